This is an optimization exercise on Yosys and OpenROAD, whose aim is small area and a short achievable clock period, not a production implementation. The RTL was checked by simulation tests, not by an equivalence proof against the original design. Runs are listed by start time; runs that overlapped did not see each other's results, and the first one shown may already differ from the original design. Some runs may be left out. An edit can pass the tests and still lose a function that they never use. No activity file was given, so power comes from the tool's default toggle rates.

File: design.v
module swp_core (
    input  wire        clk,
    input  wire        rst,           
    input  wire [31:0] prog_n,        
    output wire        prog_req,
    output wire [31:0] prog_addr,
    input  wire [63:0] prog_word,
    input  wire        prog_valid,
    output wire        dmem_re,
    output wire        dmem_we,
    output wire [31:0] dmem_addr,
    output wire [31:0] dmem_wdata,
    input  wire [31:0] dmem_rdata,
    input  wire        dmem_valid,
    input  wire [4:0]  dbg_addr,
    output wire [31:0] dbg_data,
    output wire        zflag,
    output wire        done,
    output wire        fault,
    output wire [1:0]  fault_reason,
    output wire [31:0] fault_addr,
    output wire [31:0] fault_pc,
    output wire [31:0] cycle,
    output wire [31:0] completed
);
    localparam [3:0] OP_MOVC  = 4'd0,  OP_ADD  = 4'd1,  OP_SUB  = 4'd2,
                     OP_AND   = 4'd3,  OP_OR   = 4'd4,  OP_XOR  = 4'd5,
                     OP_MUL   = 4'd6,  OP_LOAD = 4'd7,  OP_STORE = 4'd8,
                     OP_BZ    = 4'd9,  OP_BNZ  = 4'd10, OP_JUMP = 4'd11,
                     OP_HALT  = 4'd12, OP_NONE = 4'd15;
    localparam [31:0] PC_BASE = 32'd4000;
    reg [31:0] x [0:31];        
    reg [31:0] pend;            
    reg        z;               
    reg [31:0] pc;
    reg [31:0] cycle_q;
    reg [31:0] completed_q;
    reg        flt_q;
    reg [1:0]  flt_reason_q;
    reg [31:0] flt_addr_q;
    reg [31:0] flt_pc_q;
    reg [31:0] f_pc, d_pc, e_pc, m_pc, w_pc;
    reg [3:0]  f_op, d_op, e_op, m_op, w_op;
    reg [4:0]  f_rd, d_rd, e_rd, m_rd, w_rd;
    reg [4:0]  f_rs1, d_rs1, e_rs1, m_rs1, w_rs1;
    reg [4:0]  f_rs2, d_rs2, e_rs2, m_rs2, w_rs2;
    reg [31:0] f_imm, d_imm, e_imm, m_imm, w_imm;
    reg [31:0] f_v1, d_v1, e_v1, m_v1, w_v1;
    reg [31:0] f_v2, d_v2, e_v2, m_v2, w_v2;
    reg [31:0] f_buf, d_buf, e_buf, m_buf, w_buf;
    reg [31:0] f_ma, d_ma, e_ma, m_ma, w_ma;
    reg        f_busy, d_busy, e_busy, m_busy, w_busy;
    reg        f_stl, d_stl, e_stl, m_stl, w_stl;
    assign done = !flt_q && (completed_q == prog_n);
    wire   run  = !flt_q && !done;
    wire w_act = !w_busy && !w_stl;
    wire wb_we = w_act && (w_op <= OP_LOAD);
    function [31:0] live;
        input [4:0] idx;
        begin
            if (wb_we && w_rd == idx)
                live = w_buf;
            else
                live = x[idx];
        end
    endfunction
    reg [31:0] pend_wb;
    reg        f_stl_wb, d_stl_wb;
    always @* begin
        pend_wb  = pend;
        f_stl_wb = f_stl;
        d_stl_wb = d_stl;
        if (wb_we) begin
            pend_wb[w_rd] = 1'b0;
            f_stl_wb      = 1'b0;
            d_stl_wb      = 1'b0;
        end
    end
    wire m_act   = !m_busy && !m_stl;
    wire m_load  = m_act && (m_op == OP_LOAD);
    wire m_store = m_act && (m_op == OP_STORE);
    wire mem_fault = (m_load || m_store) && !dmem_valid;
    assign dmem_addr  = m_ma;
    assign dmem_re    = run && m_load;
    assign dmem_we    = run && m_store && dmem_valid;
    assign dmem_wdata = live(m_rs1);
    wire [31:0] m_buf_n = m_load ? dmem_rdata : m_buf;
    wire e_act = !e_busy && !e_stl;
    wire [31:0] e_live1 = live(e_rs1);
    wire [31:0] e_live2 = live(e_rs2);
    reg [31:0] e_buf_n, e_ma_n, pc_ex;
    reg        z_ex, mul_ex;
    always @* begin
        e_buf_n = e_buf;
        e_ma_n  = e_ma;
        pc_ex   = pc;
        z_ex    = z;
        mul_ex  = 1'b0;
        if (e_act) begin
            case (e_op)
                OP_MOVC: e_buf_n = e_imm;
                OP_ADD: begin
                    if (e_live1 == 32'd0)      e_buf_n = e_v2 + e_imm;
                    else if (e_live2 == 32'd0) e_buf_n = e_v1 + e_imm;
                    else                       e_buf_n = e_v1 + e_v2;
                    z_ex = (e_buf_n == 32'd0);
                end
                OP_SUB: begin
                    if (e_live1 == 32'd0)      e_buf_n = e_v2 - e_imm;
                    else if (e_live2 == 32'd0) e_buf_n = e_v1 - e_imm;
                    else                       e_buf_n = e_v1 - e_v2;
                    z_ex = (e_buf_n == 32'd0);
                end
                OP_AND: e_buf_n = e_v1 & e_v2;
                OP_OR:  e_buf_n = e_v1 | e_v2;
                OP_XOR: e_buf_n = e_v1 ^ e_v2;
                OP_MUL: begin
                    mul_ex  = 1'b1;
                    e_buf_n = e_v1 * e_v2;
                    z_ex    = (e_buf_n == 32'd0);
                end
                OP_LOAD:  e_ma_n = e_v1 + e_imm;
                OP_STORE: e_ma_n = e_v2 + e_imm;
                OP_BZ: begin
                    if (z) begin
                        pc_ex = e_pc + e_imm;
                        z_ex  = 1'b0;
                    end
                end
                OP_BNZ: begin
                    if (!z) pc_ex = e_pc + e_imm;
                end
                OP_JUMP: pc_ex = e_v1 + e_imm;
                default: ;
            endcase
        end
    end
    wire d_act = !d_busy && !d_stl_wb;
    wire [31:0] d_live1 = live(d_rs1);
    wire [31:0] d_live2 = live(d_rs2);
    reg [31:0] pend_de, d_v1_n, d_v2_n;
    reg        f_stl_de, d_stl_de;
    always @* begin
        pend_de  = pend_wb;
        f_stl_de = f_stl_wb;
        d_stl_de = d_stl_wb;
        d_v1_n   = d_v1;
        d_v2_n   = d_v2;
        if (d_act) begin
            case (d_op)
                OP_ADD, OP_SUB, OP_AND, OP_OR, OP_XOR, OP_MUL: begin
                    if (d_rd != d_rs1 && d_rd != d_rs2)
                        pend_de[d_rd] = 1'b1;
                    if (!pend_de[d_rs1] && !pend_de[d_rs2]) begin
                        f_stl_de = 1'b0;
                        d_stl_de = 1'b0;
                        d_v1_n   = d_live1;
                        d_v2_n   = d_live2;
                    end else begin
                        f_stl_de = 1'b1;
                        d_stl_de = 1'b1;
                    end
                end
                OP_LOAD: begin
                    if (d_rd != d_rs1 && d_rd != d_rs2)
                        pend_de[d_rd] = 1'b1;
                    d_v1_n = d_live1;
                end
                OP_STORE: begin
                    d_v1_n = d_live1;
                    d_v2_n = d_live2;
                end
                OP_JUMP:  d_v1_n = d_live1;
                OP_HALT:  f_stl_de = 1'b1;
                default: ;
            endcase
        end
    end
    wire f_act = !f_busy && !f_stl_de;
    assign prog_req  = run && f_act;
    assign prog_addr = pc_ex;
    wire fetch_fault = f_act && !prog_valid;
    wire [31:0] f_pc_n  = f_act ? pc_ex              : f_pc;
    wire [3:0]  f_op_n  = f_act ? prog_word[63:60]   : f_op;
    wire [4:0]  f_rd_n  = f_act ? prog_word[59:55]   : f_rd;
    wire [4:0]  f_rs1_n = f_act ? prog_word[54:50]   : f_rs1;
    wire [4:0]  f_rs2_n = f_act ? prog_word[49:45]   : f_rs2;
    wire [31:0] f_imm_n = f_act ? prog_word[31:0]    : f_imm;
    wire [31:0] pc_f    = f_act ? pc_ex + 32'd4      : pc_ex;
    integer i;
    always @(posedge clk) begin
        if (rst) begin
            for (i = 0; i < 32; i = i + 1)
                x[i] <= 32'd0;
            pend         <= 32'hffffffff;
            z            <= 1'b0;
            pc           <= PC_BASE;
            cycle_q      <= 32'd0;
            completed_q  <= 32'd0;
            flt_q        <= 1'b0;
            flt_reason_q <= 2'd0;
            flt_addr_q   <= 32'd0;
            flt_pc_q     <= 32'd0;
            {f_pc, f_op, f_rd, f_rs1, f_rs2, f_imm, f_v1, f_v2, f_buf, f_ma} <= {32'd0, OP_NONE, 15'd0, 160'd0};
            {d_pc, d_op, d_rd, d_rs1, d_rs2, d_imm, d_v1, d_v2, d_buf, d_ma} <= {32'd0, OP_NONE, 15'd0, 160'd0};
            {e_pc, e_op, e_rd, e_rs1, e_rs2, e_imm, e_v1, e_v2, e_buf, e_ma} <= {32'd0, OP_NONE, 15'd0, 160'd0};
            {m_pc, m_op, m_rd, m_rs1, m_rs2, m_imm, m_v1, m_v2, m_buf, m_ma} <= {32'd0, OP_NONE, 15'd0, 160'd0};
            {w_pc, w_op, w_rd, w_rs1, w_rs2, w_imm, w_v1, w_v2, w_buf, w_ma} <= {32'd0, OP_NONE, 15'd0, 160'd0};
            f_busy <= 1'b0; d_busy <= 1'b1; e_busy <= 1'b1; m_busy <= 1'b1; w_busy <= 1'b1;
            f_stl  <= 1'b0; d_stl  <= 1'b0; e_stl  <= 1'b0; m_stl  <= 1'b0; w_stl  <= 1'b0;
        end else if (run) begin
            if (wb_we)
                x[w_rd] <= w_buf;
            completed_q <= completed_q + {31'd0, w_act};
            if (mem_fault) begin
                pend         <= pend_wb;
                f_stl        <= f_stl_wb;
                d_stl        <= d_stl_wb;
                flt_q        <= 1'b1;
                flt_reason_q <= 2'd2;
                flt_addr_q   <= m_ma;
                flt_pc_q     <= m_pc;
            end else begin
                {w_pc, w_op, w_rd, w_rs1, w_rs2, w_imm, w_v1, w_v2, w_buf, w_ma, w_busy, w_stl} <=
                    {m_pc, m_op, m_rd, m_rs1, m_rs2, m_imm, m_v1, m_v2, m_buf_n, m_ma, m_busy, m_stl};
                {m_pc, m_op, m_rd, m_rs1, m_rs2, m_imm, m_v1, m_v2, m_buf, m_ma, m_busy, m_stl} <=
                    {e_pc, e_op, e_rd, e_rs1, e_rs2, e_imm, e_v1, e_v2, e_buf_n, e_ma_n, e_busy, e_stl};
                {e_pc, e_op, e_rd, e_rs1, e_rs2, e_imm, e_v1, e_v2, e_buf, e_ma, e_busy, e_stl} <=
                    {d_pc, d_op, d_rd, d_rs1, d_rs2, d_imm, d_v1_n, d_v2_n, d_buf, d_ma, d_busy, d_stl_de};
                z    <= z_ex;
                pend <= pend_de;
                if (fetch_fault) begin
                    pc           <= pc_ex;
                    f_stl        <= f_stl_de;
                    d_stl        <= d_stl_de;
                    d_v1         <= d_v1_n;
                    d_v2         <= d_v2_n;
                    cycle_q      <= cycle_q + {31'd0, mul_ex};
                    flt_q        <= 1'b1;
                    flt_reason_q <= 2'd1;
                    flt_addr_q   <= pc_ex;
                    flt_pc_q     <= pc_ex;
                end else begin
                    pc      <= pc_f;
                    cycle_q <= cycle_q + 32'd1 + {31'd0, mul_ex};
                    {f_pc, f_op, f_rd, f_rs1, f_rs2, f_imm, f_stl} <=
                        {f_pc_n, f_op_n, f_rd_n, f_rs1_n, f_rs2_n, f_imm_n, f_stl_de};
                    {d_pc, d_op, d_rd, d_rs1, d_rs2, d_imm, d_v1, d_v2, d_buf, d_ma, d_busy, d_stl} <=
                        {f_pc_n, f_op_n, f_rd_n, f_rs1_n, f_rs2_n, f_imm_n, f_v1, f_v2, f_buf, f_ma, f_busy, f_stl_de};
                end
            end
        end
    end
    assign dbg_data     = x[dbg_addr];
    assign zflag        = z;
    assign fault        = flt_q;
    assign fault_reason = flt_reason_q;
    assign fault_addr   = flt_addr_q;
    assign fault_pc     = flt_pc_q;
    assign cycle        = cycle_q;
    assign completed    = completed_q;
endmodule
File: constraint.sdc
create_clock -name core_clock -period 12.0 [get_ports {clk}]
set_input_delay 2.4000 -clock core_clock [delete_from_list [all_inputs] [get_ports {clk}]]
set_output_delay 2.4000 -clock core_clock [all_outputs]
set_load 0.01 [all_outputs]
File: run.sh
#!/bin/bash
# synth_recipe.tcl (not shown) runs the flow's synth.tcl, then flattens the netlist and writes it again
# the make line also repeats each setting of config.mk as NAME=value (left out here)
make -C /OpenROAD-flow-scripts/flow DESIGN_CONFIG=/design/flow/config.mk WORK_HOME=/design/flow/orfs CLKGATE_MAP_FILE= SYNTH_SCRIPT=/design/flow/synth_recipe.tcl finish
File: config.mk
export PLATFORM = sky130hd
export DESIGN_NAME = swp_core
export DESIGN_NICKNAME = swp_core
export VERILOG_FILES = /design/flow/design.v
export SDC_FILE = /design/flow/constraint.sdc
export NUM_CORES = 4
export LEC_CHECK = 0
export CAP_MARGIN = 20
export CORE_MARGIN = 2
export CORE_UTILIZATION = 40
export SLEW_MARGIN = 20
==> qor.txt, run 1 <==
Cts repair resizes = 0
XOR/XNOR Fraction of Synth Area = 2.57%
Setup violations, final = 0
Latest clock arrival within the worst-skew pair = 940 ps
Final net count = 13200
Drt wl/cell = 37.2 microns
Top FF cell, synth = edfxtp_1
Crit Path Category = flop to flop
Row count = 211
Number of global-route vias before repair = 107000
Synthesized area per cell = 10.7 sq um
Final setup TNS = 0 ps
Setup crit end kind = flop
Top cell type's share of synthesized area = 23.2%
Adder-Cell Fraction of Synth Area = 9.63%
Number of enable flip-flop cells after synthesis = 1024
Critical path's top delay family = adder cells
Via count = 114000
Final period util = 84.8%
Ranking of synthesized cells by area = edfxtp_1 23%, mux4_2 22%, dfxtp_1 10%
DIE WIDTH = 579 microns
Max VDD drop = 124 uV
Switching share of power = 34.2%
Chip Height = 579 microns
Final Max Tran Viols = 0
Mapped cell area = 132000 sq um
H-tree lvl count = 4
Seq. cell area = 44300 sq um
IO buf count = 387
Headroom to the max-slew limit = 7.55%
Worst Max-Slew Pin Slew = 1370 ps
CP Max Fanout = 18
Hold depth = 2
Sequential fraction of the synthesis area = 33.4%
WL met2 = 249000 microns
Net Sw Power = 0.00600 W
Met3 WL = 98500 microns
Outcome = timing/DRC/antenna clean
Post-DRT Antenna Nets = 0
Fin util = 45.0%
Post-Route WL = 626000 microns
Clk root buf = clkbuf_16
Grt ovf = 0
Largest reg by FF count = x
Initial Util = 40.1%
Combinational share of power = 25.6%
Die area = 335000 sq um
Largest family of logic cells by synthesized area = multiplexers
Clock Sink Count = 1696
Bufs on Longest Clock Path = 4
Hold Path Origin = d_pc[20]
Total nets after synthesis = 13200
Ratio of cells with drive above 1 in the final layout = 18.3%
Post-synthesis mux area share = 24.0%
Io pins = 401
Pwr Total = 0.0175 W
Initial antenna violation count = 52
Via density per instance = 6.79
Worst-path clk slew = 70 ps
First DRT Iteration DRCs = 19700
Yosys Warn Count = 1
RSZ-0062 raised after global routing = no
Post-synth ARST share = 0%
Area of the multi-input gates = 82800 sq um
Largest net degree at the start of global routing = 180
Simple-gate share of the synthesized area = 16.1%
Top sig layer = met5
Detailed Place HPWL = 445000 microns
Layout area overhead = 12.1%
R2r worst-path depth = 29
Reg-to-reg setup timing slack = 1830 ps
WHS Endpoint = e_pc[20]
CTS buffer count = 197
First-pass GRT wire length = 861000 microns
CTS tree = built
Total Routing Usage GR = 36.6%
Power per cell area = 118 nW/um^2
Crit-path max cell delay = 950 ps
Worst EP required = 12780 ps
Type of origin of the critical path = flop
CP dominant cell by count = fa_1
Flops & latches, synth = 1696
Post-CTS Setup Repair Bufs = 0
# hold bufs at CTS = 0
Clock skew = 118 ps
Clock power share = 35.6%
Gpl congestion = 1.08
Hold crit path type = flop to flop
Fmax achieved = 0.0983 GHz
CP max stage cell = xor2_1
Crit path buffers/inverters = 3
Wl on met1 = 227000 microns
Reg2reg end = z
Synth cell types = 101
Number of flip-flops in the largest register = 1024
Max cap viols = 0
Fin crit period = 10170 ps
Syn Inst Count = 12300
Core area = 330000 sq um
Compound-cell area share of the yosys netlist = 9.65%
Fillers = 30500
Yosys top cell by area = edfxtp_1
Drt drc = 0
Worst EP arrival = 10950 ps
First drt pass iteration count = 7
FF-to-FF Start = e_v2[3]
Leakage power = 52.0 nW
Final Hold Fails = 0
Int Pwr = 0.0115 W
Part of the power in registers = 38.8%
final cells by class:
| class | count | share of cell area [%] |
|---|---|---|
| diodes | 25 | 0.0422 |
| clock buffers | 249 | 3.64 |
| clock inverters | 104 | 0.686 |
| inverters | 579 | 1.47 |
| multi-input cells | 9021 | 55.8 |
| flip-flops and latches | 1696 | 29.8 |
| well taps | 4366 | 3.68 |
| repair buffers | 799 | 4.79 |
logic make-up after synthesis:
kind of cell,count (synthesis)
flops,1696
xor+xnor,388
simple gates,4363
compound gates,1980
fa+ha+maj,770
buf+inv,1621
mux,1520
cell usage in the layout, fill, tap and decap left out, drive strengths merged, types with 162 or more instances in the layout:
cell,Yosys,final
a211oi,172,172
a21oi,595,595
a22oi,173,173
and2,1045,1045
buf,212,418
clkbuf,830,249
clkdlybuf4s50,0,381
dfxtp,672,672
edfxtp,1024,1024
fa,414,414
ha,356,356
inv,564,569
mux2i,162,162
mux4,1315,1315
nand2,1108,1108
nand3,167,167
nor2,1198,1198
nor3,194,194
nor4,232,232
o21ai,400,400
xnor2,255,255
power groups by stage:
stage	registers [W]	clock network (W)	logic, W
after global placement	0.00687	0	0.00425
after CTS	0.00676	0.00625	0.00428
after floorplan	0.00669	0	0.00256
final	0.00679	0.00625	0.00449
after detailed placement	0.00688	0	0.00426
after global routing	0.00680	0.00645	0.00460
tightest hold or removal path, stage by stage (launching register included):
cell,delay (ps)
dfxtp_1,310
nand2_1,60
a21oi_1,50
cell usage after synthesis (47+ instances only):
library cell  instances
mux2i_1             162
a31oi_1              68
nor2_1             1195
xnor2_1             255
inv_1               556
xor2_1              133
or3_1                47
nor3_1              193
fa_1                414
o21ai_0             389
ha_1                356
o21a_1               47
and2_1             1043
a21oi_1             595
edfxtp_1           1024
clkbuf_1            830
buf_1               187
mux4_2             1315
nand2_1            1107
o211ai_1            100
nor4_1              230
nand4_1             108
nand3_1             167
a211oi_1            172
a22oi_1             173
dfxtp_1             672
a21o_1               49
nor2b_1              63
per-layer routing:
metal	track usage [%]	vias to the layer above
met1	48.1	57300
met2	49.9	9491
met4	23.4	28
met5	0	-
li1	-	45700
met3	14.4	1814
worst max path at each step:
stage	end	cells past startpoint	slack [ps]	start
2_1_floorplan	m_buf[30]	32	3890	e_v1[6]
3_3_place_gp	z	29	2210	e_v2[3]
3_5_place_dp	z	29	2190	e_v2[3]
4_1_cts	z	29	2140	e_v2[3]
5_1_grt	z	29	1340	e_v2[3]
6_report	z	29	1830	e_v2[3]
through the flow:
stage	setup slack, ps	instances	hold WS (ps)	instance area (sq um)
global placement	2210	16500	437	142000
detailed placement	2190	16500	441	142000
global route	1340	16800	426	148000
floorplan	3890	12300	431	132000
CTS	2140	16800	398	148000
finish	1830	16800	413	148000
==> run 2, diff against run 1 <==
==> design.v (replaced) <==
module swp_core (
    input  wire        clk,
    input  wire        rst,           
    input  wire [31:0] prog_n,        
    output wire        prog_req,
    output wire [31:0] prog_addr,
    input  wire [63:0] prog_word,
    input  wire        prog_valid,
    output wire        dmem_re,
    output wire        dmem_we,
    output wire [31:0] dmem_addr,
    output wire [31:0] dmem_wdata,
    input  wire [31:0] dmem_rdata,
    input  wire        dmem_valid,
    input  wire [4:0]  dbg_addr,
    output wire [31:0] dbg_data,
    output wire        zflag,
    output wire        done,
    output wire        fault,
    output wire [1:0]  fault_reason,
    output wire [31:0] fault_addr,
    output wire [31:0] fault_pc,
    output wire [31:0] cycle,
    output wire [31:0] completed
);
    localparam [3:0] OP_MOVC  = 4'd0,  OP_ADD  = 4'd1,  OP_SUB  = 4'd2,
                     OP_AND   = 4'd3,  OP_OR   = 4'd4,  OP_XOR  = 4'd5,
                     OP_MUL   = 4'd6,  OP_LOAD = 4'd7,  OP_STORE = 4'd8,
                     OP_BZ    = 4'd9,  OP_BNZ  = 4'd10, OP_JUMP = 4'd11,
                     OP_HALT  = 4'd12;
    localparam [31:0] PC_BASE = 32'd4000;
    wire [1023:0] xf;           
    reg [31:0] pend;            
    reg        z;               
    reg [31:0] pc;
    reg [31:0] cycle_q;
    reg [31:0] completed_q;
    reg        flt_q;
    reg        flt_f_q;         
    reg        flt_m_q;         
    reg [31:0] d_imm;
    reg [3:0]  d_op;
    reg [4:0]  d_rd, d_rs1, d_rs2;
    reg        d_busy, d_stl;
    reg        e_act;
    reg [3:0]  e_op;
    reg [4:0]  e_rd, e_rs1, e_rs2;
    reg [31:0] e_v1;            
    reg [31:0] e_v2;            
    reg [31:0] e_x;             
    reg        e_v1z, e_v2z;    
    reg        m_act, m_load, m_store, m_we;
    reg [4:0]  m_rd, m_rs1;
    reg [31:0] m_buf;           
    reg [31:0] m_c;             
    reg        m_mul;
    reg [31:0] m_ma, m_pc;
    reg        w_act, w_hit;    
    reg [4:0]  w_rd;
    reg [31:0] w_buf;
    reg        w_bz;            
    function [31:0] rd_port;
        input [1023:0] xs;
        input [31:0]   sel;
        integer k;
        begin
            rd_port = 32'd0;
            for (k = 0; k < 32; k = k + 1)
                rd_port = rd_port | (xs[32*k +: 32] & {32{sel[k]}});
        end
    endfunction
    assign done = !flt_q && (completed_q == prog_n);
    wire   run  = !flt_q && !done;
    wire [31:0] w_dec = w_hit ? (32'd1 << w_rd) : 32'd0;
    wire m_ls      = m_act && (m_load || m_store);
    wire mem_fault = m_ls && !dmem_valid;
    assign dmem_addr  = m_ma;
    assign dmem_re    = run && m_act && m_load;
    assign dmem_we    = run && m_act && m_store && dmem_valid;
    assign dmem_wdata = (w_hit && w_rd == m_rs1) ? w_buf : m_buf;
    wire [31:0] w_buf_n = m_load ? dmem_rdata : m_mul ? (m_buf + m_c) : m_buf;
    wire hit1 = w_hit && (w_rd == e_rs1);
    wire hit2 = w_hit && (w_rd == e_rs2);
    wire l1z  = hit1 ? w_bz : e_v1z;
    wire l2z  = hit2 ? w_bz : e_v2z;
    wire        is_sub = (e_op == OP_SUB);
    wire [31:0] opa    = l1z ? e_v2 : e_v1;
    wire [31:0] opb    = (l1z || l2z) ? e_x : e_v2;
    wire [31:0] addsub = is_sub ? (opa - opb) : (opa + opb);
    wire        add_z  = ((opa ^ opb) == {(opa[30:0] | opb[30:0]), 1'b0});
    wire        sub_z  = (opa == opb);
    wire [31:0] mul_s, mul_c;
    swp_mul_cs u_mul (.a(e_v1), .b(e_v2), .s(mul_s), .c(mul_c));
    wire        mul_z  = ((mul_s ^ mul_c) == {(mul_s[30:0] | mul_c[30:0]), 1'b0});
    wire [31:0] sdata  = hit1 ? w_buf : e_v1;
    reg [31:0] res;
    always @* begin
        case (e_op)
            OP_MOVC:          res = e_x;
            OP_ADD, OP_SUB:   res = addsub;
            OP_AND:           res = e_v1 & e_v2;
            OP_OR:            res = e_v1 | e_v2;
            OP_XOR:           res = e_v1 ^ e_v2;
            OP_MUL:           res = mul_s;
            default:          res = sdata;
        endcase
    end
    wire e_bz   = e_act && (e_op == OP_BZ);
    wire e_bnz  = e_act && (e_op == OP_BNZ);
    wire e_jmp  = e_act && (e_op == OP_JUMP);
    wire mul_ex = e_act && (e_op == OP_MUL);
    wire taken  = (e_bz && z) || (e_bnz && !z) || e_jmp;
    wire [31:0] pc_ex = taken ? e_x : pc;
    reg z_ex;
    always @* begin
        z_ex = z;
        if (e_act) begin
            case (e_op)
                OP_ADD:         z_ex = add_z;
                OP_SUB:         z_ex = sub_z;
                OP_MUL:         z_ex = mul_z;
                OP_BZ:          z_ex = 1'b0;
                default: ;
            endcase
        end
    end
    wire s_wb  = d_stl && !w_hit;
    wire d_act = !d_busy && !s_wb;
    wire [31:0] pend_wb = pend & ~w_dec;
    wire [31:0] x_rs1 = rd_port(xf, 32'd1 << d_rs1);
    wire [31:0] x_rs2 = rd_port(xf, 32'd1 << d_rs2);
    wire dh1 = w_hit && (w_rd == d_rs1);
    wire dh2 = w_hit && (w_rd == d_rs2);
    wire [31:0] d_live1 = dh1 ? w_buf : x_rs1;
    wire [31:0] d_live2 = dh2 ? w_buf : x_rs2;
    wire d_alu   = (d_op >= OP_ADD) && (d_op <= OP_MUL);
    wire d_ld    = (d_op == OP_LOAD);
    wire d_st    = (d_op == OP_STORE);
    wire d_br    = (d_op == OP_BZ) || (d_op == OP_BNZ);
    wire d_jmp   = (d_op == OP_JUMP);
    wire d_halt  = (d_op == OP_HALT);
    wire d_stall = d_alu && (pend_wb[d_rs1] || pend_wb[d_rs2]);
    wire d_mark  = d_act && (d_alu || d_ld) && (d_rd != d_rs1) && (d_rd != d_rs2);
    wire [31:0] pend_de = pend_wb | (d_mark ? (32'd1 << d_rd) : 32'd0);
    wire s_new   = d_act ? (d_stall || d_halt) : s_wb;
    wire e_act_n = d_act && !d_stall;
    wire [31:0] d_pc = pc - 32'd4;
    wire [31:0] ad_a = (d_jmp || d_ld) ? d_live1 :
                       d_st            ? d_live2 :
                       d_br            ? d_pc    : 32'd0;
    wire [31:0] e_x_n  = ad_a + d_imm;
    wire [31:0] e_v2_n = (d_ld || d_st) ? d_pc : d_live2;
    wire f_act       = !s_new;
    wire fetch_fault = f_act && !prog_valid;
    assign prog_req  = run && f_act;
    assign prog_addr = pc_ex;
    wire [31:0] wd = rst ? 32'd0 : w_buf;
    genvar gi;
    generate
        for (gi = 0; gi < 32; gi = gi + 1) begin : g_x
            reg [31:0] r;
            always @(posedge clk)
                if (rst || (run && w_dec[gi]))
                    r <= wd;
            assign xf[32*gi +: 32] = r;
        end
    endgenerate
    always @(posedge clk) begin
        if (rst) begin
            pend        <= 32'hffffffff;
            z           <= 1'b0;
            pc          <= PC_BASE;
            cycle_q     <= 32'd0;
            completed_q <= 32'd0;
            flt_q       <= 1'b0;
            flt_f_q     <= 1'b0;
            flt_m_q     <= 1'b0;
            d_busy      <= 1'b1;
            d_stl       <= 1'b0;
            e_act       <= 1'b0;
            m_act       <= 1'b0;
            w_act       <= 1'b0;
            w_hit       <= 1'b0;
        end else begin
            pend   <= pend_de;
            d_stl  <= s_new;
            d_busy <= 1'b0;
            e_act  <= e_act_n;
            m_act  <= e_act;
            w_act  <= m_act;
            w_hit  <= m_act && m_we;
            if (run) begin
                completed_q <= completed_q + {31'd0, w_act};
                if (mem_fault) begin
                    flt_q   <= 1'b1;
                    flt_m_q <= 1'b1;
                end else begin
                    z <= z_ex;
                    if (fetch_fault) begin
                        pc      <= pc_ex;
                        cycle_q <= cycle_q + {31'd0, mul_ex};
                        flt_q   <= 1'b1;
                        flt_f_q <= 1'b1;
                    end else begin
                        pc      <= f_act ? pc_ex + 32'd4 : pc_ex;
                        cycle_q <= cycle_q + 32'd1 + {31'd0, mul_ex};
                    end
                end
            end
        end
    end
    always @(posedge clk) begin
        if (f_act) begin
            d_op  <= prog_word[63:60];
            d_rd  <= prog_word[59:55];
            d_rs1 <= prog_word[54:50];
            d_rs2 <= prog_word[49:45];
            d_imm <= prog_word[31:0];
        end
    end
    always @(posedge clk) begin
        e_op  <= d_op;
        e_rd  <= d_rd;
        e_rs1 <= d_rs1;
        e_rs2 <= d_rs2;
        e_v1  <= d_live1;
        e_v2  <= e_v2_n;
        e_x   <= e_x_n;
        e_v1z <= (d_live1 == 32'd0);
        e_v2z <= (d_live2 == 32'd0);
        m_load  <= (e_op == OP_LOAD);
        m_store <= (e_op == OP_STORE);
        m_we    <= (e_op <= OP_LOAD);
        m_rd    <= e_rd;
        m_rs1   <= e_rs1;
        m_buf   <= res;
        m_c     <= mul_c;
        m_mul   <= (e_op == OP_MUL);
        w_rd  <= m_rd;
        w_buf <= w_buf_n;
        w_bz  <= (w_buf_n == 32'd0);
    end
    always @(posedge clk) begin
        if (!flt_q && !mem_fault) begin
            m_ma <= e_x;
            m_pc <= e_v2;
        end
    end
    assign dbg_data     = rd_port(xf, 32'd1 << dbg_addr);
    assign zflag        = z;
    assign fault        = flt_q;
    assign fault_reason = {flt_m_q, flt_f_q};
    assign fault_addr   = ({32{flt_m_q}} & m_ma) | ({32{flt_f_q}} & pc);
    assign fault_pc     = ({32{flt_m_q}} & m_pc) | ({32{flt_f_q}} & pc);
    assign cycle        = cycle_q;
    assign completed    = completed_q;
endmodule
module swp_mul_cs (
    input  wire [31:0] a,
    input  wire [31:0] b,
    output wire [31:0] s,
    output wire [31:0] c
);
    wire p0_0, p0_1, p0_2, p0_3, p0_4, p0_5, p0_6, p0_7, p0_8, p0_9, p0_10, p0_11, p0_12, p0_13, p0_14, p0_15, p0_16, p0_17, p0_18, p0_19, p0_20, p0_21, p0_22, p0_23, p0_24, p0_25, p0_26, p0_27, p0_28, p0_29, p0_30, p0_31, p1_0, p1_1, p1_2, p1_3, p1_4, p1_5, p1_6, p1_7, p1_8, p1_9, p1_10, p1_11, p1_12, p1_13, p1_14, p1_15, p1_16, p1_17, p1_18, p1_19, p1_20, p1_21, p1_22, p1_23, p1_24, p1_25, p1_26, p1_27, p1_28, p1_29, p1_30, p2_0, p2_1, p2_2, p2_3, p2_4, p2_5, p2_6, p2_7, p2_8, p2_9, p2_10, p2_11, p2_12, p2_13, p2_14, p2_15, p2_16, p2_17, p2_18, p2_19, p2_20, p2_21, p2_22, p2_23, p2_24, p2_25, p2_26, p2_27, p2_28, p2_29, p3_0, p3_1, p3_2, p3_3, p3_4, p3_5, p3_6, p3_7, p3_8, p3_9, p3_10, p3_11, p3_12, p3_13, p3_14, p3_15, p3_16, p3_17, p3_18, p3_19, p3_20, p3_21, p3_22, p3_23, p3_24, p3_25, p3_26, p3_27, p3_28, p4_0, p4_1, p4_2, p4_3, p4_4, p4_5, p4_6, p4_7, p4_8, p4_9, p4_10, p4_11, p4_12, p4_13, p4_14, p4_15, p4_16, p4_17, p4_18, p4_19, p4_20, p4_21, p4_22, p4_23, p4_24, p4_25, p4_26, p4_27, p5_0, p5_1, p5_2, p5_3, p5_4, p5_5, p5_6, p5_7, p5_8, p5_9, p5_10, p5_11, p5_12, p5_13, p5_14, p5_15, p5_16, p5_17, p5_18, p5_19, p5_20, p5_21, p5_22, p5_23, p5_24, p5_25, p5_26, p6_0, p6_1, p6_2, p6_3, p6_4, p6_5, p6_6, p6_7, p6_8, p6_9, p6_10, p6_11, p6_12, p6_13, p6_14, p6_15, p6_16, p6_17, p6_18, p6_19, p6_20, p6_21, p6_22, p6_23, p6_24, p6_25, p7_0, p7_1, p7_2, p7_3, p7_4, p7_5, p7_6, p7_7, p7_8, p7_9, p7_10, p7_11, p7_12, p7_13, p7_14, p7_15, p7_16, p7_17, p7_18, p7_19, p7_20, p7_21, p7_22, p7_23, p7_24, p8_0, p8_1, p8_2, p8_3, p8_4, p8_5, p8_6, p8_7, p8_8, p8_9, p8_10, p8_11, p8_12, p8_13, p8_14, p8_15, p8_16, p8_17, p8_18, p8_19, p8_20, p8_21, p8_22, p8_23, p9_0, p9_1, p9_2, p9_3, p9_4, p9_5, p9_6, p9_7, p9_8, p9_9, p9_10, p9_11, p9_12, p9_13, p9_14, p9_15, p9_16, p9_17, p9_18, p9_19, p9_20, p9_21, p9_22, p10_0, p10_1, p10_2, p10_3, p10_4, p10_5, p10_6, p10_7, p10_8, p10_9, p10_10, p10_11, p10_12, p10_13, p10_14, p10_15, p10_16, p10_17, p10_18, p10_19, p10_20, p10_21, p11_0, p11_1, p11_2, p11_3, p11_4, p11_5, p11_6, p11_7, p11_8, p11_9, p11_10, p11_11, p11_12, p11_13, p11_14, p11_15, p11_16, p11_17, p11_18, p11_19, p11_20, p12_0, p12_1, p12_2, p12_3, p12_4, p12_5, p12_6, p12_7, p12_8, p12_9, p12_10, p12_11, p12_12, p12_13, p12_14, p12_15, p12_16, p12_17, p12_18, p12_19, p13_0, p13_1, p13_2, p13_3, p13_4, p13_5, p13_6, p13_7, p13_8, p13_9, p13_10, p13_11, p13_12, p13_13, p13_14, p13_15, p13_16, p13_17, p13_18, p14_0, p14_1, p14_2, p14_3, p14_4, p14_5, p14_6, p14_7, p14_8, p14_9, p14_10, p14_11, p14_12, p14_13, p14_14, p14_15, p14_16, p14_17, p15_0, p15_1, p15_2, p15_3, p15_4, p15_5, p15_6, p15_7, p15_8, p15_9, p15_10, p15_11, p15_12, p15_13, p15_14, p15_15, p15_16, p16_0, p16_1, p16_2, p16_3, p16_4, p16_5, p16_6, p16_7, p16_8, p16_9, p16_10, p16_11, p16_12, p16_13, p16_14, p16_15, p17_0, p17_1, p17_2, p17_3, p17_4, p17_5, p17_6, p17_7, p17_8, p17_9, p17_10, p17_11, p17_12, p17_13, p17_14, p18_0, p18_1, p18_2, p18_3, p18_4, p18_5, p18_6, p18_7, p18_8, p18_9, p18_10, p18_11, p18_12, p18_13, p19_0, p19_1, p19_2, p19_3, p19_4, p19_5, p19_6, p19_7, p19_8, p19_9, p19_10, p19_11, p19_12, p20_0, p20_1, p20_2, p20_3, p20_4, p20_5, p20_6, p20_7, p20_8, p20_9, p20_10, p20_11, p21_0, p21_1, p21_2, p21_3, p21_4, p21_5, p21_6, p21_7, p21_8, p21_9, p21_10, p22_0, p22_1, p22_2, p22_3, p22_4, p22_5, p22_6, p22_7, p22_8, p22_9, p23_0, p23_1, p23_2, p23_3, p23_4, p23_5, p23_6, p23_7, p23_8, p24_0, p24_1, p24_2, p24_3, p24_4, p24_5, p24_6, p24_7, p25_0, p25_1, p25_2, p25_3, p25_4, p25_5, p25_6, p26_0, p26_1, p26_2, p26_3, p26_4, p26_5, p27_0, p27_1, p27_2, p27_3, p27_4, p28_0, p28_1, p28_2, p28_3, p29_0, p29_1, p29_2, p30_0, p30_1, p31_0, t1, t2, t3, t4, t5, t6, t7, t8, t9, t10, t11, t12, t13, t14, t15, t16, t17, t18, t19, t20, t21, t22, t23, t24, t25, t26, t27, t28, t29, t30, t31, t32, t33, t34, t35, t36, t37, t38, t39, t40, t41, t42, t43, t44, t45, t46, t47, t48, t49, t50, t51, t52, t53, t54, t55, t56, t57, t58, t59, t60, t61, t62, t63, t64, t65, t66, t67, t68, t69, t70, t71, t72, t73, t74, t75, t76, t77, t78, t79, t80, t81, t82, t83, t84, t85, t86, t87, t88, t89, t90, t91, t92, t93, t94, t95, t96, t97, t98, t99, t100, t101, t102, t103, t104, t105, t106, t107, t108, t109, t110, t111, t112, t113, t114, t115, t116, t117, t118, t119, t120, t121, t122, t123, t124, t125, t126, t127, t128, t129, t130, t131, t132, t133, t134, t135, t136, t137, t138, t139, t140, t141, t142, t143, t144, t145, t146, t147, t148, t149, t150, t151, t152, t153, t154, t155, t156, t157, t158, t159, t160, t161, t162, t163, t164, t165, t166, t167, t168, t169, t170, t171, t172, t173, t174, t175, t176, t177, t178, t179, t180, t181, t182, t183, t184, t185, t186, t187, t188, t189, t190, t191, t192, t193, t194, t195, t196, t197, t198, t199, t200, t201, t202, t203, t204, t205, t206, t207, t208, t209, t210, t211, t212, t213, t214, t215, t216, t217, t218, t219, t220, t221, t222, t223, t224, t225, t226, t227, t228, t229, t230, t231, t232, t233, t234, t235, t236, t237, t238, t239, t240, t241, t242, t243, t244, t245, t246, t247, t248, t249, t250, t251, t252, t253, t254, t255, t256, t257, t258, t259, t260, t261, t262, t263, t264, t265, t266, t267, t268, t269, t270, t271, t272, t273, t274, t275, t276, t277, t278, t279, t280, t281, t282, t283, t284, t285, t286, t287, t288, t289, t290, t291, t292, t293, t294, t295, t296, t297, t298, t299, t300, t301, t302, t303, t304, t305, t306, t307, t308, t309, t310, t311, t312, t313, t314, t315, t316, t317, t318, t319, t320, t321, t322, t323, t324, t325, t326, t327, t328, t329, t330, t331, t332, t333, t334, t335, t336, t337, t338, t339, t340, t341, t342, t343, t344, t345, t346, t347, t348, t349, t350, t351, t352, t353, t354, t355, t356, t357, t358, t359, t360, t361, t362, t363, t364, t365, t366, t367, t368, t369, t370, t371, t372, t373, t374, t375, t376, t377, t378, t379, t380, t381, t382, t383, t384, t385, t386, t387, t388, t389, t390, t391, t392, t393, t394, t395, t396, t397, t398, t399, t400, t401, t402, t403, t404, t405, t406, t407, t408, t409, t410, t411, t412, t413, t414, t415, t416, t417, t418, t419, t420, t421, t422, t423, t424, t425, t426, t427, t428, t429, t430, t431, t432, t433, t434, t435, t436, t437, t438, t439, t440, t441, t442, t443, t444, t445, t446, t447, t448, t449, t450, t451, t452, t453, t454, t455, t456, t457, t458, t459, t460, t461, t462, t463, t464, t465, t466, t467, t468, t469, t470, t471, t472, t473, t474, t475, t476, t477, t478, t479, t480, t481, t482, t483, t484, t485, t486, t487, t488, t489, t490, t491, t492, t493, t494, t495, t496, t497, t498, t499, t500, t501, t502, t503, t504, t505, t506, t507, t508, t509, t510, t511, t512, t513, t514, t515, t516, t517, t518, t519, t520, t521, t522, t523, t524, t525, t526, t527, t528, t529, t530, t531, t532, t533, t534, t535, t536, t537, t538, t539, t540, t541, t542, t543, t544, t545, t546, t547, t548, t549, t550, t551, t552, t553, t554, t555, t556, t557, t558, t559, t560, t561, t562, t563, t564, t565, t566, t567, t568, t569, t570, t571, t572, t573, t574, t575, t576, t577, t578, t579, t580, t581, t582, t583, t584, t585, t586, t587, t588, t589, t590, t591, t592, t593, t594, t595, t596, t597, t598, t599, t600, t601, t602, t603, t604, t605, t606, t607, t608, t609, t610, t611, t612, t613, t614, t615, t616, t617, t618, t619, t620, t621, t622, t623, t624, t625, t626, t627, t628, t629, t630, t631, t632, t633, t634, t635, t636, t637, t638, t639, t640, t641, t642, t643, t644, t645, t646, t647, t648, t649, t650, t651, t652, t653, t654, t655, t656, t657, t658, t659, t660, t661, t662, t663, t664, t665, t666, t667, t668, t669, t670, t671, t672, t673, t674, t675, t676, t677, t678, t679, t680, t681, t682, t683, t684, t685, t686, t687, t688, t689, t690, t691, t692, t693, t694, t695, t696, t697, t698, t699, t700, t701, t702, t703, t704, t705, t706, t707, t708, t709, t710, t711, t712, t713, t714, t715, t716, t717, t718, t719, t720, t721, t722, t723, t724, t725, t726, t727, t728, t729, t730, t731, t732, t733, t734, t735, t736, t737, t738, t739, t740, t741, t742, t743, t744, t745, t746, t747, t748, t749, t750, t751, t752, t753, t754, t755, t756, t757, t758, t759, t760, t761, t762, t763, t764, t765, t766, t767, t768, t769, t770, t771, t772, t773, t774, t775, t776, t777, t778, t779, t780, t781, t782, t783, t784, t785, t786, t787, t788, t789, t790, t791, t792, t793, t794, t795, t796, t797, t798, t799, t800, t801, t802, t803, t804, t805, t806, t807, t808, t809, t810, t811, t812, t813, t814, t815, t816, t817, t818, t819, t820, t821, t822, t823, t824, t825, t826, t827, t828, t829, t830, t831, t832, t833, t834, t835, t836, t837, t838, t839, t840, t841, t842, t843, t844, t845, t846, t847, t848, t849, t850, t851, t852, t853, t854, t855, t856, t857, t858, t859, t860, t861, t862, t863, t864, t865, t866, t867, t868, t869, t870, t871, t872, t873, t874, t875, t876, t877, t878, t879, t880, t881, t882, t883, t884, t885, t886, t887, t888, t889, t890, t891, t892, t893, t894, t895, t896, t897, t898, t899, t900;
    assign p0_0 = a[0] & b[0];
    assign p0_1 = a[1] & b[0];
    assign p0_2 = a[2] & b[0];
    assign p0_3 = a[3] & b[0];
    assign p0_4 = a[4] & b[0];
    assign p0_5 = a[5] & b[0];
    assign p0_6 = a[6] & b[0];
    assign p0_7 = a[7] & b[0];
    assign p0_8 = a[8] & b[0];
    assign p0_9 = a[9] & b[0];
    assign p0_10 = a[10] & b[0];
    assign p0_11 = a[11] & b[0];
    assign p0_12 = a[12] & b[0];
    assign p0_13 = a[13] & b[0];
    assign p0_14 = a[14] & b[0];
    assign p0_15 = a[15] & b[0];
    assign p0_16 = a[16] & b[0];
    assign p0_17 = a[17] & b[0];
    assign p0_18 = a[18] & b[0];
    assign p0_19 = a[19] & b[0];
    assign p0_20 = a[20] & b[0];
    assign p0_21 = a[21] & b[0];
    assign p0_22 = a[22] & b[0];
    assign p0_23 = a[23] & b[0];
    assign p0_24 = a[24] & b[0];
    assign p0_25 = a[25] & b[0];
    assign p0_26 = a[26] & b[0];
    assign p0_27 = a[27] & b[0];
    assign p0_28 = a[28] & b[0];
    assign p0_29 = a[29] & b[0];
    assign p0_30 = a[30] & b[0];
    assign p0_31 = a[31] & b[0];
    assign p1_0 = a[0] & b[1];
    assign p1_1 = a[1] & b[1];
    assign p1_2 = a[2] & b[1];
    assign p1_3 = a[3] & b[1];
    assign p1_4 = a[4] & b[1];
    assign p1_5 = a[5] & b[1];
    assign p1_6 = a[6] & b[1];
    assign p1_7 = a[7] & b[1];
    assign p1_8 = a[8] & b[1];
    assign p1_9 = a[9] & b[1];
    assign p1_10 = a[10] & b[1];
    assign p1_11 = a[11] & b[1];
    assign p1_12 = a[12] & b[1];
    assign p1_13 = a[13] & b[1];
    assign p1_14 = a[14] & b[1];
    assign p1_15 = a[15] & b[1];
    assign p1_16 = a[16] & b[1];
    assign p1_17 = a[17] & b[1];
    assign p1_18 = a[18] & b[1];
    assign p1_19 = a[19] & b[1];
    assign p1_20 = a[20] & b[1];
    assign p1_21 = a[21] & b[1];
    assign p1_22 = a[22] & b[1];
    assign p1_23 = a[23] & b[1];
    assign p1_24 = a[24] & b[1];
    assign p1_25 = a[25] & b[1];
    assign p1_26 = a[26] & b[1];
    assign p1_27 = a[27] & b[1];
    assign p1_28 = a[28] & b[1];
    assign p1_29 = a[29] & b[1];
    assign p1_30 = a[30] & b[1];
    assign p2_0 = a[0] & b[2];
    assign p2_1 = a[1] & b[2];
    assign p2_2 = a[2] & b[2];
    assign p2_3 = a[3] & b[2];
    assign p2_4 = a[4] & b[2];
    assign p2_5 = a[5] & b[2];
    assign p2_6 = a[6] & b[2];
    assign p2_7 = a[7] & b[2];
    assign p2_8 = a[8] & b[2];
    assign p2_9 = a[9] & b[2];
    assign p2_10 = a[10] & b[2];
    assign p2_11 = a[11] & b[2];
    assign p2_12 = a[12] & b[2];
    assign p2_13 = a[13] & b[2];
    assign p2_14 = a[14] & b[2];
    assign p2_15 = a[15] & b[2];
    assign p2_16 = a[16] & b[2];
    assign p2_17 = a[17] & b[2];
    assign p2_18 = a[18] & b[2];
    assign p2_19 = a[19] & b[2];
    assign p2_20 = a[20] & b[2];
    assign p2_21 = a[21] & b[2];
    assign p2_22 = a[22] & b[2];
    assign p2_23 = a[23] & b[2];
    assign p2_24 = a[24] & b[2];
    assign p2_25 = a[25] & b[2];
    assign p2_26 = a[26] & b[2];
    assign p2_27 = a[27] & b[2];
    assign p2_28 = a[28] & b[2];
    assign p2_29 = a[29] & b[2];
    assign p3_0 = a[0] & b[3];
    assign p3_1 = a[1] & b[3];
    assign p3_2 = a[2] & b[3];
    assign p3_3 = a[3] & b[3];
    assign p3_4 = a[4] & b[3];
    assign p3_5 = a[5] & b[3];
    assign p3_6 = a[6] & b[3];
    assign p3_7 = a[7] & b[3];
    assign p3_8 = a[8] & b[3];
    assign p3_9 = a[9] & b[3];
    assign p3_10 = a[10] & b[3];
    assign p3_11 = a[11] & b[3];
    assign p3_12 = a[12] & b[3];
    assign p3_13 = a[13] & b[3];
    assign p3_14 = a[14] & b[3];
    assign p3_15 = a[15] & b[3];
    assign p3_16 = a[16] & b[3];
    assign p3_17 = a[17] & b[3];
    assign p3_18 = a[18] & b[3];
    assign p3_19 = a[19] & b[3];
    assign p3_20 = a[20] & b[3];
    assign p3_21 = a[21] & b[3];
    assign p3_22 = a[22] & b[3];
    assign p3_23 = a[23] & b[3];
    assign p3_24 = a[24] & b[3];
    assign p3_25 = a[25] & b[3];
    assign p3_26 = a[26] & b[3];
    assign p3_27 = a[27] & b[3];
    assign p3_28 = a[28] & b[3];
    assign p4_0 = a[0] & b[4];
    assign p4_1 = a[1] & b[4];
    assign p4_2 = a[2] & b[4];
    assign p4_3 = a[3] & b[4];
    assign p4_4 = a[4] & b[4];
    assign p4_5 = a[5] & b[4];
    assign p4_6 = a[6] & b[4];
    assign p4_7 = a[7] & b[4];
    assign p4_8 = a[8] & b[4];
    assign p4_9 = a[9] & b[4];
    assign p4_10 = a[10] & b[4];
    assign p4_11 = a[11] & b[4];
    assign p4_12 = a[12] & b[4];
    assign p4_13 = a[13] & b[4];
    assign p4_14 = a[14] & b[4];
    assign p4_15 = a[15] & b[4];
    assign p4_16 = a[16] & b[4];
    assign p4_17 = a[17] & b[4];
    assign p4_18 = a[18] & b[4];
    assign p4_19 = a[19] & b[4];
    assign p4_20 = a[20] & b[4];
    assign p4_21 = a[21] & b[4];
    assign p4_22 = a[22] & b[4];
    assign p4_23 = a[23] & b[4];
    assign p4_24 = a[24] & b[4];
    assign p4_25 = a[25] & b[4];
    assign p4_26 = a[26] & b[4];
    assign p4_27 = a[27] & b[4];
    assign p5_0 = a[0] & b[5];
    assign p5_1 = a[1] & b[5];
    assign p5_2 = a[2] & b[5];
    assign p5_3 = a[3] & b[5];
    assign p5_4 = a[4] & b[5];
    assign p5_5 = a[5] & b[5];
    assign p5_6 = a[6] & b[5];
    assign p5_7 = a[7] & b[5];
    assign p5_8 = a[8] & b[5];
    assign p5_9 = a[9] & b[5];
    assign p5_10 = a[10] & b[5];
    assign p5_11 = a[11] & b[5];
    assign p5_12 = a[12] & b[5];
    assign p5_13 = a[13] & b[5];
    assign p5_14 = a[14] & b[5];
    assign p5_15 = a[15] & b[5];
    assign p5_16 = a[16] & b[5];
    assign p5_17 = a[17] & b[5];
    assign p5_18 = a[18] & b[5];
    assign p5_19 = a[19] & b[5];
    assign p5_20 = a[20] & b[5];
    assign p5_21 = a[21] & b[5];
    assign p5_22 = a[22] & b[5];
    assign p5_23 = a[23] & b[5];
    assign p5_24 = a[24] & b[5];
    assign p5_25 = a[25] & b[5];
    assign p5_26 = a[26] & b[5];
    assign p6_0 = a[0] & b[6];
    assign p6_1 = a[1] & b[6];
    assign p6_2 = a[2] & b[6];
    assign p6_3 = a[3] & b[6];
    assign p6_4 = a[4] & b[6];
    assign p6_5 = a[5] & b[6];
    assign p6_6 = a[6] & b[6];
    assign p6_7 = a[7] & b[6];
    assign p6_8 = a[8] & b[6];
    assign p6_9 = a[9] & b[6];
    assign p6_10 = a[10] & b[6];
    assign p6_11 = a[11] & b[6];
    assign p6_12 = a[12] & b[6];
    assign p6_13 = a[13] & b[6];
    assign p6_14 = a[14] & b[6];
    assign p6_15 = a[15] & b[6];
    assign p6_16 = a[16] & b[6];
    assign p6_17 = a[17] & b[6];
    assign p6_18 = a[18] & b[6];
    assign p6_19 = a[19] & b[6];
    assign p6_20 = a[20] & b[6];
    assign p6_21 = a[21] & b[6];
    assign p6_22 = a[22] & b[6];
    assign p6_23 = a[23] & b[6];
    assign p6_24 = a[24] & b[6];
    assign p6_25 = a[25] & b[6];
    assign p7_0 = a[0] & b[7];
    assign p7_1 = a[1] & b[7];
    assign p7_2 = a[2] & b[7];
    assign p7_3 = a[3] & b[7];
    assign p7_4 = a[4] & b[7];
    assign p7_5 = a[5] & b[7];
    assign p7_6 = a[6] & b[7];
    assign p7_7 = a[7] & b[7];
    assign p7_8 = a[8] & b[7];
    assign p7_9 = a[9] & b[7];
    assign p7_10 = a[10] & b[7];
    assign p7_11 = a[11] & b[7];
    assign p7_12 = a[12] & b[7];
    assign p7_13 = a[13] & b[7];
    assign p7_14 = a[14] & b[7];
    assign p7_15 = a[15] & b[7];
    assign p7_16 = a[16] & b[7];
    assign p7_17 = a[17] & b[7];
    assign p7_18 = a[18] & b[7];
    assign p7_19 = a[19] & b[7];
    assign p7_20 = a[20] & b[7];
    assign p7_21 = a[21] & b[7];
    assign p7_22 = a[22] & b[7];
    assign p7_23 = a[23] & b[7];
    assign p7_24 = a[24] & b[7];
    assign p8_0 = a[0] & b[8];
    assign p8_1 = a[1] & b[8];
    assign p8_2 = a[2] & b[8];
    assign p8_3 = a[3] & b[8];
    assign p8_4 = a[4] & b[8];
    assign p8_5 = a[5] & b[8];
    assign p8_6 = a[6] & b[8];
    assign p8_7 = a[7] & b[8];
    assign p8_8 = a[8] & b[8];
    assign p8_9 = a[9] & b[8];
    assign p8_10 = a[10] & b[8];
    assign p8_11 = a[11] & b[8];
    assign p8_12 = a[12] & b[8];
    assign p8_13 = a[13] & b[8];
    assign p8_14 = a[14] & b[8];
    assign p8_15 = a[15] & b[8];
    assign p8_16 = a[16] & b[8];
    assign p8_17 = a[17] & b[8];
    assign p8_18 = a[18] & b[8];
    assign p8_19 = a[19] & b[8];
    assign p8_20 = a[20] & b[8];
    assign p8_21 = a[21] & b[8];
    assign p8_22 = a[22] & b[8];
    assign p8_23 = a[23] & b[8];
    assign p9_0 = a[0] & b[9];
    assign p9_1 = a[1] & b[9];
    assign p9_2 = a[2] & b[9];
    assign p9_3 = a[3] & b[9];
    assign p9_4 = a[4] & b[9];
    assign p9_5 = a[5] & b[9];
    assign p9_6 = a[6] & b[9];
    assign p9_7 = a[7] & b[9];
    assign p9_8 = a[8] & b[9];
    assign p9_9 = a[9] & b[9];
    assign p9_10 = a[10] & b[9];
    assign p9_11 = a[11] & b[9];
    assign p9_12 = a[12] & b[9];
    assign p9_13 = a[13] & b[9];
    assign p9_14 = a[14] & b[9];
    assign p9_15 = a[15] & b[9];
    assign p9_16 = a[16] & b[9];
    assign p9_17 = a[17] & b[9];
    assign p9_18 = a[18] & b[9];
    assign p9_19 = a[19] & b[9];
    assign p9_20 = a[20] & b[9];
    assign p9_21 = a[21] & b[9];
    assign p9_22 = a[22] & b[9];
    assign p10_0 = a[0] & b[10];
    assign p10_1 = a[1] & b[10];
    assign p10_2 = a[2] & b[10];
    assign p10_3 = a[3] & b[10];
    assign p10_4 = a[4] & b[10];
    assign p10_5 = a[5] & b[10];
    assign p10_6 = a[6] & b[10];
    assign p10_7 = a[7] & b[10];
    assign p10_8 = a[8] & b[10];
    assign p10_9 = a[9] & b[10];
    assign p10_10 = a[10] & b[10];
    assign p10_11 = a[11] & b[10];
    assign p10_12 = a[12] & b[10];
    assign p10_13 = a[13] & b[10];
    assign p10_14 = a[14] & b[10];
    assign p10_15 = a[15] & b[10];
    assign p10_16 = a[16] & b[10];
    assign p10_17 = a[17] & b[10];
    assign p10_18 = a[18] & b[10];
    assign p10_19 = a[19] & b[10];
    assign p10_20 = a[20] & b[10];
    assign p10_21 = a[21] & b[10];
    assign p11_0 = a[0] & b[11];
    assign p11_1 = a[1] & b[11];
    assign p11_2 = a[2] & b[11];
    assign p11_3 = a[3] & b[11];
    assign p11_4 = a[4] & b[11];
    assign p11_5 = a[5] & b[11];
    assign p11_6 = a[6] & b[11];
    assign p11_7 = a[7] & b[11];
    assign p11_8 = a[8] & b[11];
    assign p11_9 = a[9] & b[11];
    assign p11_10 = a[10] & b[11];
    assign p11_11 = a[11] & b[11];
    assign p11_12 = a[12] & b[11];
    assign p11_13 = a[13] & b[11];
    assign p11_14 = a[14] & b[11];
    assign p11_15 = a[15] & b[11];
    assign p11_16 = a[16] & b[11];
    assign p11_17 = a[17] & b[11];
    assign p11_18 = a[18] & b[11];
    assign p11_19 = a[19] & b[11];
    assign p11_20 = a[20] & b[11];
    assign p12_0 = a[0] & b[12];
    assign p12_1 = a[1] & b[12];
    assign p12_2 = a[2] & b[12];
    assign p12_3 = a[3] & b[12];
    assign p12_4 = a[4] & b[12];
    assign p12_5 = a[5] & b[12];
    assign p12_6 = a[6] & b[12];
    assign p12_7 = a[7] & b[12];
    assign p12_8 = a[8] & b[12];
    assign p12_9 = a[9] & b[12];
    assign p12_10 = a[10] & b[12];
    assign p12_11 = a[11] & b[12];
    assign p12_12 = a[12] & b[12];
    assign p12_13 = a[13] & b[12];
    assign p12_14 = a[14] & b[12];
    assign p12_15 = a[15] & b[12];
    assign p12_16 = a[16] & b[12];
    assign p12_17 = a[17] & b[12];
    assign p12_18 = a[18] & b[12];
    assign p12_19 = a[19] & b[12];
    assign p13_0 = a[0] & b[13];
    assign p13_1 = a[1] & b[13];
    assign p13_2 = a[2] & b[13];
    assign p13_3 = a[3] & b[13];
    assign p13_4 = a[4] & b[13];
    assign p13_5 = a[5] & b[13];
    assign p13_6 = a[6] & b[13];
    assign p13_7 = a[7] & b[13];
    assign p13_8 = a[8] & b[13];
    assign p13_9 = a[9] & b[13];
    assign p13_10 = a[10] & b[13];
    assign p13_11 = a[11] & b[13];
    assign p13_12 = a[12] & b[13];
    assign p13_13 = a[13] & b[13];
    assign p13_14 = a[14] & b[13];
    assign p13_15 = a[15] & b[13];
    assign p13_16 = a[16] & b[13];
    assign p13_17 = a[17] & b[13];
    assign p13_18 = a[18] & b[13];
    assign p14_0 = a[0] & b[14];
    assign p14_1 = a[1] & b[14];
    assign p14_2 = a[2] & b[14];
    assign p14_3 = a[3] & b[14];
    assign p14_4 = a[4] & b[14];
    assign p14_5 = a[5] & b[14];
    assign p14_6 = a[6] & b[14];
    assign p14_7 = a[7] & b[14];
    assign p14_8 = a[8] & b[14];
    assign p14_9 = a[9] & b[14];
    assign p14_10 = a[10] & b[14];
    assign p14_11 = a[11] & b[14];
    assign p14_12 = a[12] & b[14];
    assign p14_13 = a[13] & b[14];
    assign p14_14 = a[14] & b[14];
    assign p14_15 = a[15] & b[14];
    assign p14_16 = a[16] & b[14];
    assign p14_17 = a[17] & b[14];
    assign p15_0 = a[0] & b[15];
    assign p15_1 = a[1] & b[15];
    assign p15_2 = a[2] & b[15];
    assign p15_3 = a[3] & b[15];
    assign p15_4 = a[4] & b[15];
    assign p15_5 = a[5] & b[15];
    assign p15_6 = a[6] & b[15];
    assign p15_7 = a[7] & b[15];
    assign p15_8 = a[8] & b[15];
    assign p15_9 = a[9] & b[15];
    assign p15_10 = a[10] & b[15];
    assign p15_11 = a[11] & b[15];
    assign p15_12 = a[12] & b[15];
    assign p15_13 = a[13] & b[15];
    assign p15_14 = a[14] & b[15];
    assign p15_15 = a[15] & b[15];
    assign p15_16 = a[16] & b[15];
    assign p16_0 = a[0] & b[16];
    assign p16_1 = a[1] & b[16];
    assign p16_2 = a[2] & b[16];
    assign p16_3 = a[3] & b[16];
    assign p16_4 = a[4] & b[16];
    assign p16_5 = a[5] & b[16];
    assign p16_6 = a[6] & b[16];
    assign p16_7 = a[7] & b[16];
    assign p16_8 = a[8] & b[16];
    assign p16_9 = a[9] & b[16];
    assign p16_10 = a[10] & b[16];
    assign p16_11 = a[11] & b[16];
    assign p16_12 = a[12] & b[16];
    assign p16_13 = a[13] & b[16];
    assign p16_14 = a[14] & b[16];
    assign p16_15 = a[15] & b[16];
    assign p17_0 = a[0] & b[17];
    assign p17_1 = a[1] & b[17];
    assign p17_2 = a[2] & b[17];
    assign p17_3 = a[3] & b[17];
    assign p17_4 = a[4] & b[17];
    assign p17_5 = a[5] & b[17];
    assign p17_6 = a[6] & b[17];
    assign p17_7 = a[7] & b[17];
    assign p17_8 = a[8] & b[17];
    assign p17_9 = a[9] & b[17];
    assign p17_10 = a[10] & b[17];
    assign p17_11 = a[11] & b[17];
    assign p17_12 = a[12] & b[17];
    assign p17_13 = a[13] & b[17];
    assign p17_14 = a[14] & b[17];
    assign p18_0 = a[0] & b[18];
    assign p18_1 = a[1] & b[18];
    assign p18_2 = a[2] & b[18];
    assign p18_3 = a[3] & b[18];
    assign p18_4 = a[4] & b[18];
    assign p18_5 = a[5] & b[18];
    assign p18_6 = a[6] & b[18];
    assign p18_7 = a[7] & b[18];
    assign p18_8 = a[8] & b[18];
    assign p18_9 = a[9] & b[18];
    assign p18_10 = a[10] & b[18];
    assign p18_11 = a[11] & b[18];
    assign p18_12 = a[12] & b[18];
    assign p18_13 = a[13] & b[18];
    assign p19_0 = a[0] & b[19];
    assign p19_1 = a[1] & b[19];
    assign p19_2 = a[2] & b[19];
    assign p19_3 = a[3] & b[19];
    assign p19_4 = a[4] & b[19];
    assign p19_5 = a[5] & b[19];
    assign p19_6 = a[6] & b[19];
    assign p19_7 = a[7] & b[19];
    assign p19_8 = a[8] & b[19];
    assign p19_9 = a[9] & b[19];
    assign p19_10 = a[10] & b[19];
    assign p19_11 = a[11] & b[19];
    assign p19_12 = a[12] & b[19];
    assign p20_0 = a[0] & b[20];
    assign p20_1 = a[1] & b[20];
    assign p20_2 = a[2] & b[20];
    assign p20_3 = a[3] & b[20];
    assign p20_4 = a[4] & b[20];
    assign p20_5 = a[5] & b[20];
    assign p20_6 = a[6] & b[20];
    assign p20_7 = a[7] & b[20];
    assign p20_8 = a[8] & b[20];
    assign p20_9 = a[9] & b[20];
    assign p20_10 = a[10] & b[20];
    assign p20_11 = a[11] & b[20];
    assign p21_0 = a[0] & b[21];
    assign p21_1 = a[1] & b[21];
    assign p21_2 = a[2] & b[21];
    assign p21_3 = a[3] & b[21];
    assign p21_4 = a[4] & b[21];
    assign p21_5 = a[5] & b[21];
    assign p21_6 = a[6] & b[21];
    assign p21_7 = a[7] & b[21];
    assign p21_8 = a[8] & b[21];
    assign p21_9 = a[9] & b[21];
    assign p21_10 = a[10] & b[21];
    assign p22_0 = a[0] & b[22];
    assign p22_1 = a[1] & b[22];
    assign p22_2 = a[2] & b[22];
    assign p22_3 = a[3] & b[22];
    assign p22_4 = a[4] & b[22];
    assign p22_5 = a[5] & b[22];
    assign p22_6 = a[6] & b[22];
    assign p22_7 = a[7] & b[22];
    assign p22_8 = a[8] & b[22];
    assign p22_9 = a[9] & b[22];
    assign p23_0 = a[0] & b[23];
    assign p23_1 = a[1] & b[23];
    assign p23_2 = a[2] & b[23];
    assign p23_3 = a[3] & b[23];
    assign p23_4 = a[4] & b[23];
    assign p23_5 = a[5] & b[23];
    assign p23_6 = a[6] & b[23];
    assign p23_7 = a[7] & b[23];
    assign p23_8 = a[8] & b[23];
    assign p24_0 = a[0] & b[24];
    assign p24_1 = a[1] & b[24];
    assign p24_2 = a[2] & b[24];
    assign p24_3 = a[3] & b[24];
    assign p24_4 = a[4] & b[24];
    assign p24_5 = a[5] & b[24];
    assign p24_6 = a[6] & b[24];
    assign p24_7 = a[7] & b[24];
    assign p25_0 = a[0] & b[25];
    assign p25_1 = a[1] & b[25];
    assign p25_2 = a[2] & b[25];
    assign p25_3 = a[3] & b[25];
    assign p25_4 = a[4] & b[25];
    assign p25_5 = a[5] & b[25];
    assign p25_6 = a[6] & b[25];
    assign p26_0 = a[0] & b[26];
    assign p26_1 = a[1] & b[26];
    assign p26_2 = a[2] & b[26];
    assign p26_3 = a[3] & b[26];
    assign p26_4 = a[4] & b[26];
    assign p26_5 = a[5] & b[26];
    assign p27_0 = a[0] & b[27];
    assign p27_1 = a[1] & b[27];
    assign p27_2 = a[2] & b[27];
    assign p27_3 = a[3] & b[27];
    assign p27_4 = a[4] & b[27];
    assign p28_0 = a[0] & b[28];
    assign p28_1 = a[1] & b[28];
    assign p28_2 = a[2] & b[28];
    assign p28_3 = a[3] & b[28];
    assign p29_0 = a[0] & b[29];
    assign p29_1 = a[1] & b[29];
    assign p29_2 = a[2] & b[29];
    assign p30_0 = a[0] & b[30];
    assign p30_1 = a[1] & b[30];
    assign p31_0 = a[0] & b[31];
    assign t1 = p0_28 ^ p1_27;
    assign t2 = p0_28 & p1_27;
    assign t3 = p0_29 ^ p1_28 ^ p2_27;
    assign t4 = (p0_29 & p1_28) | (p2_27 & (p0_29 ^ p1_28));
    assign t5 = p3_26 ^ p4_25;
    assign t6 = p3_26 & p4_25;
    assign t7 = p0_30 ^ p1_29 ^ p2_28;
    assign t8 = (p0_30 & p1_29) | (p2_28 & (p0_30 ^ p1_29));
    assign t9 = p3_27 ^ p4_26 ^ p5_25;
    assign t10 = (p3_27 & p4_26) | (p5_25 & (p3_27 ^ p4_26));
    assign t11 = p6_24 ^ p7_23;
    assign t12 = p6_24 & p7_23;
    assign t13 = p0_31 ^ p1_30 ^ p2_29;
    assign t14 = p3_28 ^ p4_27 ^ p5_26;
    assign t15 = p6_25 ^ p7_24 ^ p8_23;
    assign t16 = p9_22 ^ p10_21;
    assign t17 = p0_19 ^ p1_18;
    assign t18 = p0_19 & p1_18;
    assign t19 = p0_20 ^ p1_19 ^ p2_18;
    assign t20 = (p0_20 & p1_19) | (p2_18 & (p0_20 ^ p1_19));
    assign t21 = p3_17 ^ p4_16;
    assign t22 = p3_17 & p4_16;
    assign t23 = p0_21 ^ p1_20 ^ p2_19;
    assign t24 = (p0_21 & p1_20) | (p2_19 & (p0_21 ^ p1_20));
    assign t25 = p3_18 ^ p4_17 ^ p5_16;
    assign t26 = (p3_18 & p4_17) | (p5_16 & (p3_18 ^ p4_17));
    assign t27 = p6_15 ^ p7_14;
    assign t28 = p6_15 & p7_14;
    assign t29 = p0_22 ^ p1_21 ^ p2_20;
    assign t30 = (p0_22 & p1_21) | (p2_20 & (p0_22 ^ p1_21));
    assign t31 = p3_19 ^ p4_18 ^ p5_17;
    assign t32 = (p3_19 & p4_18) | (p5_17 & (p3_19 ^ p4_18));
    assign t33 = p6_16 ^ p7_15 ^ p8_14;
    assign t34 = (p6_16 & p7_15) | (p8_14 & (p6_16 ^ p7_15));
    assign t35 = p9_13 ^ p10_12;
    assign t36 = p9_13 & p10_12;
    assign t37 = p0_23 ^ p1_22 ^ p2_21;
    assign t38 = (p0_23 & p1_22) | (p2_21 & (p0_23 ^ p1_22));
    assign t39 = p3_20 ^ p4_19 ^ p5_18;
    assign t40 = (p3_20 & p4_19) | (p5_18 & (p3_20 ^ p4_19));
    assign t41 = p6_17 ^ p7_16 ^ p8_15;
    assign t42 = (p6_17 & p7_16) | (p8_15 & (p6_17 ^ p7_16));
    assign t43 = p9_14 ^ p10_13 ^ p11_12;
    assign t44 = (p9_14 & p10_13) | (p11_12 & (p9_14 ^ p10_13));
    assign t45 = p12_11 ^ p13_10;
    assign t46 = p12_11 & p13_10;
    assign t47 = p0_24 ^ p1_23 ^ p2_22;
    assign t48 = (p0_24 & p1_23) | (p2_22 & (p0_24 ^ p1_23));
    assign t49 = p3_21 ^ p4_20 ^ p5_19;
    assign t50 = (p3_21 & p4_20) | (p5_19 & (p3_21 ^ p4_20));
    assign t51 = p6_18 ^ p7_17 ^ p8_16;
    assign t52 = (p6_18 & p7_17) | (p8_16 & (p6_18 ^ p7_17));
    assign t53 = p9_15 ^ p10_14 ^ p11_13;
    assign t54 = (p9_15 & p10_14) | (p11_13 & (p9_15 ^ p10_14));
    assign t55 = p12_12 ^ p13_11 ^ p14_10;
    assign t56 = (p12_12 & p13_11) | (p14_10 & (p12_12 ^ p13_11));
    assign t57 = p15_9 ^ p16_8;
    assign t58 = p15_9 & p16_8;
    assign t59 = p0_25 ^ p1_24 ^ p2_23;
    assign t60 = (p0_25 & p1_24) | (p2_23 & (p0_25 ^ p1_24));
    assign t61 = p3_22 ^ p4_21 ^ p5_20;
    assign t62 = (p3_22 & p4_21) | (p5_20 & (p3_22 ^ p4_21));
    assign t63 = p6_19 ^ p7_18 ^ p8_17;
    assign t64 = (p6_19 & p7_18) | (p8_17 & (p6_19 ^ p7_18));
    assign t65 = p9_16 ^ p10_15 ^ p11_14;
    assign t66 = (p9_16 & p10_15) | (p11_14 & (p9_16 ^ p10_15));
    assign t67 = p12_13 ^ p13_12 ^ p14_11;
    assign t68 = (p12_13 & p13_12) | (p14_11 & (p12_13 ^ p13_12));
    assign t69 = p15_10 ^ p16_9 ^ p17_8;
    assign t70 = (p15_10 & p16_9) | (p17_8 & (p15_10 ^ p16_9));
    assign t71 = p18_7 ^ p19_6;
    assign t72 = p18_7 & p19_6;
    assign t73 = p0_26 ^ p1_25 ^ p2_24;
    assign t74 = (p0_26 & p1_25) | (p2_24 & (p0_26 ^ p1_25));
    assign t75 = p3_23 ^ p4_22 ^ p5_21;
    assign t76 = (p3_23 & p4_22) | (p5_21 & (p3_23 ^ p4_22));
    assign t77 = p6_20 ^ p7_19 ^ p8_18;
    assign t78 = (p6_20 & p7_19) | (p8_18 & (p6_20 ^ p7_19));
    assign t79 = p9_17 ^ p10_16 ^ p11_15;
    assign t80 = (p9_17 & p10_16) | (p11_15 & (p9_17 ^ p10_16));
    assign t81 = p12_14 ^ p13_13 ^ p14_12;
    assign t82 = (p12_14 & p13_13) | (p14_12 & (p12_14 ^ p13_13));
    assign t83 = p15_11 ^ p16_10 ^ p17_9;
    assign t84 = (p15_11 & p16_10) | (p17_9 & (p15_11 ^ p16_10));
    assign t85 = p18_8 ^ p19_7 ^ p20_6;
    assign t86 = (p18_8 & p19_7) | (p20_6 & (p18_8 ^ p19_7));
    assign t87 = p21_5 ^ p22_4;
    assign t88 = p21_5 & p22_4;
    assign t89 = p0_27 ^ p1_26 ^ p2_25;
    assign t90 = (p0_27 & p1_26) | (p2_25 & (p0_27 ^ p1_26));
    assign t91 = p3_24 ^ p4_23 ^ p5_22;
    assign t92 = (p3_24 & p4_23) | (p5_22 & (p3_24 ^ p4_23));
    assign t93 = p6_21 ^ p7_20 ^ p8_19;
    assign t94 = (p6_21 & p7_20) | (p8_19 & (p6_21 ^ p7_20));
    assign t95 = p9_18 ^ p10_17 ^ p11_16;
    assign t96 = (p9_18 & p10_17) | (p11_16 & (p9_18 ^ p10_17));
    assign t97 = p12_15 ^ p13_14 ^ p14_13;
    assign t98 = (p12_15 & p13_14) | (p14_13 & (p12_15 ^ p13_14));
    assign t99 = p15_12 ^ p16_11 ^ p17_10;
    assign t100 = (p15_12 & p16_11) | (p17_10 & (p15_12 ^ p16_11));
    assign t101 = p18_9 ^ p19_8 ^ p20_7;
    assign t102 = (p18_9 & p19_8) | (p20_7 & (p18_9 ^ p19_8));
    assign t103 = p21_6 ^ p22_5 ^ p23_4;
    assign t104 = (p21_6 & p22_5) | (p23_4 & (p21_6 ^ p22_5));
    assign t105 = p24_3 ^ p25_2;
    assign t106 = p24_3 & p25_2;
    assign t107 = p2_26 ^ p3_25 ^ p4_24;
    assign t108 = (p2_26 & p3_25) | (p4_24 & (p2_26 ^ p3_25));
    assign t109 = p5_23 ^ p6_22 ^ p7_21;
    assign t110 = (p5_23 & p6_22) | (p7_21 & (p5_23 ^ p6_22));
    assign t111 = p8_20 ^ p9_19 ^ p10_18;
    assign t112 = (p8_20 & p9_19) | (p10_18 & (p8_20 ^ p9_19));
    assign t113 = p11_17 ^ p12_16 ^ p13_15;
    assign t114 = (p11_17 & p12_16) | (p13_15 & (p11_17 ^ p12_16));
    assign t115 = p14_14 ^ p15_13 ^ p16_12;
    assign t116 = (p14_14 & p15_13) | (p16_12 & (p14_14 ^ p15_13));
    assign t117 = p17_11 ^ p18_10 ^ p19_9;
    assign t118 = (p17_11 & p18_10) | (p19_9 & (p17_11 ^ p18_10));
    assign t119 = p20_8 ^ p21_7 ^ p22_6;
    assign t120 = (p20_8 & p21_7) | (p22_6 & (p20_8 ^ p21_7));
    assign t121 = p23_5 ^ p24_4 ^ p25_3;
    assign t122 = (p23_5 & p24_4) | (p25_3 & (p23_5 ^ p24_4));
    assign t123 = p26_2 ^ p27_1 ^ p28_0;
    assign t124 = (p26_2 & p27_1) | (p28_0 & (p26_2 ^ p27_1));
    assign t125 = p5_24 ^ p6_23 ^ p7_22;
    assign t126 = (p5_24 & p6_23) | (p7_22 & (p5_24 ^ p6_23));
    assign t127 = p8_21 ^ p9_20 ^ p10_19;
    assign t128 = (p8_21 & p9_20) | (p10_19 & (p8_21 ^ p9_20));
    assign t129 = p11_18 ^ p12_17 ^ p13_16;
    assign t130 = (p11_18 & p12_17) | (p13_16 & (p11_18 ^ p12_17));
    assign t131 = p14_15 ^ p15_14 ^ p16_13;
    assign t132 = (p14_15 & p15_14) | (p16_13 & (p14_15 ^ p15_14));
    assign t133 = p17_12 ^ p18_11 ^ p19_10;
    assign t134 = (p17_12 & p18_11) | (p19_10 & (p17_12 ^ p18_11));
    assign t135 = p20_9 ^ p21_8 ^ p22_7;
    assign t136 = (p20_9 & p21_8) | (p22_7 & (p20_9 ^ p21_8));
    assign t137 = p23_6 ^ p24_5 ^ p25_4;
    assign t138 = (p23_6 & p24_5) | (p25_4 & (p23_6 ^ p24_5));
    assign t139 = p26_3 ^ p27_2 ^ p28_1;
    assign t140 = (p26_3 & p27_2) | (p28_1 & (p26_3 ^ p27_2));
    assign t141 = p29_0 ^ t2 ^ t3;
    assign t142 = (p29_0 & t2) | (t3 & (p29_0 ^ t2));
    assign t143 = p8_22 ^ p9_21 ^ p10_20;
    assign t144 = (p8_22 & p9_21) | (p10_20 & (p8_22 ^ p9_21));
    assign t145 = p11_19 ^ p12_18 ^ p13_17;
    assign t146 = (p11_19 & p12_18) | (p13_17 & (p11_19 ^ p12_18));
    assign t147 = p14_16 ^ p15_15 ^ p16_14;
    assign t148 = (p14_16 & p15_15) | (p16_14 & (p14_16 ^ p15_15));
    assign t149 = p17_13 ^ p18_12 ^ p19_11;
    assign t150 = (p17_13 & p18_12) | (p19_11 & (p17_13 ^ p18_12));
    assign t151 = p20_10 ^ p21_9 ^ p22_8;
    assign t152 = (p20_10 & p21_9) | (p22_8 & (p20_10 ^ p21_9));
    assign t153 = p23_7 ^ p24_6 ^ p25_5;
    assign t154 = (p23_7 & p24_6) | (p25_5 & (p23_7 ^ p24_6));
    assign t155 = p26_4 ^ p27_3 ^ p28_2;
    assign t156 = (p26_4 & p27_3) | (p28_2 & (p26_4 ^ p27_3));
    assign t157 = p29_1 ^ p30_0 ^ t4;
    assign t158 = (p29_1 & p30_0) | (t4 & (p29_1 ^ p30_0));
    assign t159 = t6 ^ t7 ^ t9;
    assign t160 = (t6 & t7) | (t9 & (t6 ^ t7));
    assign t161 = p11_20 ^ p12_19 ^ p13_18;
    assign t162 = p14_17 ^ p15_16 ^ p16_15;
    assign t163 = p17_14 ^ p18_13 ^ p19_12;
    assign t164 = p20_11 ^ p21_10 ^ p22_9;
    assign t165 = p23_8 ^ p24_7 ^ p25_6;
    assign t166 = p26_5 ^ p27_4 ^ p28_3;
    assign t167 = p29_2 ^ p30_1 ^ p31_0;
    assign t168 = t8 ^ t10 ^ t12;
    assign t169 = t13 ^ t14 ^ t15;
    assign t170 = p0_13 ^ p1_12;
    assign t171 = p0_13 & p1_12;
    assign t172 = p0_14 ^ p1_13 ^ p2_12;
    assign t173 = (p0_14 & p1_13) | (p2_12 & (p0_14 ^ p1_13));
    assign t174 = p3_11 ^ p4_10;
    assign t175 = p3_11 & p4_10;
    assign t176 = p0_15 ^ p1_14 ^ p2_13;
    assign t177 = (p0_15 & p1_14) | (p2_13 & (p0_15 ^ p1_14));
    assign t178 = p3_12 ^ p4_11 ^ p5_10;
    assign t179 = (p3_12 & p4_11) | (p5_10 & (p3_12 ^ p4_11));
    assign t180 = p6_9 ^ p7_8;
    assign t181 = p6_9 & p7_8;
    assign t182 = p0_16 ^ p1_15 ^ p2_14;
    assign t183 = (p0_16 & p1_15) | (p2_14 & (p0_16 ^ p1_15));
    assign t184 = p3_13 ^ p4_12 ^ p5_11;
    assign t185 = (p3_13 & p4_12) | (p5_11 & (p3_13 ^ p4_12));
    assign t186 = p6_10 ^ p7_9 ^ p8_8;
    assign t187 = (p6_10 & p7_9) | (p8_8 & (p6_10 ^ p7_9));
    assign t188 = p9_7 ^ p10_6;
    assign t189 = p9_7 & p10_6;
    assign t190 = p0_17 ^ p1_16 ^ p2_15;
    assign t191 = (p0_17 & p1_16) | (p2_15 & (p0_17 ^ p1_16));
    assign t192 = p3_14 ^ p4_13 ^ p5_12;
    assign t193 = (p3_14 & p4_13) | (p5_12 & (p3_14 ^ p4_13));
    assign t194 = p6_11 ^ p7_10 ^ p8_9;
    assign t195 = (p6_11 & p7_10) | (p8_9 & (p6_11 ^ p7_10));
    assign t196 = p9_8 ^ p10_7 ^ p11_6;
    assign t197 = (p9_8 & p10_7) | (p11_6 & (p9_8 ^ p10_7));
    assign t198 = p12_5 ^ p13_4;
    assign t199 = p12_5 & p13_4;
    assign t200 = p0_18 ^ p1_17 ^ p2_16;
    assign t201 = (p0_18 & p1_17) | (p2_16 & (p0_18 ^ p1_17));
    assign t202 = p3_15 ^ p4_14 ^ p5_13;
    assign t203 = (p3_15 & p4_14) | (p5_13 & (p3_15 ^ p4_14));
    assign t204 = p6_12 ^ p7_11 ^ p8_10;
    assign t205 = (p6_12 & p7_11) | (p8_10 & (p6_12 ^ p7_11));
    assign t206 = p9_9 ^ p10_8 ^ p11_7;
    assign t207 = (p9_9 & p10_8) | (p11_7 & (p9_9 ^ p10_8));
    assign t208 = p12_6 ^ p13_5 ^ p14_4;
    assign t209 = (p12_6 & p13_5) | (p14_4 & (p12_6 ^ p13_5));
    assign t210 = p15_3 ^ p16_2;
    assign t211 = p15_3 & p16_2;
    assign t212 = p2_17 ^ p3_16 ^ p4_15;
    assign t213 = (p2_17 & p3_16) | (p4_15 & (p2_17 ^ p3_16));
    assign t214 = p5_14 ^ p6_13 ^ p7_12;
    assign t215 = (p5_14 & p6_13) | (p7_12 & (p5_14 ^ p6_13));
    assign t216 = p8_11 ^ p9_10 ^ p10_9;
    assign t217 = (p8_11 & p9_10) | (p10_9 & (p8_11 ^ p9_10));
    assign t218 = p11_8 ^ p12_7 ^ p13_6;
    assign t219 = (p11_8 & p12_7) | (p13_6 & (p11_8 ^ p12_7));
    assign t220 = p14_5 ^ p15_4 ^ p16_3;
    assign t221 = (p14_5 & p15_4) | (p16_3 & (p14_5 ^ p15_4));
    assign t222 = p17_2 ^ p18_1 ^ p19_0;
    assign t223 = (p17_2 & p18_1) | (p19_0 & (p17_2 ^ p18_1));
    assign t224 = p5_15 ^ p6_14 ^ p7_13;
    assign t225 = (p5_15 & p6_14) | (p7_13 & (p5_15 ^ p6_14));
    assign t226 = p8_12 ^ p9_11 ^ p10_10;
    assign t227 = (p8_12 & p9_11) | (p10_10 & (p8_12 ^ p9_11));
    assign t228 = p11_9 ^ p12_8 ^ p13_7;
    assign t229 = (p11_9 & p12_8) | (p13_7 & (p11_9 ^ p12_8));
    assign t230 = p14_6 ^ p15_5 ^ p16_4;
    assign t231 = (p14_6 & p15_5) | (p16_4 & (p14_6 ^ p15_5));
    assign t232 = p17_3 ^ p18_2 ^ p19_1;
    assign t233 = (p17_3 & p18_2) | (p19_1 & (p17_3 ^ p18_2));
    assign t234 = p20_0 ^ t18 ^ t19;
    assign t235 = (p20_0 & t18) | (t19 & (p20_0 ^ t18));
    assign t236 = p8_13 ^ p9_12 ^ p10_11;
    assign t237 = (p8_13 & p9_12) | (p10_11 & (p8_13 ^ p9_12));
    assign t238 = p11_10 ^ p12_9 ^ p13_8;
    assign t239 = (p11_10 & p12_9) | (p13_8 & (p11_10 ^ p12_9));
    assign t240 = p14_7 ^ p15_6 ^ p16_5;
    assign t241 = (p14_7 & p15_6) | (p16_5 & (p14_7 ^ p15_6));
    assign t242 = p17_4 ^ p18_3 ^ p19_2;
    assign t243 = (p17_4 & p18_3) | (p19_2 & (p17_4 ^ p18_3));
    assign t244 = p20_1 ^ p21_0 ^ t20;
    assign t245 = (p20_1 & p21_0) | (t20 & (p20_1 ^ p21_0));
    assign t246 = t22 ^ t23 ^ t25;
    assign t247 = (t22 & t23) | (t25 & (t22 ^ t23));
    assign t248 = p11_11 ^ p12_10 ^ p13_9;
    assign t249 = (p11_11 & p12_10) | (p13_9 & (p11_11 ^ p12_10));
    assign t250 = p14_8 ^ p15_7 ^ p16_6;
    assign t251 = (p14_8 & p15_7) | (p16_6 & (p14_8 ^ p15_7));
    assign t252 = p17_5 ^ p18_4 ^ p19_3;
    assign t253 = (p17_5 & p18_4) | (p19_3 & (p17_5 ^ p18_4));
    assign t254 = p20_2 ^ p21_1 ^ p22_0;
    assign t255 = (p20_2 & p21_1) | (p22_0 & (p20_2 ^ p21_1));
    assign t256 = t24 ^ t26 ^ t28;
    assign t257 = (t24 & t26) | (t28 & (t24 ^ t26));
    assign t258 = t29 ^ t31 ^ t33;
    assign t259 = (t29 & t31) | (t33 & (t29 ^ t31));
    assign t260 = p14_9 ^ p15_8 ^ p16_7;
    assign t261 = (p14_9 & p15_8) | (p16_7 & (p14_9 ^ p15_8));
    assign t262 = p17_6 ^ p18_5 ^ p19_4;
    assign t263 = (p17_6 & p18_5) | (p19_4 & (p17_6 ^ p18_5));
    assign t264 = p20_3 ^ p21_2 ^ p22_1;
    assign t265 = (p20_3 & p21_2) | (p22_1 & (p20_3 ^ p21_2));
    assign t266 = p23_0 ^ t30 ^ t32;
    assign t267 = (p23_0 & t30) | (t32 & (p23_0 ^ t30));
    assign t268 = t34 ^ t36 ^ t37;
    assign t269 = (t34 & t36) | (t37 & (t34 ^ t36));
    assign t270 = t39 ^ t41 ^ t43;
    assign t271 = (t39 & t41) | (t43 & (t39 ^ t41));
    assign t272 = p17_7 ^ p18_6 ^ p19_5;
    assign t273 = (p17_7 & p18_6) | (p19_5 & (p17_7 ^ p18_6));
    assign t274 = p20_4 ^ p21_3 ^ p22_2;
    assign t275 = (p20_4 & p21_3) | (p22_2 & (p20_4 ^ p21_3));
    assign t276 = p23_1 ^ p24_0 ^ t38;
    assign t277 = (p23_1 & p24_0) | (t38 & (p23_1 ^ p24_0));
    assign t278 = t40 ^ t42 ^ t44;
    assign t279 = (t40 & t42) | (t44 & (t40 ^ t42));
    assign t280 = t46 ^ t47 ^ t49;
    assign t281 = (t46 & t47) | (t49 & (t46 ^ t47));
    assign t282 = t51 ^ t53 ^ t55;
    assign t283 = (t51 & t53) | (t55 & (t51 ^ t53));
    assign t284 = p20_5 ^ p21_4 ^ p22_3;
    assign t285 = (p20_5 & p21_4) | (p22_3 & (p20_5 ^ p21_4));
    assign t286 = p23_2 ^ p24_1 ^ p25_0;
    assign t287 = (p23_2 & p24_1) | (p25_0 & (p23_2 ^ p24_1));
    assign t288 = t48 ^ t50 ^ t52;
    assign t289 = (t48 & t50) | (t52 & (t48 ^ t50));
    assign t290 = t54 ^ t56 ^ t58;
    assign t291 = (t54 & t56) | (t58 & (t54 ^ t56));
    assign t292 = t59 ^ t61 ^ t63;
    assign t293 = (t59 & t61) | (t63 & (t59 ^ t61));
    assign t294 = t65 ^ t67 ^ t69;
    assign t295 = (t65 & t67) | (t69 & (t65 ^ t67));
    assign t296 = p23_3 ^ p24_2 ^ p25_1;
    assign t297 = (p23_3 & p24_2) | (p25_1 & (p23_3 ^ p24_2));
    assign t298 = p26_0 ^ t60 ^ t62;
    assign t299 = (p26_0 & t60) | (t62 & (p26_0 ^ t60));
    assign t300 = t64 ^ t66 ^ t68;
    assign t301 = (t64 & t66) | (t68 & (t64 ^ t66));
    assign t302 = t70 ^ t72 ^ t73;
    assign t303 = (t70 & t72) | (t73 & (t70 ^ t72));
    assign t304 = t75 ^ t77 ^ t79;
    assign t305 = (t75 & t77) | (t79 & (t75 ^ t77));
    assign t306 = t81 ^ t83 ^ t85;
    assign t307 = (t81 & t83) | (t85 & (t81 ^ t83));
    assign t308 = p26_1 ^ p27_0 ^ t74;
    assign t309 = (p26_1 & p27_0) | (t74 & (p26_1 ^ p27_0));
    assign t310 = t76 ^ t78 ^ t80;
    assign t311 = (t76 & t78) | (t80 & (t76 ^ t78));
    assign t312 = t82 ^ t84 ^ t86;
    assign t313 = (t82 & t84) | (t86 & (t82 ^ t84));
    assign t314 = t88 ^ t89 ^ t91;
    assign t315 = (t88 & t89) | (t91 & (t88 ^ t89));
    assign t316 = t93 ^ t95 ^ t97;
    assign t317 = (t93 & t95) | (t97 & (t93 ^ t95));
    assign t318 = t99 ^ t101 ^ t103;
    assign t319 = (t99 & t101) | (t103 & (t99 ^ t101));
    assign t320 = t1 ^ t90 ^ t92;
    assign t321 = (t1 & t90) | (t92 & (t1 ^ t90));
    assign t322 = t94 ^ t96 ^ t98;
    assign t323 = (t94 & t96) | (t98 & (t94 ^ t96));
    assign t324 = t100 ^ t102 ^ t104;
    assign t325 = (t100 & t102) | (t104 & (t100 ^ t102));
    assign t326 = t106 ^ t107 ^ t109;
    assign t327 = (t106 & t107) | (t109 & (t106 ^ t107));
    assign t328 = t111 ^ t113 ^ t115;
    assign t329 = (t111 & t113) | (t115 & (t111 ^ t113));
    assign t330 = t117 ^ t119 ^ t121;
    assign t331 = (t117 & t119) | (t121 & (t117 ^ t119));
    assign t332 = t5 ^ t108 ^ t110;
    assign t333 = (t5 & t108) | (t110 & (t5 ^ t108));
    assign t334 = t112 ^ t114 ^ t116;
    assign t335 = (t112 & t114) | (t116 & (t112 ^ t114));
    assign t336 = t118 ^ t120 ^ t122;
    assign t337 = (t118 & t120) | (t122 & (t118 ^ t120));
    assign t338 = t124 ^ t125 ^ t127;
    assign t339 = (t124 & t125) | (t127 & (t124 ^ t125));
    assign t340 = t129 ^ t131 ^ t133;
    assign t341 = (t129 & t131) | (t133 & (t129 ^ t131));
    assign t342 = t135 ^ t137 ^ t139;
    assign t343 = (t135 & t137) | (t139 & (t135 ^ t137));
    assign t344 = t11 ^ t126 ^ t128;
    assign t345 = (t11 & t126) | (t128 & (t11 ^ t126));
    assign t346 = t130 ^ t132 ^ t134;
    assign t347 = (t130 & t132) | (t134 & (t130 ^ t132));
    assign t348 = t136 ^ t138 ^ t140;
    assign t349 = (t136 & t138) | (t140 & (t136 ^ t138));
    assign t350 = t142 ^ t143 ^ t145;
    assign t351 = (t142 & t143) | (t145 & (t142 ^ t143));
    assign t352 = t147 ^ t149 ^ t151;
    assign t353 = (t147 & t149) | (t151 & (t147 ^ t149));
    assign t354 = t153 ^ t155 ^ t157;
    assign t355 = (t153 & t155) | (t157 & (t153 ^ t155));
    assign t356 = t16 ^ t144 ^ t146;
    assign t357 = t148 ^ t150 ^ t152;
    assign t358 = t154 ^ t156 ^ t158;
    assign t359 = t160 ^ t161 ^ t162;
    assign t360 = t163 ^ t164 ^ t165;
    assign t361 = t166 ^ t167 ^ t168;
    assign t362 = p0_9 ^ p1_8;
    assign t363 = p0_9 & p1_8;
    assign t364 = p0_10 ^ p1_9 ^ p2_8;
    assign t365 = (p0_10 & p1_9) | (p2_8 & (p0_10 ^ p1_9));
    assign t366 = p3_7 ^ p4_6;
    assign t367 = p3_7 & p4_6;
    assign t368 = p0_11 ^ p1_10 ^ p2_9;
    assign t369 = (p0_11 & p1_10) | (p2_9 & (p0_11 ^ p1_10));
    assign t370 = p3_8 ^ p4_7 ^ p5_6;
    assign t371 = (p3_8 & p4_7) | (p5_6 & (p3_8 ^ p4_7));
    assign t372 = p6_5 ^ p7_4;
    assign t373 = p6_5 & p7_4;
    assign t374 = p0_12 ^ p1_11 ^ p2_10;
    assign t375 = (p0_12 & p1_11) | (p2_10 & (p0_12 ^ p1_11));
    assign t376 = p3_9 ^ p4_8 ^ p5_7;
    assign t377 = (p3_9 & p4_8) | (p5_7 & (p3_9 ^ p4_8));
    assign t378 = p6_6 ^ p7_5 ^ p8_4;
    assign t379 = (p6_6 & p7_5) | (p8_4 & (p6_6 ^ p7_5));
    assign t380 = p9_3 ^ p10_2;
    assign t381 = p9_3 & p10_2;
    assign t382 = p2_11 ^ p3_10 ^ p4_9;
    assign t383 = (p2_11 & p3_10) | (p4_9 & (p2_11 ^ p3_10));
    assign t384 = p5_8 ^ p6_7 ^ p7_6;
    assign t385 = (p5_8 & p6_7) | (p7_6 & (p5_8 ^ p6_7));
    assign t386 = p8_5 ^ p9_4 ^ p10_3;
    assign t387 = (p8_5 & p9_4) | (p10_3 & (p8_5 ^ p9_4));
    assign t388 = p11_2 ^ p12_1 ^ p13_0;
    assign t389 = (p11_2 & p12_1) | (p13_0 & (p11_2 ^ p12_1));
    assign t390 = p5_9 ^ p6_8 ^ p7_7;
    assign t391 = (p5_9 & p6_8) | (p7_7 & (p5_9 ^ p6_8));
    assign t392 = p8_6 ^ p9_5 ^ p10_4;
    assign t393 = (p8_6 & p9_5) | (p10_4 & (p8_6 ^ p9_5));
    assign t394 = p11_3 ^ p12_2 ^ p13_1;
    assign t395 = (p11_3 & p12_2) | (p13_1 & (p11_3 ^ p12_2));
    assign t396 = p14_0 ^ t171 ^ t172;
    assign t397 = (p14_0 & t171) | (t172 & (p14_0 ^ t171));
    assign t398 = p8_7 ^ p9_6 ^ p10_5;
    assign t399 = (p8_7 & p9_6) | (p10_5 & (p8_7 ^ p9_6));
    assign t400 = p11_4 ^ p12_3 ^ p13_2;
    assign t401 = (p11_4 & p12_3) | (p13_2 & (p11_4 ^ p12_3));
    assign t402 = p14_1 ^ p15_0 ^ t173;
    assign t403 = (p14_1 & p15_0) | (t173 & (p14_1 ^ p15_0));
    assign t404 = t175 ^ t176 ^ t178;
    assign t405 = (t175 & t176) | (t178 & (t175 ^ t176));
    assign t406 = p11_5 ^ p12_4 ^ p13_3;
    assign t407 = (p11_5 & p12_4) | (p13_3 & (p11_5 ^ p12_4));
    assign t408 = p14_2 ^ p15_1 ^ p16_0;
    assign t409 = (p14_2 & p15_1) | (p16_0 & (p14_2 ^ p15_1));
    assign t410 = t177 ^ t179 ^ t181;
    assign t411 = (t177 & t179) | (t181 & (t177 ^ t179));
    assign t412 = t182 ^ t184 ^ t186;
    assign t413 = (t182 & t184) | (t186 & (t182 ^ t184));
    assign t414 = p14_3 ^ p15_2 ^ p16_1;
    assign t415 = (p14_3 & p15_2) | (p16_1 & (p14_3 ^ p15_2));
    assign t416 = p17_0 ^ t183 ^ t185;
    assign t417 = (p17_0 & t183) | (t185 & (p17_0 ^ t183));
    assign t418 = t187 ^ t189 ^ t190;
    assign t419 = (t187 & t189) | (t190 & (t187 ^ t189));
    assign t420 = t192 ^ t194 ^ t196;
    assign t421 = (t192 & t194) | (t196 & (t192 ^ t194));
    assign t422 = p17_1 ^ p18_0 ^ t191;
    assign t423 = (p17_1 & p18_0) | (t191 & (p17_1 ^ p18_0));
    assign t424 = t193 ^ t195 ^ t197;
    assign t425 = (t193 & t195) | (t197 & (t193 ^ t195));
    assign t426 = t199 ^ t200 ^ t202;
    assign t427 = (t199 & t200) | (t202 & (t199 ^ t200));
    assign t428 = t204 ^ t206 ^ t208;
    assign t429 = (t204 & t206) | (t208 & (t204 ^ t206));
    assign t430 = t17 ^ t201 ^ t203;
    assign t431 = (t17 & t201) | (t203 & (t17 ^ t201));
    assign t432 = t205 ^ t207 ^ t209;
    assign t433 = (t205 & t207) | (t209 & (t205 ^ t207));
    assign t434 = t211 ^ t212 ^ t214;
    assign t435 = (t211 & t212) | (t214 & (t211 ^ t212));
    assign t436 = t216 ^ t218 ^ t220;
    assign t437 = (t216 & t218) | (t220 & (t216 ^ t218));
    assign t438 = t21 ^ t213 ^ t215;
    assign t439 = (t21 & t213) | (t215 & (t21 ^ t213));
    assign t440 = t217 ^ t219 ^ t221;
    assign t441 = (t217 & t219) | (t221 & (t217 ^ t219));
    assign t442 = t223 ^ t224 ^ t226;
    assign t443 = (t223 & t224) | (t226 & (t223 ^ t224));
    assign t444 = t228 ^ t230 ^ t232;
    assign t445 = (t228 & t230) | (t232 & (t228 ^ t230));
    assign t446 = t27 ^ t225 ^ t227;
    assign t447 = (t27 & t225) | (t227 & (t27 ^ t225));
    assign t448 = t229 ^ t231 ^ t233;
    assign t449 = (t229 & t231) | (t233 & (t229 ^ t231));
    assign t450 = t235 ^ t236 ^ t238;
    assign t451 = (t235 & t236) | (t238 & (t235 ^ t236));
    assign t452 = t240 ^ t242 ^ t244;
    assign t453 = (t240 & t242) | (t244 & (t240 ^ t242));
    assign t454 = t35 ^ t237 ^ t239;
    assign t455 = (t35 & t237) | (t239 & (t35 ^ t237));
    assign t456 = t241 ^ t243 ^ t245;
    assign t457 = (t241 & t243) | (t245 & (t241 ^ t243));
    assign t458 = t247 ^ t248 ^ t250;
    assign t459 = (t247 & t248) | (t250 & (t247 ^ t248));
    assign t460 = t252 ^ t254 ^ t256;
    assign t461 = (t252 & t254) | (t256 & (t252 ^ t254));
    assign t462 = t45 ^ t249 ^ t251;
    assign t463 = (t45 & t249) | (t251 & (t45 ^ t249));
    assign t464 = t253 ^ t255 ^ t257;
    assign t465 = (t253 & t255) | (t257 & (t253 ^ t255));
    assign t466 = t259 ^ t260 ^ t262;
    assign t467 = (t259 & t260) | (t262 & (t259 ^ t260));
    assign t468 = t264 ^ t266 ^ t268;
    assign t469 = (t264 & t266) | (t268 & (t264 ^ t266));
    assign t470 = t57 ^ t261 ^ t263;
    assign t471 = (t57 & t261) | (t263 & (t57 ^ t261));
    assign t472 = t265 ^ t267 ^ t269;
    assign t473 = (t265 & t267) | (t269 & (t265 ^ t267));
    assign t474 = t271 ^ t272 ^ t274;
    assign t475 = (t271 & t272) | (t274 & (t271 ^ t272));
    assign t476 = t276 ^ t278 ^ t280;
    assign t477 = (t276 & t278) | (t280 & (t276 ^ t278));
    assign t478 = t71 ^ t273 ^ t275;
    assign t479 = (t71 & t273) | (t275 & (t71 ^ t273));
    assign t480 = t277 ^ t279 ^ t281;
    assign t481 = (t277 & t279) | (t281 & (t277 ^ t279));
    assign t482 = t283 ^ t284 ^ t286;
    assign t483 = (t283 & t284) | (t286 & (t283 ^ t284));
    assign t484 = t288 ^ t290 ^ t292;
    assign t485 = (t288 & t290) | (t292 & (t288 ^ t290));
    assign t486 = t87 ^ t285 ^ t287;
    assign t487 = (t87 & t285) | (t287 & (t87 ^ t285));
    assign t488 = t289 ^ t291 ^ t293;
    assign t489 = (t289 & t291) | (t293 & (t289 ^ t291));
    assign t490 = t295 ^ t296 ^ t298;
    assign t491 = (t295 & t296) | (t298 & (t295 ^ t296));
    assign t492 = t300 ^ t302 ^ t304;
    assign t493 = (t300 & t302) | (t304 & (t300 ^ t302));
    assign t494 = t105 ^ t297 ^ t299;
    assign t495 = (t105 & t297) | (t299 & (t105 ^ t297));
    assign t496 = t301 ^ t303 ^ t305;
    assign t497 = (t301 & t303) | (t305 & (t301 ^ t303));
    assign t498 = t307 ^ t308 ^ t310;
    assign t499 = (t307 & t308) | (t310 & (t307 ^ t308));
    assign t500 = t312 ^ t314 ^ t316;
    assign t501 = (t312 & t314) | (t316 & (t312 ^ t314));
    assign t502 = t123 ^ t309 ^ t311;
    assign t503 = (t123 & t309) | (t311 & (t123 ^ t309));
    assign t504 = t313 ^ t315 ^ t317;
    assign t505 = (t313 & t315) | (t317 & (t313 ^ t315));
    assign t506 = t319 ^ t320 ^ t322;
    assign t507 = (t319 & t320) | (t322 & (t319 ^ t320));
    assign t508 = t324 ^ t326 ^ t328;
    assign t509 = (t324 & t326) | (t328 & (t324 ^ t326));
    assign t510 = t141 ^ t321 ^ t323;
    assign t511 = (t141 & t321) | (t323 & (t141 ^ t321));
    assign t512 = t325 ^ t327 ^ t329;
    assign t513 = (t325 & t327) | (t329 & (t325 ^ t327));
    assign t514 = t331 ^ t332 ^ t334;
    assign t515 = (t331 & t332) | (t334 & (t331 ^ t332));
    assign t516 = t336 ^ t338 ^ t340;
    assign t517 = (t336 & t338) | (t340 & (t336 ^ t338));
    assign t518 = t159 ^ t333 ^ t335;
    assign t519 = (t159 & t333) | (t335 & (t159 ^ t333));
    assign t520 = t337 ^ t339 ^ t341;
    assign t521 = (t337 & t339) | (t341 & (t337 ^ t339));
    assign t522 = t343 ^ t344 ^ t346;
    assign t523 = (t343 & t344) | (t346 & (t343 ^ t344));
    assign t524 = t348 ^ t350 ^ t352;
    assign t525 = (t348 & t350) | (t352 & (t348 ^ t350));
    assign t526 = t169 ^ t345 ^ t347;
    assign t527 = t349 ^ t351 ^ t353;
    assign t528 = t355 ^ t356 ^ t357;
    assign t529 = t358 ^ t359 ^ t360;
    assign t530 = p0_6 ^ p1_5;
    assign t531 = p0_6 & p1_5;
    assign t532 = p0_7 ^ p1_6 ^ p2_5;
    assign t533 = (p0_7 & p1_6) | (p2_5 & (p0_7 ^ p1_6));
    assign t534 = p3_4 ^ p4_3;
    assign t535 = p3_4 & p4_3;
    assign t536 = p0_8 ^ p1_7 ^ p2_6;
    assign t537 = (p0_8 & p1_7) | (p2_6 & (p0_8 ^ p1_7));
    assign t538 = p3_5 ^ p4_4 ^ p5_3;
    assign t539 = (p3_5 & p4_4) | (p5_3 & (p3_5 ^ p4_4));
    assign t540 = p6_2 ^ p7_1;
    assign t541 = p6_2 & p7_1;
    assign t542 = p2_7 ^ p3_6 ^ p4_5;
    assign t543 = (p2_7 & p3_6) | (p4_5 & (p2_7 ^ p3_6));
    assign t544 = p5_4 ^ p6_3 ^ p7_2;
    assign t545 = (p5_4 & p6_3) | (p7_2 & (p5_4 ^ p6_3));
    assign t546 = p8_1 ^ p9_0 ^ t362;
    assign t547 = (p8_1 & p9_0) | (t362 & (p8_1 ^ p9_0));
    assign t548 = p5_5 ^ p6_4 ^ p7_3;
    assign t549 = (p5_5 & p6_4) | (p7_3 & (p5_5 ^ p6_4));
    assign t550 = p8_2 ^ p9_1 ^ p10_0;
    assign t551 = (p8_2 & p9_1) | (p10_0 & (p8_2 ^ p9_1));
    assign t552 = t363 ^ t364 ^ t366;
    assign t553 = (t363 & t364) | (t366 & (t363 ^ t364));
    assign t554 = p8_3 ^ p9_2 ^ p10_1;
    assign t555 = (p8_3 & p9_2) | (p10_1 & (p8_3 ^ p9_2));
    assign t556 = p11_0 ^ t365 ^ t367;
    assign t557 = (p11_0 & t365) | (t367 & (p11_0 ^ t365));
    assign t558 = t368 ^ t370 ^ t372;
    assign t559 = (t368 & t370) | (t372 & (t368 ^ t370));
    assign t560 = p11_1 ^ p12_0 ^ t369;
    assign t561 = (p11_1 & p12_0) | (t369 & (p11_1 ^ p12_0));
    assign t562 = t371 ^ t373 ^ t374;
    assign t563 = (t371 & t373) | (t374 & (t371 ^ t373));
    assign t564 = t376 ^ t378 ^ t380;
    assign t565 = (t376 & t378) | (t380 & (t376 ^ t378));
    assign t566 = t170 ^ t375 ^ t377;
    assign t567 = (t170 & t375) | (t377 & (t170 ^ t375));
    assign t568 = t379 ^ t381 ^ t382;
    assign t569 = (t379 & t381) | (t382 & (t379 ^ t381));
    assign t570 = t384 ^ t386 ^ t388;
    assign t571 = (t384 & t386) | (t388 & (t384 ^ t386));
    assign t572 = t174 ^ t383 ^ t385;
    assign t573 = (t174 & t383) | (t385 & (t174 ^ t383));
    assign t574 = t387 ^ t389 ^ t390;
    assign t575 = (t387 & t389) | (t390 & (t387 ^ t389));
    assign t576 = t392 ^ t394 ^ t396;
    assign t577 = (t392 & t394) | (t396 & (t392 ^ t394));
    assign t578 = t180 ^ t391 ^ t393;
    assign t579 = (t180 & t391) | (t393 & (t180 ^ t391));
    assign t580 = t395 ^ t397 ^ t398;
    assign t581 = (t395 & t397) | (t398 & (t395 ^ t397));
    assign t582 = t400 ^ t402 ^ t404;
    assign t583 = (t400 & t402) | (t404 & (t400 ^ t402));
    assign t584 = t188 ^ t399 ^ t401;
    assign t585 = (t188 & t399) | (t401 & (t188 ^ t399));
    assign t586 = t403 ^ t405 ^ t406;
    assign t587 = (t403 & t405) | (t406 & (t403 ^ t405));
    assign t588 = t408 ^ t410 ^ t412;
    assign t589 = (t408 & t410) | (t412 & (t408 ^ t410));
    assign t590 = t198 ^ t407 ^ t409;
    assign t591 = (t198 & t407) | (t409 & (t198 ^ t407));
    assign t592 = t411 ^ t413 ^ t414;
    assign t593 = (t411 & t413) | (t414 & (t411 ^ t413));
    assign t594 = t416 ^ t418 ^ t420;
    assign t595 = (t416 & t418) | (t420 & (t416 ^ t418));
    assign t596 = t210 ^ t415 ^ t417;
    assign t597 = (t210 & t415) | (t417 & (t210 ^ t415));
    assign t598 = t419 ^ t421 ^ t422;
    assign t599 = (t419 & t421) | (t422 & (t419 ^ t421));
    assign t600 = t424 ^ t426 ^ t428;
    assign t601 = (t424 & t426) | (t428 & (t424 ^ t426));
    assign t602 = t222 ^ t423 ^ t425;
    assign t603 = (t222 & t423) | (t425 & (t222 ^ t423));
    assign t604 = t427 ^ t429 ^ t430;
    assign t605 = (t427 & t429) | (t430 & (t427 ^ t429));
    assign t606 = t432 ^ t434 ^ t436;
    assign t607 = (t432 & t434) | (t436 & (t432 ^ t434));
    assign t608 = t234 ^ t431 ^ t433;
    assign t609 = (t234 & t431) | (t433 & (t234 ^ t431));
    assign t610 = t435 ^ t437 ^ t438;
    assign t611 = (t435 & t437) | (t438 & (t435 ^ t437));
    assign t612 = t440 ^ t442 ^ t444;
    assign t613 = (t440 & t442) | (t444 & (t440 ^ t442));
    assign t614 = t246 ^ t439 ^ t441;
    assign t615 = (t246 & t439) | (t441 & (t246 ^ t439));
    assign t616 = t443 ^ t445 ^ t446;
    assign t617 = (t443 & t445) | (t446 & (t443 ^ t445));
    assign t618 = t448 ^ t450 ^ t452;
    assign t619 = (t448 & t450) | (t452 & (t448 ^ t450));
    assign t620 = t258 ^ t447 ^ t449;
    assign t621 = (t258 & t447) | (t449 & (t258 ^ t447));
    assign t622 = t451 ^ t453 ^ t454;
    assign t623 = (t451 & t453) | (t454 & (t451 ^ t453));
    assign t624 = t456 ^ t458 ^ t460;
    assign t625 = (t456 & t458) | (t460 & (t456 ^ t458));
    assign t626 = t270 ^ t455 ^ t457;
    assign t627 = (t270 & t455) | (t457 & (t270 ^ t455));
    assign t628 = t459 ^ t461 ^ t462;
    assign t629 = (t459 & t461) | (t462 & (t459 ^ t461));
    assign t630 = t464 ^ t466 ^ t468;
    assign t631 = (t464 & t466) | (t468 & (t464 ^ t466));
    assign t632 = t282 ^ t463 ^ t465;
    assign t633 = (t282 & t463) | (t465 & (t282 ^ t463));
    assign t634 = t467 ^ t469 ^ t470;
    assign t635 = (t467 & t469) | (t470 & (t467 ^ t469));
    assign t636 = t472 ^ t474 ^ t476;
    assign t637 = (t472 & t474) | (t476 & (t472 ^ t474));
    assign t638 = t294 ^ t471 ^ t473;
    assign t639 = (t294 & t471) | (t473 & (t294 ^ t471));
    assign t640 = t475 ^ t477 ^ t478;
    assign t641 = (t475 & t477) | (t478 & (t475 ^ t477));
    assign t642 = t480 ^ t482 ^ t484;
    assign t643 = (t480 & t482) | (t484 & (t480 ^ t482));
    assign t644 = t306 ^ t479 ^ t481;
    assign t645 = (t306 & t479) | (t481 & (t306 ^ t479));
    assign t646 = t483 ^ t485 ^ t486;
    assign t647 = (t483 & t485) | (t486 & (t483 ^ t485));
    assign t648 = t488 ^ t490 ^ t492;
    assign t649 = (t488 & t490) | (t492 & (t488 ^ t490));
    assign t650 = t318 ^ t487 ^ t489;
    assign t651 = (t318 & t487) | (t489 & (t318 ^ t487));
    assign t652 = t491 ^ t493 ^ t494;
    assign t653 = (t491 & t493) | (t494 & (t491 ^ t493));
    assign t654 = t496 ^ t498 ^ t500;
    assign t655 = (t496 & t498) | (t500 & (t496 ^ t498));
    assign t656 = t330 ^ t495 ^ t497;
    assign t657 = (t330 & t495) | (t497 & (t330 ^ t495));
    assign t658 = t499 ^ t501 ^ t502;
    assign t659 = (t499 & t501) | (t502 & (t499 ^ t501));
    assign t660 = t504 ^ t506 ^ t508;
    assign t661 = (t504 & t506) | (t508 & (t504 ^ t506));
    assign t662 = t342 ^ t503 ^ t505;
    assign t663 = (t342 & t503) | (t505 & (t342 ^ t503));
    assign t664 = t507 ^ t509 ^ t510;
    assign t665 = (t507 & t509) | (t510 & (t507 ^ t509));
    assign t666 = t512 ^ t514 ^ t516;
    assign t667 = (t512 & t514) | (t516 & (t512 ^ t514));
    assign t668 = t354 ^ t511 ^ t513;
    assign t669 = (t354 & t511) | (t513 & (t354 ^ t511));
    assign t670 = t515 ^ t517 ^ t518;
    assign t671 = (t515 & t517) | (t518 & (t515 ^ t517));
    assign t672 = t520 ^ t522 ^ t524;
    assign t673 = (t520 & t522) | (t524 & (t520 ^ t522));
    assign t674 = t361 ^ t519 ^ t521;
    assign t675 = t523 ^ t525 ^ t526;
    assign t676 = t527 ^ t528 ^ t529;
    assign t677 = p0_4 ^ p1_3;
    assign t678 = p0_4 & p1_3;
    assign t679 = p0_5 ^ p1_4 ^ p2_3;
    assign t680 = (p0_5 & p1_4) | (p2_3 & (p0_5 ^ p1_4));
    assign t681 = p3_2 ^ p4_1;
    assign t682 = p3_2 & p4_1;
    assign t683 = p2_4 ^ p3_3 ^ p4_2;
    assign t684 = (p2_4 & p3_3) | (p4_2 & (p2_4 ^ p3_3));
    assign t685 = p5_1 ^ p6_0 ^ t530;
    assign t686 = (p5_1 & p6_0) | (t530 & (p5_1 ^ p6_0));
    assign t687 = p5_2 ^ p6_1 ^ p7_0;
    assign t688 = (p5_2 & p6_1) | (p7_0 & (p5_2 ^ p6_1));
    assign t689 = t531 ^ t532 ^ t534;
    assign t690 = (t531 & t532) | (t534 & (t531 ^ t532));
    assign t691 = p8_0 ^ t533 ^ t535;
    assign t692 = (p8_0 & t533) | (t535 & (p8_0 ^ t533));
    assign t693 = t536 ^ t538 ^ t540;
    assign t694 = (t536 & t538) | (t540 & (t536 ^ t538));
    assign t695 = t537 ^ t539 ^ t541;
    assign t696 = (t537 & t539) | (t541 & (t537 ^ t539));
    assign t697 = t542 ^ t544 ^ t546;
    assign t698 = (t542 & t544) | (t546 & (t542 ^ t544));
    assign t699 = t543 ^ t545 ^ t547;
    assign t700 = (t543 & t545) | (t547 & (t543 ^ t545));
    assign t701 = t548 ^ t550 ^ t552;
    assign t702 = (t548 & t550) | (t552 & (t548 ^ t550));
    assign t703 = t549 ^ t551 ^ t553;
    assign t704 = (t549 & t551) | (t553 & (t549 ^ t551));
    assign t705 = t554 ^ t556 ^ t558;
    assign t706 = (t554 & t556) | (t558 & (t554 ^ t556));
    assign t707 = t555 ^ t557 ^ t559;
    assign t708 = (t555 & t557) | (t559 & (t555 ^ t557));
    assign t709 = t560 ^ t562 ^ t564;
    assign t710 = (t560 & t562) | (t564 & (t560 ^ t562));
    assign t711 = t561 ^ t563 ^ t565;
    assign t712 = (t561 & t563) | (t565 & (t561 ^ t563));
    assign t713 = t566 ^ t568 ^ t570;
    assign t714 = (t566 & t568) | (t570 & (t566 ^ t568));
    assign t715 = t567 ^ t569 ^ t571;
    assign t716 = (t567 & t569) | (t571 & (t567 ^ t569));
    assign t717 = t572 ^ t574 ^ t576;
    assign t718 = (t572 & t574) | (t576 & (t572 ^ t574));
    assign t719 = t573 ^ t575 ^ t577;
    assign t720 = (t573 & t575) | (t577 & (t573 ^ t575));
    assign t721 = t578 ^ t580 ^ t582;
    assign t722 = (t578 & t580) | (t582 & (t578 ^ t580));
    assign t723 = t579 ^ t581 ^ t583;
    assign t724 = (t579 & t581) | (t583 & (t579 ^ t581));
    assign t725 = t584 ^ t586 ^ t588;
    assign t726 = (t584 & t586) | (t588 & (t584 ^ t586));
    assign t727 = t585 ^ t587 ^ t589;
    assign t728 = (t585 & t587) | (t589 & (t585 ^ t587));
    assign t729 = t590 ^ t592 ^ t594;
    assign t730 = (t590 & t592) | (t594 & (t590 ^ t592));
    assign t731 = t591 ^ t593 ^ t595;
    assign t732 = (t591 & t593) | (t595 & (t591 ^ t593));
    assign t733 = t596 ^ t598 ^ t600;
    assign t734 = (t596 & t598) | (t600 & (t596 ^ t598));
    assign t735 = t597 ^ t599 ^ t601;
    assign t736 = (t597 & t599) | (t601 & (t597 ^ t599));
    assign t737 = t602 ^ t604 ^ t606;
    assign t738 = (t602 & t604) | (t606 & (t602 ^ t604));
    assign t739 = t603 ^ t605 ^ t607;
    assign t740 = (t603 & t605) | (t607 & (t603 ^ t605));
    assign t741 = t608 ^ t610 ^ t612;
    assign t742 = (t608 & t610) | (t612 & (t608 ^ t610));
    assign t743 = t609 ^ t611 ^ t613;
    assign t744 = (t609 & t611) | (t613 & (t609 ^ t611));
    assign t745 = t614 ^ t616 ^ t618;
    assign t746 = (t614 & t616) | (t618 & (t614 ^ t616));
    assign t747 = t615 ^ t617 ^ t619;
    assign t748 = (t615 & t617) | (t619 & (t615 ^ t617));
    assign t749 = t620 ^ t622 ^ t624;
    assign t750 = (t620 & t622) | (t624 & (t620 ^ t622));
    assign t751 = t621 ^ t623 ^ t625;
    assign t752 = (t621 & t623) | (t625 & (t621 ^ t623));
    assign t753 = t626 ^ t628 ^ t630;
    assign t754 = (t626 & t628) | (t630 & (t626 ^ t628));
    assign t755 = t627 ^ t629 ^ t631;
    assign t756 = (t627 & t629) | (t631 & (t627 ^ t629));
    assign t757 = t632 ^ t634 ^ t636;
    assign t758 = (t632 & t634) | (t636 & (t632 ^ t634));
    assign t759 = t633 ^ t635 ^ t637;
    assign t760 = (t633 & t635) | (t637 & (t633 ^ t635));
    assign t761 = t638 ^ t640 ^ t642;
    assign t762 = (t638 & t640) | (t642 & (t638 ^ t640));
    assign t763 = t639 ^ t641 ^ t643;
    assign t764 = (t639 & t641) | (t643 & (t639 ^ t641));
    assign t765 = t644 ^ t646 ^ t648;
    assign t766 = (t644 & t646) | (t648 & (t644 ^ t646));
    assign t767 = t645 ^ t647 ^ t649;
    assign t768 = (t645 & t647) | (t649 & (t645 ^ t647));
    assign t769 = t650 ^ t652 ^ t654;
    assign t770 = (t650 & t652) | (t654 & (t650 ^ t652));
    assign t771 = t651 ^ t653 ^ t655;
    assign t772 = (t651 & t653) | (t655 & (t651 ^ t653));
    assign t773 = t656 ^ t658 ^ t660;
    assign t774 = (t656 & t658) | (t660 & (t656 ^ t658));
    assign t775 = t657 ^ t659 ^ t661;
    assign t776 = (t657 & t659) | (t661 & (t657 ^ t659));
    assign t777 = t662 ^ t664 ^ t666;
    assign t778 = (t662 & t664) | (t666 & (t662 ^ t664));
    assign t779 = t663 ^ t665 ^ t667;
    assign t780 = (t663 & t665) | (t667 & (t663 ^ t665));
    assign t781 = t668 ^ t670 ^ t672;
    assign t782 = (t668 & t670) | (t672 & (t668 ^ t670));
    assign t783 = t669 ^ t671 ^ t673;
    assign t784 = t674 ^ t675 ^ t676;
    assign t785 = p0_3 ^ p1_2;
    assign t786 = p0_3 & p1_2;
    assign t787 = p2_2 ^ p3_1 ^ p4_0;
    assign t788 = (p2_2 & p3_1) | (p4_0 & (p2_2 ^ p3_1));
    assign t789 = p5_0 ^ t678 ^ t679;
    assign t790 = (p5_0 & t678) | (t679 & (p5_0 ^ t678));
    assign t791 = t680 ^ t682 ^ t683;
    assign t792 = (t680 & t682) | (t683 & (t680 ^ t682));
    assign t793 = t684 ^ t686 ^ t687;
    assign t794 = (t684 & t686) | (t687 & (t684 ^ t686));
    assign t795 = t688 ^ t690 ^ t691;
    assign t796 = (t688 & t690) | (t691 & (t688 ^ t690));
    assign t797 = t692 ^ t694 ^ t695;
    assign t798 = (t692 & t694) | (t695 & (t692 ^ t694));
    assign t799 = t696 ^ t698 ^ t699;
    assign t800 = (t696 & t698) | (t699 & (t696 ^ t698));
    assign t801 = t700 ^ t702 ^ t703;
    assign t802 = (t700 & t702) | (t703 & (t700 ^ t702));
    assign t803 = t704 ^ t706 ^ t707;
    assign t804 = (t704 & t706) | (t707 & (t704 ^ t706));
    assign t805 = t708 ^ t710 ^ t711;
    assign t806 = (t708 & t710) | (t711 & (t708 ^ t710));
    assign t807 = t712 ^ t714 ^ t715;
    assign t808 = (t712 & t714) | (t715 & (t712 ^ t714));
    assign t809 = t716 ^ t718 ^ t719;
    assign t810 = (t716 & t718) | (t719 & (t716 ^ t718));
    assign t811 = t720 ^ t722 ^ t723;
    assign t812 = (t720 & t722) | (t723 & (t720 ^ t722));
    assign t813 = t724 ^ t726 ^ t727;
    assign t814 = (t724 & t726) | (t727 & (t724 ^ t726));
    assign t815 = t728 ^ t730 ^ t731;
    assign t816 = (t728 & t730) | (t731 & (t728 ^ t730));
    assign t817 = t732 ^ t734 ^ t735;
    assign t818 = (t732 & t734) | (t735 & (t732 ^ t734));
    assign t819 = t736 ^ t738 ^ t739;
    assign t820 = (t736 & t738) | (t739 & (t736 ^ t738));
    assign t821 = t740 ^ t742 ^ t743;
    assign t822 = (t740 & t742) | (t743 & (t740 ^ t742));
    assign t823 = t744 ^ t746 ^ t747;
    assign t824 = (t744 & t746) | (t747 & (t744 ^ t746));
    assign t825 = t748 ^ t750 ^ t751;
    assign t826 = (t748 & t750) | (t751 & (t748 ^ t750));
    assign t827 = t752 ^ t754 ^ t755;
    assign t828 = (t752 & t754) | (t755 & (t752 ^ t754));
    assign t829 = t756 ^ t758 ^ t759;
    assign t830 = (t756 & t758) | (t759 & (t756 ^ t758));
    assign t831 = t760 ^ t762 ^ t763;
    assign t832 = (t760 & t762) | (t763 & (t760 ^ t762));
    assign t833 = t764 ^ t766 ^ t767;
    assign t834 = (t764 & t766) | (t767 & (t764 ^ t766));
    assign t835 = t768 ^ t770 ^ t771;
    assign t836 = (t768 & t770) | (t771 & (t768 ^ t770));
    assign t837 = t772 ^ t774 ^ t775;
    assign t838 = (t772 & t774) | (t775 & (t772 ^ t774));
    assign t839 = t776 ^ t778 ^ t779;
    assign t840 = (t776 & t778) | (t779 & (t776 ^ t778));
    assign t841 = t780 ^ t782 ^ t783;
    assign t842 = p0_2 ^ p1_1;
    assign t843 = p0_2 & p1_1;
    assign t844 = p2_1 ^ p3_0 ^ t785;
    assign t845 = (p2_1 & p3_0) | (t785 & (p2_1 ^ p3_0));
    assign t846 = t677 ^ t786 ^ t787;
    assign t847 = (t677 & t786) | (t787 & (t677 ^ t786));
    assign t848 = t681 ^ t788 ^ t789;
    assign t849 = (t681 & t788) | (t789 & (t681 ^ t788));
    assign t850 = t685 ^ t790 ^ t791;
    assign t851 = (t685 & t790) | (t791 & (t685 ^ t790));
    assign t852 = t689 ^ t792 ^ t793;
    assign t853 = (t689 & t792) | (t793 & (t689 ^ t792));
    assign t854 = t693 ^ t794 ^ t795;
    assign t855 = (t693 & t794) | (t795 & (t693 ^ t794));
    assign t856 = t697 ^ t796 ^ t797;
    assign t857 = (t697 & t796) | (t797 & (t697 ^ t796));
    assign t858 = t701 ^ t798 ^ t799;
    assign t859 = (t701 & t798) | (t799 & (t701 ^ t798));
    assign t860 = t705 ^ t800 ^ t801;
    assign t861 = (t705 & t800) | (t801 & (t705 ^ t800));
    assign t862 = t709 ^ t802 ^ t803;
    assign t863 = (t709 & t802) | (t803 & (t709 ^ t802));
    assign t864 = t713 ^ t804 ^ t805;
    assign t865 = (t713 & t804) | (t805 & (t713 ^ t804));
    assign t866 = t717 ^ t806 ^ t807;
    assign t867 = (t717 & t806) | (t807 & (t717 ^ t806));
    assign t868 = t721 ^ t808 ^ t809;
    assign t869 = (t721 & t808) | (t809 & (t721 ^ t808));
    assign t870 = t725 ^ t810 ^ t811;
    assign t871 = (t725 & t810) | (t811 & (t725 ^ t810));
    assign t872 = t729 ^ t812 ^ t813;
    assign t873 = (t729 & t812) | (t813 & (t729 ^ t812));
    assign t874 = t733 ^ t814 ^ t815;
    assign t875 = (t733 & t814) | (t815 & (t733 ^ t814));
    assign t876 = t737 ^ t816 ^ t817;
    assign t877 = (t737 & t816) | (t817 & (t737 ^ t816));
    assign t878 = t741 ^ t818 ^ t819;
    assign t879 = (t741 & t818) | (t819 & (t741 ^ t818));
    assign t880 = t745 ^ t820 ^ t821;
    assign t881 = (t745 & t820) | (t821 & (t745 ^ t820));
    assign t882 = t749 ^ t822 ^ t823;
    assign t883 = (t749 & t822) | (t823 & (t749 ^ t822));
    assign t884 = t753 ^ t824 ^ t825;
    assign t885 = (t753 & t824) | (t825 & (t753 ^ t824));
    assign t886 = t757 ^ t826 ^ t827;
    assign t887 = (t757 & t826) | (t827 & (t757 ^ t826));
    assign t888 = t761 ^ t828 ^ t829;
    assign t889 = (t761 & t828) | (t829 & (t761 ^ t828));
    assign t890 = t765 ^ t830 ^ t831;
    assign t891 = (t765 & t830) | (t831 & (t765 ^ t830));
    assign t892 = t769 ^ t832 ^ t833;
    assign t893 = (t769 & t832) | (t833 & (t769 ^ t832));
    assign t894 = t773 ^ t834 ^ t835;
    assign t895 = (t773 & t834) | (t835 & (t773 ^ t834));
    assign t896 = t777 ^ t836 ^ t837;
    assign t897 = (t777 & t836) | (t837 & (t777 ^ t836));
    assign t898 = t781 ^ t838 ^ t839;
    assign t899 = (t781 & t838) | (t839 & (t781 ^ t838));
    assign t900 = t784 ^ t840 ^ t841;
    assign s[0] = p0_0;
    assign c[0] = 1'b0;
    assign s[1] = p0_1;
    assign c[1] = p1_0;
    assign s[2] = p2_0;
    assign c[2] = t842;
    assign s[3] = t843;
    assign c[3] = t844;
    assign s[4] = t845;
    assign c[4] = t846;
    assign s[5] = t847;
    assign c[5] = t848;
    assign s[6] = t849;
    assign c[6] = t850;
    assign s[7] = t851;
    assign c[7] = t852;
    assign s[8] = t853;
    assign c[8] = t854;
    assign s[9] = t855;
    assign c[9] = t856;
    assign s[10] = t857;
    assign c[10] = t858;
    assign s[11] = t859;
    assign c[11] = t860;
    assign s[12] = t861;
    assign c[12] = t862;
    assign s[13] = t863;
    assign c[13] = t864;
    assign s[14] = t865;
    assign c[14] = t866;
    assign s[15] = t867;
    assign c[15] = t868;
    assign s[16] = t869;
    assign c[16] = t870;
    assign s[17] = t871;
    assign c[17] = t872;
    assign s[18] = t873;
    assign c[18] = t874;
    assign s[19] = t875;
    assign c[19] = t876;
    assign s[20] = t877;
    assign c[20] = t878;
    assign s[21] = t879;
    assign c[21] = t880;
    assign s[22] = t881;
    assign c[22] = t882;
    assign s[23] = t883;
    assign c[23] = t884;
    assign s[24] = t885;
    assign c[24] = t886;
    assign s[25] = t887;
    assign c[25] = t888;
    assign s[26] = t889;
    assign c[26] = t890;
    assign s[27] = t891;
    assign c[27] = t892;
    assign s[28] = t893;
    assign c[28] = t894;
    assign s[29] = t895;
    assign c[29] = t896;
    assign s[30] = t897;
    assign c[30] = t898;
    assign s[31] = t899;
    assign c[31] = t900;
endmodule
--- a/config.mk
+++ b/config.mk
@@ -7,5 +7,8 @@
 export LEC_CHECK = 0
 export CAP_MARGIN = 20
 export CORE_MARGIN = 2
-export CORE_UTILIZATION = 40
+export CORE_UTILIZATION = 25
+export CTS_BUF_LIST = sky130_fd_sc_hd__clkbuf_8
+export PLACE_DENSITY = 0.35
+export SETUP_SLACK_MARGIN = 5
 export SLEW_MARGIN = 20
==> run 2 against run 1 <==
  * Worst setup slack improved by 3100 ps
  * Still clean on timing, DRC and antenna
  * Final area shrank 22%
  * Count of clock-buffer cells in the layout up 77
  * Die area rose by 12%
  * Critical path type is now input port to output pin
  * Global-route usage down 2.0 points
  * Flip-flop and latch count fell by 187
  * Non-clock buffer count up 211
==> qor.txt, run 2 <==
Yosys top cell by area = edfxtp_1
Most common cell in the netlist = a22oi_1
Largest net degree at the start of global routing = 67
Top cells by count, synth = 1150 x a22oi_1, 1139 x edfxtp_1, 730 x nor2_1
Total Routing Usage GR = 34.5%
Initial antenna violation count = 83
Largest reg by FF count = g_x.r
Latest clock arrival within the worst-skew pair = 1160 ps
Wl on met1 = 253000 microns
Layout area overhead = 24.0%
Sequential fraction of the synthesis area = 44.7%
Post-Place Worst Slack = 3030 ps
Worst Max-Slew Pin Slew = 1280 ps
CP dominant cell by count = or3_4
Final Hold Fails = 0
Outcome = timing/DRC/antenna clean
Worst-path clk slew = 60 ps
CP max stage cell = or3_4
Synthesized area per cell = 10.5 sq um
Detailed Place HPWL = 426000 microns
CP Max Fanout = 10
DIE WIDTH = 614 microns
# hold bufs at CTS = 0
Post-synth ARST share = 0%
H-tree lvl count = 5
Bufs on Longest Clock Path = 4
Seq. cell area = 41600 sq um
Top FF cell, synth = edfxtp_1
Crit-path max cell delay = 450 ps
First DRT Iteration DRCs = 14700
FF-to-FF Start = d_rs2[1]
First-pass GRT wire length = 867000 microns
Top sig layer = met5
Grt ovf = 0
R2r worst-path depth = 22
Post-DRT Antenna Nets = 0
Via density per instance = 6.25
Final net count = 10400
Final Max Tran Viols = 0
IO buf count = 387
Synth cell types = 97
Post-Route WL = 672000 microns
Via count = 92300
Crit path to = dbg_data[26]
Setup violations, final = 0
Number of enable flip-flop cells after synthesis = 1139
Final WS setup = 4950 ps
Total nets after synthesis = 9657
Reg-to-reg setup timing slack = 5070 ps
CTS buffer count = 301
Clk root buf = clkbuf_8
Critical-path cell list = buf_8, buf_4, or3_4, nor2_4, clkbuf_16, buf_12, a22o_1, a221oi_2, nand4_1, or3_4, buf_2
Final period util = 58.8%
Worst EP arrival = 4650 ps
Ratio of cells with drive above 1 in the final layout = 15.9%
Mapped cell area = 93000 sq um
Area of the multi-input gates = 48800 sq um
WL met2 = 285000 microns
Syn Inst Count = 8824
Yosys Warn Count = 1
Number of global-route vias before repair = 87700
Drt wl/cell = 45.5 microns
Io pins = 401
Clock Sink Count = 1509
RSZ-0062 raised after global routing = yes
Drt drc = 0
Fmax achieved = 0.142 GHz
Hold crit path type = flop to flop
Crit Path Category = input port to output pin
Fillers = 38000
Number of flip-flops in the largest register = 1024
Die area = 377000 sq um
Max cap viols = 0
Top cell type's share of synthesized area = 36.8%
Row count = 223
Chip Height = 614 microns
Initial Util = 25.2%
Clock skew = 159 ps
Worst hold slack = 301 ps
Gpl congestion = 0.979
Fin crit period = 7050 ps
Fin util = 31.2%
First drt pass iteration count = 12
Core area = 370000 sq um
Met3 WL = 78000 microns
Reg2reg end = e_x[30]
Ranking of synthesized cells by area = edfxtp_1 37%, a22oi_1 9.3%, fa_1 8.8%
Headroom to the max-slew limit = 14.3%
Type of origin of the critical path = input port
CP Launch Point = dbg_addr[2]
Commonest non-fill, non-tap cell in the layout = a22oi_1
CTS tree = built
Commonest cells after routing, fill and taps aside = 1146 x a22oi_1, 1139 x edfxtp_1, 688 x inv_1, 633 x nor2_1, 625 x nand2_1
Flops & latches, synth = 1509
Setup crit end kind = output pin
Final setup TNS = 0 ps
Worst EP required = 9600 ps
-- run 2: worst min path at each step --
| stage | startpoint | endpoint | slack, ps | cells after the start |
|---|---|---|---|---|
| after floorplan | e_rd[0] | m_rd[0] | 310 | 0 |
| after global placement | e_rd[4] | m_rd[4] | 320 | 0 |
| after detailed placement | m_rd[2] | w_rd[2] | 310 | 0 |
| after CTS | e_rd[3] | m_rd[3] | 290 | 0 |
| after global routing | e_rd[3] | m_rd[3] | 310 | 0 |
| final | e_rd[3] | m_rd[3] | 300 | 0 |
-- run 2: repair_timing --
item                       4_1_cts  5_1_grt
setup buffers                  153       54
setup endpoints to repair       69       56
gates resized for setup        425      145
cloned                          12        3
pin swaps                       78       50
-- run 2: stage by stage --
stage | cell area, sq um | instances
final | 115000 | 14800
after global routing | 115000 | 14700
after CTS | 114000 | 14700
after detailed placement | 105000 | 14000
after global placement | 105000 | 14000
after floorplan | 93000 | 8824
-- run 2: per-layer routing --
metal	up-vias	track usage [%]
met5	-	0.142
met4	52	22.8
met3	2638	11.5
met2	8208	51.6
met1	46700	42.2
li1	34700	-
-- run 2: final cells by class --
cell class                      instances  area share, %
Multi-Input combinational cell       6069           42.4
Sequential cell                      1509           36.1
Timing Repair Buffer                 1010           8.82
Tap cell                             4950           5.37
Clock buffer                          326           3.89
Inverter                              638           2.15
Clock inverter                        208           1.19
Antenna cell                           55          0.119
-- run 2: kinds of logic after synthesis --
kind of cell | synth area share [%]
buf+inv | 5.13
compound gates | 20.1
simple gates | 12.0
fa+ha+maj | 12.7
flops | 44.7
xor+xnor | 3.28
mux | 2.05
-- run 2: worst max-delay path, delay by kind of cell --
family / cells / cell delay, ps
AO/OA/AOI/OAI: 2 / 220
buffers and inverters: 5 / 930
AND/OR/NAND/NOR: 4 / 1080
Power of run 2 is not shown: the default activity estimate is doubtful for this run.

[afterwards: timing with drivers on the ports]
Ports are ideal in the flow. The routed layouts listed here were re-timed in OpenROAD. Step 1, drivers: a clkbuf_16 drives clk and a buf_2 each remaining input, both assumed. Step 2 times the ports against the registers' clock, not the clock port: input delays grow and output delays shrink by t, the midpoint of the rising clock arrivals with the driver on. a / b / c = ideal / step 1 / step 2; a / b = the first two.
run	t, ns	setup slack, ns	hold slack, ns	worst setup path after step 2	worst slew at a driven data input, ns
run 1	0.988	1.825 / 1.825 / 1.825	0.413 / 0.413 / 0.413	register to register	0.10
run 2	1.192	4.946 / 4.908 / 4.908	0.301 / 0.301 / 0.301	input to output	0.13
After both steps every run listed still meets setup and hold. The setup slack of run 2, which loses most, moves by -0.038 ns with the drivers and by -0.038 ns with both steps.
